Context: an optimization exercise on an open-source flow, tuned for small area. The choices shown serve that exercise and are no tape-out recipe.
Function was checked by simulation only, so behaviour that the tests miss may differ from the original.
Order is by start time. A run may have started before the one above it ended, and the first run may already hold edits.
Some runs may be left out. An edit can pass the tests and still lose a function that they never use.
The flow treats the clock pin as an ideal source, which a real chip does not have.
Power is estimated from default activity; no workload was simulated.

<file path="flow/run.sh">
#!/bin/bash
# synth_recipe.tcl (not shown) runs the flow's synth.tcl, then flattens the netlist and writes it again
# the make line also repeats each setting of config.mk as NAME=value (left out here)
make -C /OpenROAD-flow-scripts/flow DESIGN_CONFIG=/design/flow/config.mk WORK_HOME=/design/flow/orfs CLKGATE_MAP_FILE= SYNTH_SCRIPT=/design/flow/synth_recipe.tcl finish
</file>
<file path="flow/config.mk">
export PLATFORM = sky130hd
export DESIGN_NAME = lrm_core
export DESIGN_NICKNAME = lrm_core
export VERILOG_FILES = /design/flow/design.v
export SDC_FILE = /design/flow/constraint.sdc
export NUM_CORES = 4
export LEC_CHECK = 0
export CAP_MARGIN = 20
export CORE_MARGIN = 2
export CORE_UTILIZATION = 40
export SLEW_MARGIN = 20
</file>
<file path="flow/constraint.sdc">
create_clock -name core_clock -period 30.0 [get_ports {clk}]
set_input_delay 6.0000 -clock core_clock [delete_from_list [all_inputs] [get_ports {clk}]]
set_output_delay 6.0000 -clock core_clock [all_outputs]
set_load 0.01 [all_outputs]
</file>
<file path="flow/design.v">
module lrm_core #(
    parameter integer TICK_HZ       = 2000,
    parameter integer STOP_MS       = 3000,
    parameter integer DEF_SUM_LEN   = 4,
    parameter integer DEF_THR_ON    = 1,
    parameter integer DEF_THR_OFF   = 1,
    parameter integer DEF_THR_ERR_S = 3
) (
    input  wire        clk,
    input  wire        rst,
    input  wire        cell_in,
    input  wire        arm_in,
    input  wire        sleep_in,
    input  wire [31:0] ms_now,
    input  wire        rx_valid,
    input  wire [7:0]  rx_byte,
    input  wire        tx_ready,
    output reg         rx_ack,
    output reg         tx_valid,
    output reg  [7:0]  tx_byte,
    output wire        ind_axle,
    output wire        ind_error,
    output wire        ind_status
);
    localparam [31:0] STOP_TICKS = STOP_MS * TICK_HZ / 1000;
    localparam [2:0] S_IDLE       = 3'd0;
    localparam [2:0] S_RDY        = 3'd1;
    localparam [2:0] S_PASSBY_ON  = 3'd2;
    localparam [2:0] S_PASSBY_OFF = 3'd3;
    localparam [2:0] S_ERROR      = 3'd4;
    localparam [2:0] S_SLEEP      = 3'd5;
    localparam [2:0] W_OFF      = 3'd0;
    localparam [2:0] W_ON       = 3'd1;
    localparam [2:0] W_ON_ERROR = 3'd2;
    localparam [2:0] EV_NONE = 3'd0;
    localparam [2:0] EV_ON   = 3'd1;
    localparam [2:0] EV_AXLE = 3'd2;
    localparam [2:0] EV_ERR  = 3'd3;
    localparam [2:0] EV_REC  = 3'd4;
    localparam [2:0] EV_STOP = 3'd5;
    localparam [7:0] HDR_AXLE     = 8'h01;
    localparam [7:0] HDR_AXLE_ERR = 8'h02;
    localparam [7:0] HDR_SETUP_OK = 8'h03;
    localparam [7:0] HDR_SETUP_ER = 8'h04;
    localparam [7:0] HDR_REP_ON   = 8'h05;
    localparam [7:0] HDR_REP_OFF  = 8'h06;
    localparam [7:0] HDR_REP_ERR  = 8'h07;
    localparam [7:0] HDR_REP_LEN  = 8'h08;
    localparam [7:0] HDR_START    = 8'h09;
    localparam [7:0] HDR_STOP     = 8'h0A;
    localparam [7:0] HDR_ECHO     = 8'hF1;
    localparam [7:0] FRAME_START = 8'h7C;
    localparam [7:0] FRAME_STOP  = 8'h7D;
    localparam [7:0] FRAME_ESC   = 8'h7E;
    reg [7:0]  sum_len, thr_on, thr_off, thr_err_s;
    reg [5:0]  ms_len, ms_sum;
    reg [4:0]  ms_idx;
    reg [31:0] ms_buf;
    reg [2:0]  wheel;
    reg [31:0] on_dur, off_dur, t_on, t_off;
    reg        ind_axle_r, ind_error_r;
    reg [2:0]  sess;
    reg [15:0] axle_count, passby_count, error_count;
    reg        pb_started;
    reg [31:0] passby_t0, last_axle_ts;
    reg [7:0]  tx_buf [0:15];
    reg [4:0]  tx_len, tx_pos;
    reg [7:0]  n_sum_len, n_thr_on, n_thr_off, n_thr_err_s;
    reg [5:0]  n_ms_len, n_ms_sum;
    reg [4:0]  n_ms_idx;
    reg [31:0] n_ms_buf;
    reg [2:0]  n_wheel;
    reg [31:0] n_on_dur, n_off_dur, n_t_on, n_t_off;
    reg        n_ind_axle, n_ind_error;
    reg [2:0]  n_sess;
    reg [15:0] n_axle_count, n_passby_count, n_error_count;
    reg        n_pb_started;
    reg [31:0] n_passby_t0, n_last_axle_ts;
    reg [7:0]  n_tx_buf [0:15];
    reg [4:0]  n_tx_len, n_tx_pos;
    reg        armed0;
    reg [2:0]  ev;
    reg [31:0] ev_on, ev_off, ev_ton, ev_toff;
    reg [5:0]  idx_inc;
    reg        evicted;
    reg [8:0]  n_thr;
    reg [31:0] mid;
    reg [31:0] err_ticks;
    reg        stage;
    reg [7:0]  pay [0:6];
    reg [2:0]  pay_len;
    reg [4:0]  flen;
    reg [4:0]  fpos [0:6];
    reg        pesc [0:6];
    integer    i, j;
    function [31:0] err_limit(input [7:0] secs);
        err_limit = secs * TICK_HZ;
    endfunction
    always @(*) begin
        n_sum_len      = sum_len;
        n_thr_on       = thr_on;
        n_thr_off      = thr_off;
        n_thr_err_s    = thr_err_s;
        n_ms_len       = ms_len;
        n_ms_sum       = ms_sum;
        n_ms_idx       = ms_idx;
        n_ms_buf       = ms_buf;
        n_wheel        = wheel;
        n_on_dur       = on_dur;
        n_off_dur      = off_dur;
        n_t_on         = t_on;
        n_t_off        = t_off;
        n_ind_axle     = ind_axle_r;
        n_ind_error    = ind_error_r;
        n_sess         = sess;
        n_axle_count   = axle_count;
        n_passby_count = passby_count;
        n_error_count  = error_count;
        n_pb_started   = pb_started;
        n_passby_t0    = passby_t0;
        n_last_axle_ts = last_axle_ts;
        for (i = 0; i < 16; i = i + 1)
            n_tx_buf[i] = tx_buf[i];
        n_tx_len = tx_len;
        n_tx_pos = tx_pos;
        ev      = EV_NONE;
        ev_on   = 32'd0;
        ev_off  = 32'd0;
        ev_ton  = 32'd0;
        ev_toff = 32'd0;
        idx_inc = 6'd0;
        evicted = 1'b0;
        n_thr   = 9'd0;
        mid     = 32'd0;
        err_ticks = err_limit(thr_err_s);
        stage   = 1'b0;
        for (i = 0; i < 7; i = i + 1)
            pay[i] = 8'h00;
        pay_len = 3'd0;
        flen    = 5'd0;
        for (i = 0; i < 7; i = i + 1) begin
            fpos[i] = 5'd0;
            pesc[i] = 1'b0;
        end
        rx_ack   = 1'b0;
        tx_valid = 1'b0;
        tx_byte  = 8'h00;
        armed0 = (sess == S_RDY) || (sess == S_PASSBY_ON) ||
                 (sess == S_PASSBY_OFF) || (sess == S_ERROR);
        if (armed0) begin
            idx_inc = {1'b0, ms_idx} + 6'd1;
            if (idx_inc == ms_len)
                n_ms_idx = 5'd0;
            else
                n_ms_idx = idx_inc[4:0];
            evicted  = ms_buf[n_ms_idx];
            n_ms_sum = ms_sum + {5'd0, cell_in} - {5'd0, evicted};
            n_ms_buf[n_ms_idx] = cell_in;
            case (wheel)
                W_OFF: begin
                    n_off_dur = off_dur + 32'd1;
                    n_thr = {3'd0, n_ms_sum} + {1'b0, thr_on};
                    if (n_thr > {3'd0, ms_len}) begin
                        n_wheel    = W_ON;
                        n_on_dur   = 32'd0;
                        n_t_on     = ms_now;
                        n_ind_axle = 1'b1;
                        ev         = EV_ON;
                    end else if (n_off_dur > STOP_TICKS) begin
                        ev = EV_STOP;
                    end
                end
                W_ON: begin
                    n_on_dur = on_dur + 32'd1;
                    if ({2'd0, n_ms_sum} < thr_off) begin
                        n_wheel    = W_OFF;
                        n_ind_axle = 1'b0;
                        n_t_off    = ms_now;
                        ev         = EV_AXLE;
                        ev_on      = n_on_dur;
                        ev_off     = off_dur;
                        ev_ton     = t_on;
                        ev_toff    = ms_now;
                        n_off_dur  = 32'd0;
                    end else if (n_on_dur > err_ticks) begin
                        n_wheel     = W_ON_ERROR;
                        n_ind_error = 1'b1;
                        ev          = EV_ERR;
                        ev_off      = off_dur;
                    end
                end
                W_ON_ERROR: begin
                    if (n_ms_sum == 6'd0) begin
                        n_wheel     = W_OFF;
                        n_ind_axle  = 1'b0;
                        n_ind_error = 1'b0;
                        ev          = EV_REC;
                    end
                end
                default: ;
            endcase
        end
        if (rx_valid && sess != S_SLEEP) begin
            rx_ack = 1'b1;
            if (sess == S_IDLE) begin
                stage   = 1'b1;
                pay_len = 3'd2;
                pay[1]  = rx_byte;
                if (rx_byte >= 8'hF0) begin
                    pay[0] = HDR_ECHO;
                end else if (rx_byte >= 8'd61 && rx_byte <= 8'd64) begin
                    n_thr_err_s = rx_byte - 8'd61;
                    pay[0]      = HDR_SETUP_OK;
                end else if (rx_byte >= 8'd40 && rx_byte <= 8'd59) begin
                    if ((rx_byte - 8'd40) < (sum_len >> 1)) begin
                        n_thr_off = rx_byte - 8'd40;
                        pay[0]    = HDR_SETUP_OK;
                    end else begin
                        pay[0]    = HDR_SETUP_ER;
                    end
                end else if (rx_byte >= 8'd20 && rx_byte <= 8'd39) begin
                    if ((rx_byte - 8'd20) < (sum_len >> 1)) begin
                        n_thr_on = rx_byte - 8'd20;
                        pay[0]   = HDR_SETUP_OK;
                    end else begin
                        pay[0]   = HDR_SETUP_ER;
                    end
                end else if (rx_byte >= 8'd11 && rx_byte <= 8'd15) begin
                    if (thr_on  < (8'd1 << (rx_byte - 8'd11)) &&
                        thr_off < (8'd1 << (rx_byte - 8'd11))) begin
                        n_sum_len = 8'd1 << (rx_byte - 8'd10);
                        pay[0]    = HDR_SETUP_OK;
                    end else begin
                        pay[0]    = HDR_SETUP_ER;
                    end
                end else if (rx_byte == 8'd1) begin
                    pay[0] = HDR_REP_LEN;
                    pay[1] = sum_len;
                end else if (rx_byte == 8'd2) begin
                    pay[0] = HDR_REP_ON;
                    pay[1] = thr_on;
                end else if (rx_byte == 8'd3) begin
                    pay[0] = HDR_REP_OFF;
                    pay[1] = thr_off;
                end else if (rx_byte == 8'd4) begin
                    pay[0] = HDR_REP_ERR;
                    pay[1] = thr_err_s;
                end else begin
                    pay[0] = HDR_SETUP_ER;
                end
            end
        end
        case (sess)
            S_IDLE: begin
                if (arm_in) begin
                    n_ms_buf       = 32'd0;
                    n_ms_idx       = 5'd0;
                    n_ms_sum       = 6'd0;
                    n_ms_len       = n_sum_len[5:0];
                    n_wheel        = W_OFF;
                    n_on_dur       = 32'd0;
                    n_off_dur      = 32'd0;
                    n_t_on         = 32'd0;
                    n_t_off        = 32'd0;
                    n_ind_axle     = 1'b0;
                    n_ind_error    = 1'b0;
                    n_axle_count   = 16'd0;
                    n_passby_count = 16'd0;
                    n_error_count  = 16'd0;
                    n_pb_started   = 1'b0;
                    n_passby_t0    = 32'd0;
                    n_last_axle_ts = 32'd0;
                    n_sess         = S_RDY;
                end else if (sleep_in) begin
                    n_sess = S_SLEEP;
                end
            end
            S_SLEEP: begin
                if (!sleep_in)
                    n_sess = S_IDLE;
            end
            default: begin
                if (!arm_in) begin
                    if (pb_started) begin
                        stage   = 1'b1;
                        pay_len = 3'd5;
                        pay[0]  = HDR_STOP;
                        pay[1]  = passby_count[7:0];
                        pay[2]  = passby_count[15:8];
                        pay[3]  = axle_count[7:0];
                        pay[4]  = axle_count[15:8];
                    end
                    n_axle_count = 16'd0;
                    n_pb_started = 1'b0;
                    n_ind_axle   = 1'b0;
                    n_ind_error  = 1'b0;
                    n_sess       = S_IDLE;
                end else begin
                    if (sess == S_RDY && ev == EV_ON) begin
                        n_axle_count = 16'd0;
                        n_sess       = S_PASSBY_ON;
                    end else if (sess == S_PASSBY_OFF && ev == EV_ON) begin
                        n_sess = S_PASSBY_ON;
                    end else if (sess == S_PASSBY_ON && ev == EV_AXLE) begin
                        n_axle_count = axle_count + 16'd1;
                        mid = ev_ton + ((ev_toff - ev_ton) >> 1);
                        stage = 1'b1;
                        if (!pb_started) begin
                            n_pb_started   = 1'b1;
                            n_passby_count = passby_count + 16'd1;
                            n_passby_t0    = mid;
                            n_last_axle_ts = 32'd0;
                            pay_len = 3'd7;
                            pay[0]  = HDR_START;
                            pay[1]  = n_passby_count[7:0];
                            pay[2]  = n_passby_count[15:8];
                            pay[3]  = mid[7:0];
                            pay[4]  = mid[15:8];
                            pay[5]  = mid[23:16];
                            pay[6]  = mid[31:24];
                        end else begin
                            n_last_axle_ts = mid - passby_t0;
                            pay_len = 3'd6;
                            pay[0]  = HDR_AXLE;
                            pay[1]  = ev_on[9:2];
                            pay[2]  = ev_off[9:2];
                            pay[3]  = ev_off[17:10];
                            pay[4]  = ev_off[25:18];
                            pay[5]  = {2'b00, ev_off[31:26]};
                        end
                        n_sess = S_PASSBY_OFF;
                    end else if (sess == S_PASSBY_ON && ev == EV_ERR) begin
                        n_error_count = error_count + 16'd1;
                        stage   = 1'b1;
                        pay_len = 3'd5;
                        pay[0]  = HDR_AXLE_ERR;
                        pay[1]  = ev_off[9:2];
                        pay[2]  = ev_off[17:10];
                        pay[3]  = ev_off[25:18];
                        pay[4]  = {2'b00, ev_off[31:26]};
                        n_sess  = S_ERROR;
                    end else if (sess == S_ERROR && ev == EV_REC) begin
                        if (pb_started) begin
                            n_sess = S_PASSBY_OFF;
                        end else begin
                            n_axle_count = 16'd0;
                            n_sess       = S_RDY;
                        end
                    end else if (sess == S_PASSBY_OFF && ev == EV_STOP) begin
                        stage   = 1'b1;
                        pay_len = 3'd5;
                        pay[0]  = HDR_STOP;
                        pay[1]  = passby_count[7:0];
                        pay[2]  = passby_count[15:8];
                        pay[3]  = axle_count[7:0];
                        pay[4]  = axle_count[15:8];
                        n_axle_count = 16'd0;
                        n_pb_started = 1'b0;
                        n_sess       = S_RDY;
                    end
                end
            end
        endcase
        if (stage) begin
            flen = 5'd1;
            for (i = 0; i < 7; i = i + 1) begin
                pesc[i] = (i < pay_len) &&
                          (pay[i] == FRAME_START || pay[i] == FRAME_STOP ||
                           pay[i] == FRAME_ESC);
                if (pesc[i])
                    flen = flen + 5'd1;
                fpos[i] = flen;
                if (i < pay_len)
                    flen = flen + 5'd1;
            end
            for (j = 0; j < 16; j = j + 1) begin
                if (j == 0)
                    n_tx_buf[j] = FRAME_START;
                else if (j == flen)
                    n_tx_buf[j] = FRAME_STOP;
                for (i = 0; i < 7; i = i + 1) begin
                    if (i < pay_len && fpos[i] == j)
                        n_tx_buf[j] = pay[i];
                    if (pesc[i] && fpos[i] == j + 1)
                        n_tx_buf[j] = FRAME_ESC;
                end
            end
            n_tx_len = flen + 5'd1;
            n_tx_pos = 5'd0;
        end
        if (n_sess != S_SLEEP && n_tx_len != 5'd0 && tx_ready) begin
            tx_valid = 1'b1;
            tx_byte  = n_tx_buf[n_tx_pos[3:0]];
            n_tx_pos = n_tx_pos + 5'd1;
            if (n_tx_pos == n_tx_len) begin
                n_tx_len = 5'd0;
                n_tx_pos = 5'd0;
            end
        end
    end
    always @(posedge clk) begin
        if (rst) begin
            sum_len      <= DEF_SUM_LEN[7:0];
            thr_on       <= DEF_THR_ON[7:0];
            thr_off      <= DEF_THR_OFF[7:0];
            thr_err_s    <= DEF_THR_ERR_S[7:0];
            ms_len       <= DEF_SUM_LEN[5:0];
            ms_sum       <= 6'd0;
            ms_idx       <= 5'd0;
            wheel        <= W_OFF;
            on_dur       <= 32'd0;
            off_dur      <= 32'd0;
            t_on         <= 32'd0;
            t_off        <= 32'd0;
            ind_axle_r   <= 1'b0;
            ind_error_r  <= 1'b0;
            sess         <= S_IDLE;
            axle_count   <= 16'd0;
            passby_count <= 16'd0;
            error_count  <= 16'd0;
            pb_started   <= 1'b0;
            passby_t0    <= 32'd0;
            last_axle_ts <= 32'd0;
            tx_len       <= 5'd0;
            tx_pos       <= 5'd0;
        end else begin
            sum_len      <= n_sum_len;
            thr_on       <= n_thr_on;
            thr_off      <= n_thr_off;
            thr_err_s    <= n_thr_err_s;
            ms_len       <= n_ms_len;
            ms_sum       <= n_ms_sum;
            ms_idx       <= n_ms_idx;
            wheel        <= n_wheel;
            on_dur       <= n_on_dur;
            off_dur      <= n_off_dur;
            t_on         <= n_t_on;
            t_off        <= n_t_off;
            ind_axle_r   <= n_ind_axle;
            ind_error_r  <= n_ind_error;
            sess         <= n_sess;
            axle_count   <= n_axle_count;
            passby_count <= n_passby_count;
            error_count  <= n_error_count;
            pb_started   <= n_pb_started;
            passby_t0    <= n_passby_t0;
            last_axle_ts <= n_last_axle_ts;
            tx_len       <= n_tx_len;
            tx_pos       <= n_tx_pos;
        end
    end
    always @(posedge clk) begin
        ms_buf <= n_ms_buf;
        for (i = 0; i < 16; i = i + 1)
            tx_buf[i] <= n_tx_buf[i];
    end
    assign ind_axle   = ind_axle_r;
    assign ind_error  = ind_error_r;
    assign ind_status = (sess == S_RDY) || (sess == S_PASSBY_ON) ||
                        (sess == S_PASSBY_OFF) || (sess == S_ERROR);
endmodule
</file>
==> results.cfg, run 1 <==
[status]
status = no timing/DRC/antenna violations

[worst_hold_path]
hold_path_class = register to register

[layout]
nets = 4981
drive_gt1_frac = 0.0659
layout_commonest_cell = nor2_1
final_util = 0.446
area_growth_pct = 10.8
final_cell_mix = nor2_1 (541), nand2_1 (529), a21oi_1 (384), dfxtp_1 (356), o21ai_0 (306)

[yosys]
yosysTopAreaCellShare = 0.212
synth_nets = 5046
async_flop_share = 0
ys.flop_type = dfxtp_1
synth_area_leader_cell = dfxtp_1
synth_cells = 4750
synth_seq_cells = 356
netlist_area_mm2 = 0.0336
netlist-cell-type-count = 109
synth.area.top_cells = dfxtp_1 (21%), ha_1 (8.3%), nor2_1 (6.2%), nand2_1 (5.9%), a21oi_1 (5.8%)
ys_seq_area_frac = 0.212
synth_edf_count = 0
ys_warn_count = 6
syn_area_per_cell_um2 = 7.07

[floorplanning]
die_w_um = 294
die-area_mm2 = 0.0863
ios = 60
fp.coreArea_mm2 = 0.0834
die_h_um = 294
row_count = 106
initial_utilization = 0.402

[routing]
drc = 0
via_per_inst = 6.50
wl_per_cell_um = 27.8
postRouteAntennaNets = 0
first_iter_violations = 4553
firstDrtPassIters = 6
vias = 37770
routed_wirelength_mm = 162

[setup_path]
critPathCaptureType = output pin
critPathMostFrequentCell = ha_1
critPathSlowestCell = clkdlybuf4s50_1
slowest_delay_ps = 650
worst-endpoint-arrival_ps = 22730
crit_fanout = 58
start_kind = input port
crit_type = input port to output pin
cp.required_ps = 24000

[sta]
finClkSkew_ps = 28.0
slew_headroom = 0.150
finalSetupViolCount = 0
period_minus_slack_ps = 28730
tns_ps = 0
grt_setup_unrepaired = false
layout_worst_path_cycle_share = 0.958
worst_slew_pin_slew_ps = 1270
fmax_mhz = 34.8
finalMaxSlewViolations = 0
finalHoldViolations = 0

[clock_network]
root_buffer = clkbuf_16
cts_buffer_depth = 3
cts_max_level = 2
cts.reportedPaths.clkPinSlew_ps = 50
holdBufCountCts = 0
insertion_delay_ps = 660
cts_tree = built
cts_buffers = 49
clkSinkCount = 356

[placed_design]
port_buffers = 59
dpl.hpwl_mm = 121
gp_congestion = 1.07

[power]
total_leakage_power_nw = 14.5
power_density_mw_per_mm2 = 63.8
peakVddDrop_uv = 67.6

[global_routing]
grt_pass1_wl_mm = 235
grt_overflow = 0
grt_max_degree = 67
antenna_found_initial = 8
grt_usage = 0.363
grt_pass1_vias = 34282

[job]
drv_cap = 0
-- flip-flops by register name, indices dropped and copies added, names as in the netlist, 6 cells and up --
signal and count:
thr_err_s 8, tx_buf 128, on_dur 32, passby_count 16, off_dur 32, t_on 32, thr_on 8, thr_off 8
axle_count 16, ms_len 6, sum_len 8, ms_sum 6, ms_buf 32
-- final timing paths --
| kind | startpoint | endpoint | slack [ps] | cells past startpoint |
|---|---|---|---|---|
| max | cell_in | tx_byte[4] | 1270 | 68 |
| min | ms_buf[8]$_DFF_P_ | ms_buf[8]$_DFF_P_ | 460 | 2 |
| max reg2reg | ms_idx[0]$_SDFF_PP0_ | tx_buf[4][3]$_DFF_P_ | 10030 | 83 |
| min reg2reg | ms_buf[8]$_DFF_P_ | ms_buf[8]$_DFF_P_ | 460 | 2 |
-- kinds of logic after synthesis --
kind of cell               Yosys count  share of synthesized area
AOI/OAI and AO/OA                 1475                      0.286
xor gates and xnor gates           174                     0.0473
adders and majority gates          249                     0.0986
buffers and inverters              503                     0.0574
DFF                                356                      0.212
muxes                               94                     0.0284
other                                2                   0.000224
and+or+nand+nor                   1897                      0.270
-- repair_timing --
| action | CTS | global route |
|---|---|---|
| endpoints found under the hold margin | 0 | 0 |
| setup buffers | 0 | 0 |
| setup endpoints to repair | 0 | 8 |
| resized for setup | 0 | 5 |
-- cells in the mapped netlist (all sizes together) (19+ instances only) --
cell type  count
fa            26
a22o          19
a221oi        38
nor2b         33
nand2b        30
a21o          39
nand2        532
clkbuf       261
dfxtp        356
nor2         554
mux2i         86
a31oi         68
a21oi        390
nor3         134
ha           223
and2         100
nand4         62
and3         102
o21a          35
or3           37
a22oi         64
o221ai        23
xnor2        107
nand3        170
o211ai        54
buf           35
nand3b        28
inv          203
o22ai         93
a211oi        83
a32oi         24
o21ai        323
xor2          64
o31ai         21
nor4          39
a21boi        25
-- per-layer routing --
| layer | vias up | GRT usage | wire (um) |
|---|---|---|---|
| li1 | 17247 | - | - |
| met1 | 18032 | 0.494 | 68700 |
| met2 | 2018 | 0.540 | 68000 |
| met3 | 463 | 0.0733 | 15700 |
| met4 | 10 | 0.184 | 9310 |
| met5 | - | 0 | 65 |
-- cell type report --
type                            instances  area [um2]
Sequential cell                       356        7130
Timing Repair Buffer                  180        1500
Clock buffer                           66        1380
Antenna cell                            8        20.0
Clock inverter                         22         372
Multi-Input combinational cell       3891       24700
Tap cell                             1080        1350
Inverter                              207         777
Fill cell                            8608       46200
-- power by group --
group	internal, W	switching, W
logic	0.000391	0.000702
clock network	0.000393	0.000260
registers	0.000547	0.0000786
-- critical path, delay by kind of cell --
family,cells,cell delay [ps]
adder cells (fa/ha/maj),10,3210
XOR/XNOR,3,740
buffers and inverters,5,1810
AND/OR/NAND/NOR,24,5600
AO/OA/AOI/OAI,26,5320
-- stage by stage --
| step | hold slack (ps) | instance area (um2) | instances | power, W | setup slack [ps] |
|---|---|---|---|---|---|
| detailed placement | 451 | 35400 | 5713 | 0.00169 | 1020 |
| global route | 488 | 37200 | 5803 | 0.00249 | 3.30 |
| CTS | 459 | 37100 | 5801 | 0.00235 | 933 |
| floorplan | 424 | 33600 | 4750 | 0.00134 | 4130 |
| finish | 461 | 37200 | 5810 | 0.00237 | 1270 |
| global placement | 443 | 35400 | 5713 | 0.00169 | 1400 |
==> run 2, diff against run 1 <==
==> flow/design.v (replaced) <==
module lrm_core (
    input  wire        clk,
    input  wire        rst,
    input  wire        cell_in,
    input  wire        arm_in,
    input  wire        sleep_in,
    input  wire [31:0] ms_now,
    input  wire        rx_valid,
    input  wire [7:0]  rx_byte,
    input  wire        tx_ready,
    output reg         rx_ack,
    output reg         tx_valid,
    output reg  [7:0]  tx_byte,
    output wire        ind_axle,
    output wire        ind_error,
    output wire        ind_status
);
    localparam [2:0] S_IDLE  = 3'b000;
    localparam [2:0] S_SLEEP = 3'b001;
    localparam [2:0] S_RDY   = 3'b010;   
    localparam [2:0] S_POFF  = 3'b011;   
    localparam [2:0] S_PON0  = 3'b100;   
    localparam [2:0] S_PON1  = 3'b101;   
    localparam [2:0] S_ERR0  = 3'b110;   
    localparam [2:0] S_ERR1  = 3'b111;   
    localparam [3:0] M_ECHO  = 4'h0;
    localparam [3:0] M_AXLE  = 4'h1;
    localparam [3:0] M_ERR   = 4'h2;
    localparam [3:0] M_OK    = 4'h3;
    localparam [3:0] M_NOK   = 4'h4;
    localparam [3:0] M_ON    = 4'h5;
    localparam [3:0] M_OFF   = 4'h6;
    localparam [3:0] M_RERR  = 4'h7;
    localparam [3:0] M_LEN   = 4'h8;
    localparam [3:0] M_START = 4'h9;
    localparam [3:0] M_STOP  = 4'hA;
    reg [2:0]  st;
    reg [2:0]  lenk;         
    reg [3:0]  thr_on, thr_off;
    reg [1:0]  thr_err;
    reg [31:0] mbuf;         
    reg [5:0]  msum;
    reg [12:0] on_dur;
    reg [31:0] off_dur;
    reg [31:0] T;            
    reg [29:0] D;            
    reg [15:0] axle_cnt, pb_cnt;
    reg        pb_zero;      
    reg        busy, esc;
    reg [3:0]  ty, pos;
    wire armed   = st[2] | st[1];
    wire started = st[0] & armed;
    wire w_off   = ~st[2] & st[1];
    wire w_on    = st[2] & ~st[1];
    wire w_err   = st[2] & st[1];
    assign ind_status = armed;
    assign ind_axle   = st[2];
    assign ind_error  = w_err;
    reg        evicted;
    always @(*) begin
        case (lenk)
            3'd1:    evicted = mbuf[1];
            3'd2:    evicted = mbuf[3];
            3'd3:    evicted = mbuf[7];
            3'd4:    evicted = mbuf[15];
            default: evicted = mbuf[31];
        endcase
    end
    function ge_k13(input [12:0] x, input [12:0] k);
        integer i;
        reg g;
        begin
            g = 1'b1;
            for (i = 0; i < 13; i = i + 1)
                g = k[i] ? (x[i] & g) : (x[i] | g);
            ge_k13 = g;
        end
    endfunction
    wire        s_up = cell_in & ~evicted;
    wire        s_dn = ~cell_in & evicted;
    wire [6:0]  s_t;
    wire [5:0]  nsum;
    assign s_t[0] = s_up | s_dn;
    genvar gi;
    generate for (gi = 0; gi < 6; gi = gi + 1) begin : g_sum
        assign nsum[gi]   = msum[gi] ^ s_t[gi];
        assign s_t[gi+1]  = s_t[gi] & (msum[gi] ^ s_dn);
    end endgenerate
    wire [32:0] off_c;
    wire [31:0] n_off;
    assign off_c[0] = 1'b1;
    generate for (gi = 0; gi < 32; gi = gi + 1) begin : g_off
        assign n_off[gi]   = off_dur[gi] ^ off_c[gi];
        assign off_c[gi+1] = off_dur[gi] & off_c[gi];
    end endgenerate
    wire [13:0] on_c;
    wire [12:0] n_on;
    assign on_c[0] = 1'b1;
    generate for (gi = 0; gi < 13; gi = gi + 1) begin : g_on
        assign n_on[gi]   = on_dur[gi] ^ on_c[gi];
        assign on_c[gi+1] = on_dur[gi] & on_c[gi];
    end endgenerate
    wire [6:0]  len = 7'd1 << lenk;
    wire [6:0]  a_c;
    wire [6:0]  a_s;
    assign a_c[0] = 1'b0;
    generate for (gi = 0; gi < 6; gi = gi + 1) begin : g_on_add
        wire tb = (gi < 4) ? thr_on[gi] : 1'b0;
        assign a_s[gi]   = nsum[gi] ^ tb ^ a_c[gi];
        assign a_c[gi+1] = (nsum[gi] & tb) | (a_c[gi] & (nsum[gi] ^ tb));
    end endgenerate
    assign a_s[6] = a_c[6];
    reg ev_on;
    always @(*) begin
        case (lenk)
            3'd1:    ev_on = (|a_s[6:2]) | (a_s[1] & a_s[0]);
            3'd2:    ev_on = (|a_s[6:3]) | (a_s[2] & |a_s[1:0]);
            3'd3:    ev_on = (|a_s[6:4]) | (a_s[3] & |a_s[2:0]);
            3'd4:    ev_on = (|a_s[6:5]) | (a_s[4] & |a_s[3:0]);
            default: ev_on = a_s[6] | (a_s[5] & |a_s[4:0]);
        endcase
    end
    wire ev_stop = ((|off_dur[31:13]) | ge_k13(off_dur[12:0], 13'd6000)) & ~off_c[32];
    wire [4:0] x_b;
    assign x_b[0] = 1'b0;
    generate for (gi = 0; gi < 4; gi = gi + 1) begin : g_lt
        assign x_b[gi+1] = (~nsum[gi] & thr_off[gi]) | (x_b[gi] & ~(nsum[gi] ^ thr_off[gi]));
    end endgenerate
    wire ev_axle = ~nsum[5] & ~nsum[4] & x_b[4];
    reg ev_err;
    always @(*) begin
        case (thr_err)
            2'd0:    ev_err = 1'b1;
            2'd1:    ev_err = ge_k13(on_dur, 13'd2000);
            2'd2:    ev_err = ge_k13(on_dur, 13'd4000);
            default: ev_err = ge_k13(on_dur, 13'd6000);
        endcase
    end
    wire ev_rec  = nsum == 6'd0;
    wire [32:0] m_c, m_b;
    wire [31:0] m_s;
    assign m_c[0] = 1'b0;
    assign m_b[0] = 1'b0;
    generate for (gi = 0; gi < 32; gi = gi + 1) begin : g_mid
        assign m_s[gi]   = T[gi] ^ ms_now[gi] ^ m_c[gi];
        assign m_c[gi+1] = (T[gi] & ms_now[gi]) | (m_c[gi] & (T[gi] ^ ms_now[gi]));
        assign m_b[gi+1] = (~ms_now[gi] & T[gi]) | (m_b[gi] & ~(ms_now[gi] ^ T[gi]));
    end endgenerate
    wire [31:0] mid = {m_c[32] ^ m_b[32], m_s[31:1]};
    wire [16:0] ac_c, pc_c;
    wire [15:0] n_ac, n_pc;
    assign ac_c[0] = 1'b1;
    assign pc_c[0] = 1'b1;
    generate for (gi = 0; gi < 16; gi = gi + 1) begin : g_cnt
        assign n_ac[gi]   = axle_cnt[gi] ^ ac_c[gi];
        assign ac_c[gi+1] = axle_cnt[gi] & ac_c[gi];
        assign n_pc[gi]   = pb_cnt[gi] ^ pc_c[gi];
        assign pc_c[gi+1] = pb_cnt[gi] & pc_c[gi];
    end endgenerate
    wire [7:0] b = rx_byte;
    wire [7:0] half = 8'd1 << (lenk - 3'd1);
    reg  [3:0] cmd_ty;
    reg        set_err, set_off, set_on, set_len;
    reg  [2:0] new_lenk;
    always @(*) begin
        set_err = 1'b0; set_off = 1'b0; set_on = 1'b0; set_len = 1'b0;
        new_lenk = b[2:0] + 3'd6;         
        if (b >= 8'hF0) begin
            cmd_ty = M_ECHO;
        end else if (b >= 8'd61 && b <= 8'd64) begin
            cmd_ty = M_OK; set_err = 1'b1;
        end else if (b >= 8'd40 && b <= 8'd59) begin
            if ((b - 8'd40) < half) begin
                cmd_ty = M_OK; set_off = 1'b1;
            end else
                cmd_ty = M_NOK;
        end else if (b >= 8'd20 && b <= 8'd39) begin
            if ((b - 8'd20) < half) begin
                cmd_ty = M_OK; set_on = 1'b1;
            end else
                cmd_ty = M_NOK;
        end else if (b >= 8'd11 && b <= 8'd15) begin
            if ({4'd0, thr_on}  < (8'd1 << (b - 8'd11)) &&
                {4'd0, thr_off} < (8'd1 << (b - 8'd11))) begin
                cmd_ty = M_OK; set_len = 1'b1;
            end else
                cmd_ty = M_NOK;
        end else if (b == 8'd1) cmd_ty = M_LEN;
        else if (b == 8'd2) cmd_ty = M_ON;
        else if (b == 8'd3) cmd_ty = M_OFF;
        else if (b == 8'd4) cmd_ty = M_RERR;
        else cmd_ty = M_NOK;
    end
    reg [2:0] n_st;
    reg       stage;
    reg [3:0] n_ty;
    reg       cmd_exec;
    reg       ld_t_ms, ld_t_mid, ld_t_on, ld_d_off, ld_d_b;
    reg       inc_axle, first_axle, set_pz;
    always @(*) begin
        n_st = st;
        stage = 1'b0;
        n_ty = M_STOP;
        cmd_exec = 1'b0;
        ld_t_ms = 1'b0; ld_t_mid = 1'b0; ld_t_on = 1'b0;
        ld_d_off = 1'b0; ld_d_b = 1'b0;
        inc_axle = 1'b0; first_axle = 1'b0; set_pz = 1'b0;
        rx_ack = rx_valid & (st != S_SLEEP);
        case (st)
            S_IDLE: begin
                if (rx_valid) begin
                    cmd_exec = 1'b1;
                    stage = 1'b1;
                    n_ty = cmd_ty;
                    ld_d_b = 1'b1;
                end
                if (arm_in) begin
                    n_st = S_RDY;
                    set_pz = 1'b1;
                end else if (sleep_in)
                    n_st = S_SLEEP;
            end
            S_SLEEP: begin
                if (!sleep_in) n_st = S_IDLE;
            end
            default: begin
                if (st == S_RDY) ld_t_ms = 1'b1;
                if (!arm_in) begin
                    if (started) stage = 1'b1;
                    n_st = S_IDLE;
                end else begin
                    case (st)
                        S_RDY: if (ev_on) n_st = S_PON0;
                        S_POFF: begin
                            if (ev_on) n_st = S_PON1;
                            else if (ev_stop) begin
                                stage = 1'b1;
                                n_st = S_RDY;
                            end
                        end
                        S_PON0, S_PON1: begin
                            if (ev_axle) begin
                                inc_axle = 1'b1;
                                stage = 1'b1;
                                ld_d_off = 1'b1;
                                n_st = S_POFF;
                                if (!st[0]) begin
                                    first_axle = 1'b1;
                                    ld_t_mid = 1'b1;
                                    n_ty = M_START;
                                end else begin
                                    ld_t_on = 1'b1;
                                    n_ty = M_AXLE;
                                end
                            end else if (ev_err) begin
                                stage = 1'b1;
                                ld_d_off = 1'b1;
                                n_ty = M_ERR;
                                n_st = {2'b11, st[0]};
                            end
                        end
                        default: begin   
                            if (ev_rec) n_st = {2'b01, st[0]};
                        end
                    endcase
                end
            end
        endcase
    end
    wire [3:0] ty_c   = stage ? n_ty : ty;
    wire       busy_c = stage | busy;
    wire [3:0] pos_c  = stage ? 4'd0 : pos;
    wire       esc_c  = stage ? 1'b0 : esc;
    reg [7:0] rval;
    always @(*) begin
        case (ty_c)
            M_LEN:   rval = {1'b0, len};
            M_ON:    rval = {4'd0, thr_on};
            M_OFF:   rval = {4'd0, thr_off};
            M_RERR:  rval = {6'd0, thr_err};
            default: rval = D[7:0];
        endcase
    end
    reg [7:0] pb;
    reg [3:0] last;
    always @(*) begin
        case (ty_c)
            M_AXLE:  last = 4'd6;
            M_ERR:   last = 4'd6;
            M_START: last = 4'd7;
            M_STOP:  last = 4'd5;
            default: last = 4'd2;
        endcase
        pb = 8'h00;
        case (pos_c[2:0])
            3'd1: pb = (ty_c == M_ECHO) ? 8'hF1 : {4'd0, ty_c};
            3'd2: pb = (ty_c == M_AXLE) ? T[7:0] :
                       (ty_c == M_START || ty_c == M_STOP) ? pb_cnt[7:0] : rval;
            3'd3: pb = (ty_c == M_START || ty_c == M_STOP) ? pb_cnt[15:8] : D[7:0];
            3'd4: pb = (ty_c == M_START) ? T[7:0] :
                       (ty_c == M_STOP) ? axle_cnt[7:0] : D[15:8];
            3'd5: pb = (ty_c == M_START) ? T[15:8] :
                       (ty_c == M_STOP) ? axle_cnt[15:8] : D[23:16];
            3'd6: pb = (ty_c == M_START) ? T[23:16] : {2'b00, D[29:24]};
            3'd7: pb = T[31:24];
            default: pb = 8'h00;
        endcase
    end
    wire special = (pb[7:2] == 6'b011111) && (pb[1:0] != 2'b11);
    reg       n_busy, n_esc;
    reg [3:0] n_pos;
    always @(*) begin
        n_busy = busy_c;
        n_esc = esc_c;
        n_pos = pos_c;
        tx_valid = busy_c & tx_ready & (n_st != S_SLEEP);
        if (pos_c == 4'd0)
            tx_byte = 8'h7C;
        else if (pos_c[3])
            tx_byte = 8'h7D;
        else if (special && !esc_c)
            tx_byte = 8'h7E;
        else
            tx_byte = pb;
        if (tx_valid) begin
            if (pos_c == 4'd0) begin
                n_pos = 4'd1;
            end else if (pos_c[3]) begin
                n_busy = 1'b0;
            end else if (special && !esc_c) begin
                n_esc = 1'b1;
            end else begin
                n_esc = 1'b0;
                if (pos_c == last)
                    n_pos = 4'd8;
                else if (ty_c == M_ERR && pos_c == 4'd1)
                    n_pos = 4'd3;
                else
                    n_pos = pos_c + 4'd1;
            end
        end
    end
    always @(posedge clk) begin
        if (rst) begin
            st      <= S_IDLE;
            lenk    <= 3'd2;
            thr_on  <= 4'd1;
            thr_off <= 4'd1;
            thr_err <= 2'd3;
            busy    <= 1'b0;
        end else begin
            st   <= n_st;
            busy <= n_busy;
            if (cmd_exec && set_err) thr_err <= b[1:0] - 2'd1;    
            if (cmd_exec && set_off) thr_off <= b[3:0] - 4'd8;    
            if (cmd_exec && set_on)  thr_on  <= b[3:0] - 4'd4;    
            if (cmd_exec && set_len) lenk    <= new_lenk;
        end
    end
    always @(posedge clk) begin
        mbuf    <= armed ? {mbuf[30:0], cell_in} : 32'd0;
        msum    <= armed ? nsum : 6'd0;
        on_dur  <= w_on ? n_on : 13'd0;
        if (!armed)
            off_dur <= 32'd0;
        else if (w_off)
            off_dur <= n_off;
        else if (w_on && ev_axle)
            off_dur <= 32'd0;
        if (ld_t_ms)
            T <= ms_now;
        else if (ld_t_mid)
            T <= mid;
        else if (ld_t_on)
            T[7:0] <= n_on[9:2];
        if (ld_d_off)
            D <= off_dur[31:2];
        else if (ld_d_b)
            D[7:0] <= rx_byte;
        if (inc_axle)
            axle_cnt <= first_axle ? 16'd1 : n_ac;
        if (first_axle) begin
            pb_cnt  <= pb_zero ? 16'd1 : n_pc;
            pb_zero <= 1'b0;
        end else if (set_pz)
            pb_zero <= 1'b1;
        ty  <= ty_c;
        pos <= n_pos;
        esc <= n_esc;
    end
endmodule
==> run 2 against run 1 <==
  * Still clean
  * Synthesized area shrank 61%
  * Combinational power shrank 87%
  * Clock power fell by 54%
  * Flip-flop and latch count decreased by 152
  * Hold slack worse by 40 ps
  * Final cell count decreased by 69%
  * Die area shrank 60%
  * Non-clock buffer count decreased by 110
  * Design area is 59% lower
  * Highest routed layer is now met4
==> results.cfg, run 2 <==
[status]
status = no timing/DRC/antenna violations

[placed_design]
port_buffers = 59
dpl.hpwl_mm = 26.8
place_inst = 1759
gp_congestion = 0.994

[power]
peakVddDrop_uv = 43.2
power_density_mw_per_mm2 = 49.9
total_leakage_power_nw = 6.06

[yosys]
synth_edf_count = 94
netlist_area_mm2 = 0.0133
synth_cells = 1300
synth_seq_cells = 204
netlist-cell-type-count = 99
syn_area_per_cell_um2 = 10.2
synth_area_leader_cell = edfxtp_1
async_flop_share = 0
synth_common_cells = ha_1 (154), dfxtp_1 (110), nand2_1 (107), edfxtp_1 (94), inv_1 (78)
yosysTopAreaCellShare = 0.213
synth_nets = 1535
ys.flop_type = dfxtp_1
ys_warn_count = 1
ys_seq_area_frac = 0.379
yosysMostFrequentCell = ha_1
synth.area.top_cells = edfxtp_1 (21%), dfxtp_1 (17%), ha_1 (15%), fa_1 (5.1%), nand2_1 (3.0%)

[global_routing]
grt_max_degree = 50
grt_pass1_vias = 9970
grt_overflow = 0
antenna_found_initial = 0
grt_pass1_wl_mm = 55.5
grt_usage = 0.206

[setup_path]
start_kind = input port
crit_type = input port to output pin
crit_fanout = 19
cp.required_ps = 24000
slowest_delay_ps = 530
worst-endpoint-arrival_ps = 14060
critPathSlowestCell = o21ai_4
critPathCaptureType = output pin
r2r_slack_ps = 16440

[layout]
fillers = 3066
layout_commonest_cell = ha_1
area_growth_pct = 13.7
drive_gt1_frac = 0.0728
nets = 1578
final_util = 0.462
fin_cells = 1802
antennaDiodeCount = 0
final_cell_mix = ha_1 (154), dfxtp_1 (110), nand2_1 (107), edfxtp_1 (94), inv_1 (78)
reg_top3 = T x32, mbuf x32, off_dur x32

[floorplanning]
ios = 60
die_w_um = 186
fp.coreArea_mm2 = 0.0326
die_h_um = 186
initial_utilization = 0.406
row_count = 66
die-area_mm2 = 0.0346

[sta]
finalMaxSlewViolations = 0
worst_slew_pin_slew_ps = 991
tns_ps = 0
finalHoldViolations = 0
layout_worst_path_cycle_share = 0.669
slew_headroom = 0.339
period_minus_slack_ps = 20060
finalSetupViolCount = 0
finClkSkew_ps = 31.4
fmax_mhz = 49.8
grt_setup_unrepaired = false

[routing]
first_iter_violations = 750
wl_per_cell_um = 19.5
vias = 10085
drc = 0
firstDrtPassIters = 5
via_per_inst = 5.60
postRouteAntennaNets = 0
routed_wirelength_mm = 35.2

[clock_network]
cts.reportedPaths.clkPinSlew_ps = 60
post_cts_buffers = 0
cts_max_level = 1
holdBufCountCts = 0
clkSinkCount = 204
postCtsResizedCells = 0
cts_buffer_depth = 3
insertion_delay_ps = 540
cts_buffers = 24
cts_tree = built
root_buffer = clkbuf_16

[worst_hold_path]
hold_path_class = register to register

[job]
drv_cap = 0
==> run 2: cell types whose count changed after synthesis, sizes merged, moves of 91 or more <==
cell	previous run	this run
a21oi	390	42
clkbuf	261	34
dfxtp	356	110
edfxtp	0	94
inv	203	81
nand2	532	108
nand3	170	28
nor2	554	58
nor3	134	20
o21ai	323	77
o22ai	93	2
xnor2	107	13
==> run 2: cells by family after synthesis <==
kind of cell,count (synthesis),share of synthesized area
simple gates,389,0.155
compound gates,325,0.182
flops,204,0.379
fa+ha+maj,188,0.197
buf+inv,136,0.0428
mux,38,0.0305
xor+xnor,20,0.0138
==> run 2: final timing paths <==
path	cells past startpoint	from	endpoint
min reg2reg	1	mbuf[2]$_SDFF_PP0_	mbuf[3]$_SDFF_PP0_
max reg2reg	38	T[0]$_DFFE_PP_	T[31]$_DFFE_PP_
min	1	mbuf[2]$_SDFF_PP0_	mbuf[3]$_SDFF_PP0_
max	31	cell_in	tx_byte[0]
==> run 2: layer usage <==
metal | global-route usage | part of all wire | vias to the layer above
met5 | 0 | 0 | -
met2 | 0.333 | 0.45 | 239
li1 | - | - | 4858
met1 | 0.288 | 0.47 | 4926
met3 | 0.0280 | 0.047 | 62
met4 | 0.0561 | 0.027 | 0
==> run 2: per-stage QoR <==
step / hold WS [ps] / setup slack [ps] / instance area [um2] / total power (W)
2_1_floorplan: 397 / 11640 / 13300 / 0.000406
3_3_place_gp: 405 / 10240 / 14200 / 0.000452
3_5_place_dp: 411 / 10050 / 14200 / 0.000454
4_1_cts: 425 / 10000 / 15100 / 0.000758
5_1_grt: 442 / 9410 / 15100 / 0.000786
6_report: 422 / 9940 / 15100 / 0.000752
==> run 2: cell type report <==
class / instances / area (um2) / share of cell area
Clock buffer: 35 / 727 / 0.0482
Inverter: 83 / 312 / 0.0207
Tap cell: 442 / 553 / 0.0367
Sequential cell: 204 / 5020 / 0.333
Multi-Input combinational cell: 960 / 7690 / 0.510
Timing Repair Buffer: 70 / 673 / 0.0447
Clock inverter: 8 / 93.8 / 0.00623
==> run 2: worst max-delay path: cells and delay by family <==
| kind | cells | cell delay, ps |
|---|---|---|
| AOI/OAI and AO/OA | 10 | 2830 |
| xor gates and xnor gates | 1 | 230 |
| adders and majority gates | 8 | 2350 |
| buffers and inverters | 7 | 1370 |
| and+or+nand+nor | 5 | 1260 |
==> run 2: where the power goes <==
part / switching [W] / internal [W] / total, W
Sequential: 0.0000103 / 0.000300 / 0.000310
Clock: 0.000118 / 0.000185 / 0.000303
Combinational: 0.0000814 / 0.0000577 / 0.000139
==> run 3, diff against run 2 <==
==> flow/design.v (replaced) <==
module lrm_core (
    input  wire        clk,
    input  wire        rst,
    input  wire        cell_in,
    input  wire        arm_in,
    input  wire        sleep_in,
    input  wire [31:0] ms_now,
    input  wire        rx_valid,
    input  wire [7:0]  rx_byte,
    input  wire        tx_ready,
    output reg         rx_ack,
    output reg         tx_valid,
    output reg  [7:0]  tx_byte,
    output wire        ind_axle,
    output wire        ind_error,
    output wire        ind_status
);
    localparam [2:0] S_IDLE  = 3'b000;
    localparam [2:0] S_SLEEP = 3'b001;
    localparam [2:0] S_RDY   = 3'b010;   
    localparam [2:0] S_POFF  = 3'b011;   
    localparam [2:0] S_PON0  = 3'b100;   
    localparam [2:0] S_PON1  = 3'b101;   
    localparam [2:0] S_ERR0  = 3'b110;   
    localparam [2:0] S_ERR1  = 3'b111;   
    localparam [3:0] M_ECHO  = 4'h0;
    localparam [3:0] M_AXLE  = 4'h1;
    localparam [3:0] M_ERR   = 4'h2;
    localparam [3:0] M_OK    = 4'h3;
    localparam [3:0] M_NOK   = 4'h4;
    localparam [3:0] M_ON    = 4'h5;
    localparam [3:0] M_OFF   = 4'h6;
    localparam [3:0] M_RERR  = 4'h7;
    localparam [3:0] M_LEN   = 4'h8;
    localparam [3:0] M_START = 4'h9;
    localparam [3:0] M_STOP  = 4'hA;
    localparam [3:0] M_ERR0  = 4'hB;   
    reg [2:0]  st;
    reg [2:0]  lenk;         
    reg [3:0]  thr_on, thr_off;
    reg [1:0]  thr_err;
    reg [31:0] mbuf;
    reg [5:0]  msum;
    reg [12:0] on_dur;
    reg [31:0] off_dur;
    reg [31:0] T;
    reg [13:0] D;
    reg [15:0] axle_cnt, pb_cnt;
    reg        pb_zero;      
    reg        busy, esc;
    reg [3:0]  ty, pos;
    wire armed   = st[2] | st[1];
    wire started = st[0] & armed;
    wire w_off   = ~st[2] & st[1];
    wire w_on    = st[2] & ~st[1];
    wire w_err   = st[2] & st[1];
    assign ind_status = armed;
    assign ind_axle   = st[2];
    assign ind_error  = w_err;
    reg        evicted;
    always @(*) begin
        case (lenk)
            3'd3:    evicted = mbuf[1];
            3'd4:    evicted = mbuf[3];
            3'd5:    evicted = mbuf[7];
            3'd6:    evicted = mbuf[15];
            default: evicted = mbuf[31];
        endcase
    end
    function ge_k13(input [12:0] x, input [12:0] k);
        integer i;
        reg g;
        begin
            g = 1'b1;
            for (i = 0; i < 13; i = i + 1)
                g = k[i] ? (x[i] & g) : (x[i] | g);
            ge_k13 = g;
        end
    endfunction
    wire        s_up = cell_in & ~evicted;
    wire        s_dn = ~cell_in & evicted;
    wire [6:0]  s_t;
    wire [5:0]  nsum;
    assign s_t[0] = s_up | s_dn;
    genvar gi;
    generate for (gi = 0; gi < 6; gi = gi + 1) begin : g_sum
        assign nsum[gi]   = msum[gi] ^ s_t[gi];
        assign s_t[gi+1]  = s_t[gi] & (msum[gi] ^ s_dn);
    end endgenerate
    wire [32:0] off_c;
    wire [31:0] n_off;
    assign off_c[0] = w_off;
    generate for (gi = 0; gi < 32; gi = gi + 1) begin : g_off
        assign n_off[gi]   = off_dur[gi] ^ off_c[gi];
        assign off_c[gi+1] = off_dur[gi] & off_c[gi];
    end endgenerate
    wire [13:0] on_c;
    wire [12:0] n_on;
    assign on_c[0] = 1'b1;
    generate for (gi = 0; gi < 13; gi = gi + 1) begin : g_on
        assign n_on[gi]   = on_dur[gi] ^ on_c[gi];
        assign on_c[gi+1] = on_dur[gi] & on_c[gi];
    end endgenerate
    reg  [6:0]  len;
    always @(*) begin
        case (lenk)
            3'd3:    len = 7'd2;
            3'd4:    len = 7'd4;
            3'd5:    len = 7'd8;
            3'd6:    len = 7'd16;
            default: len = 7'd32;
        endcase
    end
    wire [6:0]  a_c;
    wire [6:0]  a_s;
    wire [5:0]  thr6 = {2'b00, thr_on};
    assign a_c[0] = 1'b0;
    generate for (gi = 0; gi < 6; gi = gi + 1) begin : g_on_add
        assign a_s[gi]   = nsum[gi] ^ thr6[gi] ^ a_c[gi];
        assign a_c[gi+1] = (nsum[gi] & thr6[gi]) | (a_c[gi] & (nsum[gi] ^ thr6[gi]));
    end endgenerate
    assign a_s[6] = a_c[6];
    reg ev_on;
    always @(*) begin
        case (lenk)
            3'd3:    ev_on = (|a_s[6:2]) | (a_s[1] & a_s[0]);
            3'd4:    ev_on = (|a_s[6:3]) | (a_s[2] & |a_s[1:0]);
            3'd5:    ev_on = (|a_s[6:4]) | (a_s[3] & |a_s[2:0]);
            3'd6:    ev_on = (|a_s[6:5]) | (a_s[4] & |a_s[3:0]);
            default: ev_on = a_s[6] | (a_s[5] & |a_s[4:0]);
        endcase
    end
    wire ev_stop = ((|off_dur[31:13]) | ge_k13(off_dur[12:0], 13'd6000)) & ~off_c[32];
    wire [4:0] x_b;
    assign x_b[0] = 1'b0;
    generate for (gi = 0; gi < 4; gi = gi + 1) begin : g_lt
        assign x_b[gi+1] = (~nsum[gi] & thr_off[gi]) | (x_b[gi] & (~nsum[gi] | thr_off[gi]));
    end endgenerate
    wire ev_axle = ~nsum[5] & ~nsum[4] & x_b[4];
    reg ev_err;
    always @(*) begin
        case (thr_err)
            2'd0:    ev_err = 1'b1;
            2'd1:    ev_err = ge_k13(on_dur, 13'd2000);
            2'd2:    ev_err = ge_k13(on_dur, 13'd4000);
            default: ev_err = ge_k13(on_dur, 13'd6000);
        endcase
    end
    wire ev_rec  = nsum == 6'd0;
    wire [32:0] m_c, m_b;
    wire [31:0] m_s;
    assign m_c[0] = 1'b0;
    assign m_b[0] = 1'b0;
    generate for (gi = 0; gi < 32; gi = gi + 1) begin : g_mid
        assign m_s[gi]   = T[gi] ^ ms_now[gi] ^ m_c[gi];
        assign m_c[gi+1] = (T[gi] & ms_now[gi]) | (m_c[gi] & (T[gi] ^ ms_now[gi]));
        assign m_b[gi+1] = (ms_now[gi] == T[gi]) ? m_b[gi] : T[gi];
    end endgenerate
    wire [31:0] mid = {m_c[32] ^ m_b[32], m_s[31:1]};
    function ge_k8(input [7:0] x, input [7:0] k);
        integer i;
        reg g;
        begin
            g = 1'b1;
            for (i = 0; i < 8; i = i + 1)
                g = k[i] ? (x[i] & g) : (x[i] | g);
            ge_k8 = g;
        end
    endfunction
    wire [7:0] b = rx_byte;
    wire c_echo = ge_k8(b, 8'hF0);
    wire c_err  = ge_k8(b, 8'd61) & ~ge_k8(b, 8'd65);
    wire c_off  = ge_k8(b, 8'd40) & ~ge_k8(b, 8'd60);
    wire c_on   = ge_k8(b, 8'd20) & ~ge_k8(b, 8'd40);
    wire c_len  = ge_k8(b, 8'd11) & ~ge_k8(b, 8'd16);
    reg  ok_off, ok_on, ok_len;
    always @(*) begin
        case (lenk)
            3'd3:    begin ok_off = ~ge_k8(b, 8'd41); ok_on = ~ge_k8(b, 8'd21); end
            3'd4:    begin ok_off = ~ge_k8(b, 8'd42); ok_on = ~ge_k8(b, 8'd22); end
            3'd5:    begin ok_off = ~ge_k8(b, 8'd44); ok_on = ~ge_k8(b, 8'd24); end
            3'd6:    begin ok_off = ~ge_k8(b, 8'd48); ok_on = ~ge_k8(b, 8'd28); end
            default: begin ok_off = ~ge_k8(b, 8'd56); ok_on = ~ge_k8(b, 8'd36); end
        endcase
        case (b[2:0])
            3'd3:    ok_len = (thr_on == 4'd0) & (thr_off == 4'd0);
            3'd4:    ok_len = (thr_on[3:1] == 3'd0) & (thr_off[3:1] == 3'd0);
            3'd5:    ok_len = (thr_on[3:2] == 2'd0) & (thr_off[3:2] == 2'd0);
            3'd6:    ok_len = ~thr_on[3] & ~thr_off[3];
            default: ok_len = 1'b1;
        endcase
    end
    wire set_err = c_err;
    wire set_off = c_off & ok_off;
    wire set_on  = c_on & ok_on;
    wire set_len = c_len & ok_len;
    reg  [3:0] cmd_ty;
    always @(*) begin
        if (c_echo)
            cmd_ty = M_ECHO;
        else if (set_err | set_off | set_on | set_len)
            cmd_ty = M_OK;
        else if (b == 8'd1) cmd_ty = M_LEN;
        else if (b == 8'd2) cmd_ty = M_ON;
        else if (b == 8'd3) cmd_ty = M_OFF;
        else if (b == 8'd4) cmd_ty = M_RERR;
        else cmd_ty = M_NOK;
    end
    wire [1:0] v_err = {b[1] ~^ b[0], ~b[0]};           
    wire [3:0] v_off = {~b[3], b[2:0]};                  
    wire [3:0] v_on  = {b[3] ~^ b[2], ~b[2], b[1:0]};    
    reg [2:0] n_st;
    reg       stage;
    reg [3:0] n_ty;
    reg       cmd_exec;
    reg       ld_t_ms, ld_t_mid, ld_t_off, ld_d_on, ld_d_off, ld_d_b;
    reg       inc_axle, first_axle, set_pz;
    always @(*) begin
        n_st = st;
        stage = 1'b0;
        n_ty = M_STOP;
        cmd_exec = 1'b0;
        ld_t_ms = 1'b0; ld_t_mid = 1'b0; ld_t_off = 1'b0;
        ld_d_on = 1'b0; ld_d_off = 1'b0; ld_d_b = 1'b0;
        inc_axle = 1'b0; first_axle = 1'b0; set_pz = 1'b0;
        rx_ack = rx_valid & (st != S_SLEEP);
        case (st)
            S_IDLE: begin
                if (rx_valid) begin
                    cmd_exec = 1'b1;
                    stage = 1'b1;
                    n_ty = cmd_ty;
                    ld_d_b = 1'b1;
                end
                if (arm_in) begin
                    n_st = S_RDY;
                    set_pz = 1'b1;
                end else if (sleep_in)
                    n_st = S_SLEEP;
            end
            S_SLEEP: begin
                if (!sleep_in) n_st = S_IDLE;
            end
            default: begin
                if (st == S_RDY) ld_t_ms = 1'b1;
                if (!arm_in) begin
                    if (started) stage = 1'b1;
                    n_st = S_IDLE;
                end else begin
                    case (st)
                        S_RDY: if (ev_on) n_st = S_PON0;
                        S_POFF: begin
                            if (ev_on) n_st = S_PON1;
                            else if (ev_stop) begin
                                stage = 1'b1;
                                n_st = S_RDY;
                            end
                        end
                        S_PON0, S_PON1: begin
                            if (ev_axle) begin
                                inc_axle = 1'b1;
                                stage = 1'b1;
                                n_st = S_POFF;
                                if (!st[0]) begin
                                    first_axle = 1'b1;
                                    ld_t_mid = 1'b1;
                                    n_ty = M_START;
                                end else begin
                                    ld_t_off = 1'b1;
                                    ld_d_on = 1'b1;
                                    n_ty = M_AXLE;
                                end
                            end else if (ev_err) begin
                                stage = 1'b1;
                                if (st[0]) begin
                                    ld_t_off = 1'b1;
                                    n_ty = M_ERR;
                                end else begin
                                    ld_d_off = 1'b1;
                                    n_ty = M_ERR0;
                                end
                                n_st = {2'b11, st[0]};
                            end
                        end
                        default: begin   
                            if (ev_rec) n_st = {2'b01, st[0]};
                        end
                    endcase
                end
            end
        endcase
    end
    reg [7:0] rval;
    always @(*) begin
        case (ty)
            M_LEN:   rval = {1'b0, len};
            M_ON:    rval = {4'd0, thr_on};
            M_OFF:   rval = {4'd0, thr_off};
            M_RERR:  rval = {6'd0, thr_err};
            default: rval = D[7:0];
        endcase
    end
    wire stst = (ty == M_START) || (ty == M_STOP);
    wire acd  = (ty == M_STOP) || (ty == M_ERR0);
    reg [7:0] pb;
    reg [3:0] adv_pos;
    always @(*) begin
        case (pos[2:0])
            3'd1: pb = (ty == M_ECHO) ? 8'hF1 :
                       (ty == M_ERR0) ? 8'h02 : {4'd0, ty};
            3'd2: pb = stst ? pb_cnt[7:0] : rval;
            3'd3: pb = pb_cnt[15:8];
            3'd4: pb = acd ? axle_cnt[7:0]  : T[7:0];
            3'd5: pb = acd ? axle_cnt[15:8] : T[15:8];
            3'd6: pb = (ty == M_ERR0) ? D[7:0] : T[23:16];
            3'd7: pb = (ty == M_ERR0) ? {2'b00, D[13:8]} : T[31:24];
            default: pb = 8'h00;
        endcase
        case (pos[2:0])
            3'd1:    adv_pos = (ty == M_ERR || ty == M_ERR0) ? 4'd4 : 4'd2;
            3'd2:    adv_pos = (ty == M_AXLE) ? 4'd4 :
                               (ty == M_START || ty == M_STOP) ? 4'd3 : 4'd8;
            3'd3:    adv_pos = 4'd4;
            3'd4:    adv_pos = 4'd5;
            3'd5:    adv_pos = (ty == M_STOP) ? 4'd8 : 4'd6;
            3'd6:    adv_pos = 4'd7;
            default: adv_pos = 4'd8;
        endcase
    end
    wire special = (pb[7:2] == 6'b011111) && (pb[1:0] != 2'b11);
    wire p0 = (pos == 4'd0);
    wire do_esc = special & ~esc;
    reg       n_busy, n_esc;
    reg [3:0] n_pos, n_tyr;
    always @(*) begin
        tx_valid = (stage | busy) & tx_ready & (n_st != S_SLEEP);
        if (stage | p0)
            tx_byte = 8'h7C;
        else if (pos[3])
            tx_byte = 8'h7D;
        else if (do_esc)
            tx_byte = 8'h7E;
        else
            tx_byte = pb;
        n_busy = busy;
        n_esc = esc;
        n_pos = pos;
        n_tyr = ty;
        if (stage) begin
            n_busy = 1'b1;
            n_esc = 1'b0;
            n_tyr = n_ty;
            n_pos = {3'd0, tx_valid};
        end else if (tx_valid) begin
            if (p0) begin
                n_pos = 4'd1;
            end else if (pos[3]) begin
                n_busy = 1'b0;
            end else if (do_esc) begin
                n_esc = 1'b1;
            end else begin
                n_esc = 1'b0;
                n_pos = adv_pos;
            end
        end
    end
    wire [16:0] ac_c, pc_c;
    wire [15:0] n_ac, n_pc;
    wire [15:0] ac_b = first_axle ? 16'd0 : axle_cnt;
    assign ac_c[0] = inc_axle;
    assign pc_c[0] = 1'b1;
    generate for (gi = 0; gi < 16; gi = gi + 1) begin : g_cnt
        assign n_ac[gi]   = ac_b[gi] ^ ac_c[gi];
        assign ac_c[gi+1] = ac_b[gi] & ac_c[gi];
        assign n_pc[gi]   = pb_cnt[gi] ^ pc_c[gi];
        assign pc_c[gi+1] = pb_cnt[gi] & pc_c[gi];
    end endgenerate
    wire [31:0] n_mbuf;
    assign n_mbuf[0] = ~(armed & cell_in);
    generate for (gi = 1; gi < 32; gi = gi + 1) begin : g_mbuf
        if (gi % 2 == 1)
            assign n_mbuf[gi] = armed & ~mbuf[gi-1];
        else
            assign n_mbuf[gi] = ~(armed & mbuf[gi-1]);
    end endgenerate
    always @(posedge clk) begin
        if (rst) begin
            st      <= S_IDLE;
            lenk    <= 3'd4;
            thr_on  <= 4'd1;
            thr_off <= 4'd1;
            thr_err <= 2'd3;
            busy    <= 1'b0;
        end else begin
            st   <= n_st;
            busy <= n_busy;
            if (cmd_exec && set_err) thr_err <= v_err;
            if (cmd_exec && set_off) thr_off <= v_off;
            if (cmd_exec && set_on)  thr_on  <= v_on;
            if (cmd_exec && set_len) lenk    <= b[2:0];
        end
    end
    always @(posedge clk) begin
        mbuf    <= n_mbuf;
        msum    <= armed ? nsum : 6'd0;
        on_dur  <= w_on ? n_on : 13'd0;
        off_dur <= (!armed || (w_on && ev_axle)) ? 32'd0 : n_off;
        if (ld_t_ms)
            T <= ms_now;
        else if (ld_t_mid)
            T <= mid;
        else if (ld_t_off)
            T <= {2'b00, off_dur[31:2]};
        if (ld_d_off)
            D <= off_dur[31:18];
        else if (ld_d_on)
            D[7:0] <= n_on[9:2];
        else if (ld_d_b)
            D[7:0] <= rx_byte;
        axle_cnt <= ld_d_off ? off_dur[17:2] : n_ac;
        if (first_axle) begin
            pb_cnt  <= pb_zero ? 16'd1 : n_pc;
            pb_zero <= 1'b0;
        end else if (set_pz)
            pb_zero <= 1'b1;
        ty  <= n_tyr;
        pos <= n_pos;
        esc <= n_esc;
    end
endmodule
==> flow/flow/run.sh (new file) <==
#!/bin/bash
# Layout: the standard ORFS flow (standard.sh) with these changes:
#  - synthesis: synth_recipe.tcl plus an area-oriented ABC script and no
#    adder pre-mapping (flow/synth.tcl, flow/area.abc); same registers;
#  - ports are buffered with buf_1 cells;
#  - the clock tree uses clkbuf_4/clkbuf_8 without dummy loads; clock
#    buffers that leave a flip-flop clock slew above 115 ps are upsized
#    (flow/fixclk.tcl, run after CTS).
# Each step's full log is in orfs/logs/; the make output is in layout.log.
set -euo pipefail
here=$(pwd)
export LRM_ABC_SCRIPT=$here/flow/area.abc
export BUFFER_PORTS_ARGS="-buffer_cell sky130_fd_sc_hd__buf_1"
export CTS_ARGS="-sink_clustering_enable -repair_clock_nets -dont_use_dummy_load -buf_list {sky130_fd_sc_hd__clkbuf_4 sky130_fd_sc_hd__clkbuf_8}"
export POST_CTS_TCL=$here/flow/fixclk.tcl
sed "s|SYNTH_SCRIPT=[^ ]*|SYNTH_SCRIPT=$here/flow/synth.tcl|" standard.sh > layout.sh
grep -q "SYNTH_SCRIPT=$here/flow/synth.tcl" layout.sh
bash layout.sh > layout.log 2>&1
==> flow/flow/area.abc (new file) <==
strash
dc2
dch -f
amap
topo
==> flow/flow/fixclk.tcl (new file) <==
# POST_CTS hook: upsize clock buffers whose flip-flop clock pins see a slew
# above 115 ps (estimated from placement), then legalize again.
estimate_parasitics -placement
set drivers {}
foreach pin [get_pins -hierarchical */CLK] {
  if {[get_property $pin slew_max] > 0.115} {
    set net [get_nets -of_objects $pin]
    foreach d [get_pins -of_objects $net -filter "direction==output"] {
      set name [get_full_name [get_cells -of_objects $d]]
      if {[lsearch $drivers $name] < 0} { lappend drivers $name }
    }
  }
}
set changed 0
foreach name $drivers {
  set inst [get_cells $name]
  set m [get_property $inst ref_name]
  if {[string match sky130_fd_sc_hd__clkbuf_* $m] && $m ne "sky130_fd_sc_hd__clkbuf_16"} {
    puts "fixclk: $name $m -> sky130_fd_sc_hd__clkbuf_16"
    replace_cell $inst sky130_fd_sc_hd__clkbuf_16
    incr changed
  }
}
if {$changed > 0} {
  detailed_placement
  check_placement -verbose
  estimate_parasitics -placement
}
==> flow/flow/synth.tcl (new file) <==
# The standard synthesis script (synth_recipe.tcl) with two changes to
# the combinational mapping only: adders are not pre-mapped to fa/ha cells,
# and ABC maps for area with flow/area.abc. Registers are untouched.
proc synth {args} { yosys synth -nofsm -noshare {*}$args }
proc abc {args} {
  set i [lsearch -exact $args -script]
  if { $i >= 0 } { lset args [expr {$i + 1}] $::env(LRM_ABC_SCRIPT) }
  yosys abc {*}$args
}
unset ::env(ADDER_MAP_FILE)
source $::env(SCRIPTS_DIR)/synth.tcl
# left out here: clear keep_hierarchy, flatten, clean up, hide names made inside functions, write 1_2_yosys.v
==> flow/standard.sh (new file) <==
#!/bin/bash
# synth_recipe.tcl (not shown) runs the flow's synth.tcl, then flattens the netlist and writes it again
# the make line also repeats each setting of config.mk as NAME=value (left out here)
make -C /OpenROAD-flow-scripts/flow DESIGN_CONFIG=/design/flow/config.mk WORK_HOME=/design/flow/orfs CLKGATE_MAP_FILE= SYNTH_SCRIPT=/design/flow/synth_recipe.tcl "${@:-finish}"
--- a/flow/config.mk
+++ b/flow/config.mk
@@ -5,7 +5,8 @@
 export SDC_FILE = /design/flow/constraint.sdc
 export NUM_CORES = 4
 export LEC_CHECK = 0
+export ABC_AREA = 1
 export CAP_MARGIN = 20
 export CORE_MARGIN = 2
-export CORE_UTILIZATION = 40
+export CORE_UTILIZATION = 60
 export SLEW_MARGIN = 20
removed: flow/run.sh
==> run 3 against run 2 <==
  * Synthesized area down 25%
  * Hold slack worse by 55 ps
  * Critical path type unchanged
  * Flip-flop and latch count down 16
  * Register-to-register slack better by 5000 ps
  * Largest power group unchanged
  * Non-clock buffer count unchanged
  * Power down 28%
  * Wire length down 23%
  * Sequential share of layout area up 7.7 points
  * Combinational power down 14%
  * Count of clock-buffer cells in the layout down 18
  * Critical path depth down 7
  * Largest cell class unchanged
==> results.cfg, run 3 <==
[layout]
drive_gt1_frac = 0.0239
layout_commonest_cell = nor2_1
final_cell_mix = nor2_1 (205), clkinv_1 (201), dfxtp_1 (121), nand2_1 (114), o21ai_0 (96)
antennaDiodeCount = 0
final_util = 0.659
fin_cells = 1557
nets = 1386
reg_top3 = T x32, mbuf x32, off_dur x32
area_growth_pct = 8.35

[sta]
slew_headroom = 0.267
period_minus_slack_ps = 16670
fmax_mhz = 60.0
worst_slew_pin_slew_ps = 1070
finalHoldViolations = 0
tns_ps = 0
finClkSkew_ps = 37.5
finalMaxSlewViolations = 0
grt_setup_unrepaired = false
layout_worst_path_cycle_share = 0.556
finalSetupViolCount = 0

[yosys]
ys_warn_count = 1
synth_cells = 1250
yosysTopAreaCellShare = 0.243
synth_comb_area_leader = compound AO/OA/AOI/OAI gates
syn_area_per_cell_um2 = 7.98
netlist_area_mm2 = 0.00998
synthMuxAreaShare = 0
yosys.area_share.xor_xnor = 0
synth_fa_ha_area_frac = 0
ys_seq_area_frac = 0.444
yosysMostFrequentCell = nor2_1
async_flop_share = 0
synth_compound_gate_area_share = 0.288
synth_common_cells = nor2_1 (206), clkinv_1 (201), dfxtp_1 (121), nand2_1 (115), o21ai_0 (97)
synth.area.top_cells = dfxtp_1 (24%), edfxtp_1 (20%), nor2_1 (7.7%), clkinv_1 (7.6%), o21ai_0 (4.9%)
synth_area_leader_cell = dfxtp_1
synth_edf_count = 67
synth_seq_cells = 188
yosys.area_share.simple = 0.192
ys.flop_type = dfxtp_1
synth_nets = 1297
netlist-cell-type-count = 46

[power]
power_density_mw_per_mm2 = 50.0
peakVddDrop_uv = 29.6
total_leakage_power_nw = 3.40

[setup_path]
cp.required_ps = 24000
rr_worst_depth = 45
r2r-end = pos[0]$_DFFE_PP_
crit_type = input port to output pin
r2r_slack_ps = 21480
crit_fanout = 15
critPathCaptureType = output pin
critPathCapture = tx_byte[4]
critPathLaunch = cell_in
start_kind = input port
r2r_start = st[1]$_SDFF_PP0_
worst-endpoint-arrival_ps = 10670

[floorplanning]
ios = 60
initial_utilization = 0.608
die_w_um = 133
row_count = 47
die-area_mm2 = 0.0177
fp.coreArea_mm2 = 0.0164
die_h_um = 133

[global_routing]
grt_usage = 0.310
grt_max_degree = 55
grt_pass1_wl_mm = 43.5
grt_pass1_vias = 8580
grt_overflow = 0
antenna_found_initial = 0

[placed_design]
place_inst = 1540
dpl.hpwl_mm = 20.3
port_buffers = 59
gp_congestion = 0.927

[clock_network]
clkSinkCount = 188
insertion_delay_ps = 480
cts_tree = built
cts.reportedPaths.clkPinSlew_ps = 100

[job]
drv_cap = 0

[routing]
wl_per_cell_um = 17.3
vias = 9628
postRouteAntennaNets = 0
routed_wirelength_mm = 26.9
first_iter_violations = 879
firstDrtPassIters = 7
drc = 0
via_per_inst = 6.18

[worst_hold_path]
hold_path_class = register to register

[status]
status = no timing/DRC/antenna violations
run 3: cell count changes after synthesis, moves of 34 or more:
| cell | change |
|---|---|
| and2_1 | -51 |
| fa_1 | -34 |
| a211oi_1 | +36 |
| o22ai_1 | +37 |
| nor2_1 | +148 |
| clkinv_1 | +199 |
| ha_1 | -154 |
| clkbuf_1 | -34 |
| inv_1 | -78 |
run 3: worst max-delay path: stages:
cell      delay, ps
buf_1           100
nor2_1          310
clkinv_1        190
o221ai_1        300
clkinv_1        140
o22ai_1         430
nor2_1           70
a21oi_1         190
nand2_1         100
o21ai_0         120
nand2_1         100
o21ai_0         100
nor2_1          100
or2_0           220
a21oi_1         150
o32ai_1         110
nor3b_1         180
nand3_1         120
a31oi_1          80
nor2_1          250
clkinv_1        460
or2_0           460
nand2b_1        190
buf_1           170
run 3: layout make-up:
class,count,area (um2)
multi-input combinational,861,4810
tap,220,275
timing repair buffer,70,304
fill,1469,5590
sequential,188,4430
clock buffer,17,234
inverter,201,754
run 3: logic make-up (layout without fill, tap and decap cells):
logic type | after synthesis | in the layout
flops | 188 | 188
compound gates | 418 | 418
simple gates | 443 | 443
buf+inv | 201 | 288
run 3: report_power, final:
| group | leakage, nW | internal, W | switching (W) |
|---|---|---|---|
| combinational | 1.67 | 0.0000402 | 0.0000801 |
| sequential | 1.60 | 0.000282 | 0.0000103 |
| clock | 0.122 | 0.0000501 | 0.0000779 |
run 3: worst min-delay path by stage:
stage	start	to	slack, ps	cells past startpoint
after floorplan	mbuf[9]$_DFF_P_	mbuf[10]$_DFF_P_	340	1
after global placement	mbuf[13]$_DFF_P_	mbuf[14]$_DFF_P_	340	1
after detailed placement	mbuf[19]$_DFF_P_	mbuf[20]$_DFF_P_	350	1
after global routing	mbuf[11]$_DFF_P_	mbuf[12]$_DFF_P_	390	1
final	mbuf[18]$_DFF_P_	mbuf[19]$_DFF_P_	370	1
run 3: layer usage:
metal / GRT usage / share of wire / up-vias
met5: 0 / 0 / -
li1: - / - / 4783
met3: 0.0628 / 0.089 / 38
met1: 0.453 / 0.46 / 4409
met2: 0.465 / 0.43 / 398
met4: 0.0926 / 0.018 / 0
run 3: per-stage QoR:
step                      power, W  hold slack, ps  worst slack [ps]  instance area (um2)
after global routing      0.000567             386             12780                10800
final                     0.000541             367             13330                10800
after floorplan           0.000378             343             14450                 9980
after detailed placement  0.000415             349             13450                10600
after global placement    0.000414             345             13590                10600
==> run 4, diff against run 3 <==
--- a/flow/design.v
+++ b/flow/design.v
@@ -368,13 +368,24 @@
     wire [15:0] n_ac, n_pc;
     wire [15:0] ac_b = first_axle ? 16'd0 : axle_cnt;
     assign ac_c[0] = inc_axle;
-    assign pc_c[0] = 1'b1;
+    wire [15:0] pc_b = (first_axle & pb_zero) ? 16'd0 : pb_cnt;
+    assign pc_c[0] = first_axle;
     generate for (gi = 0; gi < 16; gi = gi + 1) begin : g_cnt
         assign n_ac[gi]   = ac_b[gi] ^ ac_c[gi];
         assign ac_c[gi+1] = ac_b[gi] & ac_c[gi];
-        assign n_pc[gi]   = pb_cnt[gi] ^ pc_c[gi];
-        assign pc_c[gi+1] = pb_cnt[gi] & pc_c[gi];
+        assign n_pc[gi]   = pc_b[gi] ^ pc_c[gi];
+        assign pc_c[gi+1] = pc_b[gi] & pc_c[gi];
     end endgenerate
+    wire t_hold = ~(ld_t_ms | ld_t_mid | ld_t_off);
+    wire [31:0] n_T = ({32{ld_t_ms}}  & ms_now)
+                    | ({32{ld_t_mid & ~ld_t_ms}} & mid)
+                    | ({32{ld_t_off & ~ld_t_ms & ~ld_t_mid}} & {2'b00, off_dur[31:2]})
+                    | ({32{t_hold}}   & T);
+    wire d_hold = ~(ld_d_off | ld_d_on | ld_d_b);
+    wire [7:0] n_D = ({8{ld_d_off}} & off_dur[25:18])
+                   | ({8{ld_d_on & ~ld_d_off}} & n_on[9:2])
+                   | ({8{ld_d_b & ~ld_d_off & ~ld_d_on}} & rx_byte)
+                   | ({8{d_hold}} & D[7:0]);
     wire [31:0] n_mbuf;
     assign n_mbuf[0] = ~(armed & cell_in);
     generate for (gi = 1; gi < 32; gi = gi + 1) begin : g_mbuf
@@ -405,23 +416,15 @@
         msum    <= armed ? nsum : 6'd0;
         on_dur  <= w_on ? n_on : 13'd0;
         off_dur <= (!armed || (w_on && ev_axle)) ? 32'd0 : n_off;
-        if (ld_t_ms)
-            T <= ms_now;
-        else if (ld_t_mid)
-            T <= mid;
-        else if (ld_t_off)
-            T <= {2'b00, off_dur[31:2]};
+        T <= n_T;
         if (ld_d_off)
-            D <= off_dur[31:18];
-        else if (ld_d_on)
-            D[7:0] <= n_on[9:2];
-        else if (ld_d_b)
-            D[7:0] <= rx_byte;
+            D[13:8] <= off_dur[31:26];
+        D[7:0] <= n_D;
         axle_cnt <= ld_d_off ? off_dur[17:2] : n_ac;
-        if (first_axle) begin
-            pb_cnt  <= pb_zero ? 16'd1 : n_pc;
+        pb_cnt <= n_pc;
+        if (first_axle)
             pb_zero <= 1'b0;
-        end else if (set_pz)
+        else if (set_pz)
             pb_zero <= 1'b1;
         ty  <= n_tyr;
         pos <= n_pos;
==> run 4 against run 3 <==
  * Die area shrank 3.7%
  * Flip-flop and latch count did not move
  * Sequential share of layout area is 3.9 points lower
  * Core utilization increased by 0.23 points
  * Maximum frequency is 1.4% lower
  * Clock skew is 2.5 ps lower
  * Largest power group unchanged
==> results.cfg, run 4 <==
[sta]
finalSetupViolCount = 0
grt_setup_unrepaired = false
period_minus_slack_ps = 16910
fmax_mhz = 59.1
finalHoldViolations = 0
worst_slew_pin_slew_ps = 1040
layout_worst_path_cycle_share = 0.564
tns_ps = 0
finClkSkew_ps = 35.0
finalMaxSlewViolations = 0
slew_headroom = 0.300

[setup_path]
critPathSlowestCell = clkinv_1
critPathCaptureType = output pin
crit_fanout = 16
slowest_delay_ps = 540
cp.required_ps = 24000
crit_type = input port to output pin
cp_top_family = compound AO/OA/AOI/OAI gates
critPathMostFrequentCell = clkinv_1
cp_num_buf_inv = 7
worst-endpoint-arrival_ps = 10910
start_kind = input port

[yosys]
synth_common_cells = clkinv_1 (212), nor2_1 (201), dfxtp_1 (177), nand2_1 (128), o21ai_0 (128)
synth_nets = 1335
ys_warn_count = 1
syn_area_per_cell_um2 = 7.45
synth_area_leader_cell = dfxtp_1
synth_fa_ha_area_frac = 0
synth_compound_gate_area_share = 0.317
ys.flop_type = dfxtp_1
synth_comb_area_leader = compound AO/OA/AOI/OAI gates
netlist-cell-type-count = 46
synth_edf_count = 11
yosysTopAreaCellShare = 0.369
ys_seq_area_frac = 0.403
netlist_area_mm2 = 0.00960
synth_seq_cells = 188
yosysMostFrequentCell = clkinv_1
synth.area.top_cells = dfxtp_1 (37%), clkinv_1 (8.3%), nor2_1 (7.9%), o21ai_0 (6.7%), nand2_1 (5.0%)
synth_cells = 1288
yosys.area_share.simple = 0.196
yosys.area_share.xor_xnor = 0
async_flop_share = 0
synthMuxAreaShare = 0

[floorplanning]
ios = 60
fp.coreArea_mm2 = 0.0158
die_h_um = 130
row_count = 46
die-area_mm2 = 0.0170
initial_utilization = 0.609
die_w_um = 130

[power]
p_switching_w = 0.000237
pwr-share-clk = 0.201
p_seq_frac = 0.480
p_comb_frac = 0.319
peakVddDrop_uv = 33.6
switching_share = 0.365
power_density_mw_per_mm2 = 62.2
p_int_w = 0.000412
power_w = 0.000648
total_leakage_power_nw = 3.41

[layout]
fillers = 1470
fin_cells = 1591
area_growth_pct = 8.63
final_cell_mix = clkinv_1 (212), nor2_1 (198), dfxtp_1 (177), nand2_1 (128), o21ai_0 (128)
nets = 1424
final_util = 0.661
layout_commonest_cell = clkinv_1
drive_gt1_frac = 0.0233
antennaDiodeCount = 0
reg_top3 = T x32, mbuf x32, off_dur x32

[worst_hold_path]
hold_path_class = register to register

[routing]
drc = 0
wl_per_cell_um = 17.7
first_iter_violations = 815
vias = 9843
postRouteAntennaNets = 0
firstDrtPassIters = 5
routed_wirelength_mm = 28.2
via_per_inst = 6.19

[global_routing]
grt_overflow = 0
grt_pass1_wl_mm = 44.3
grt_pass1_vias = 8792
antenna_found_initial = 0
grt_usage = 0.335
grt_max_degree = 34

[placed_design]
port_buffers = 59
gp_congestion = 0.969
dpl.hpwl_mm = 21.0
place_inst = 1573

[job]
drv_cap = 0

[clock_network]
clkSinkCount = 188
cts_tree = built
insertion_delay_ps = 480
cts.reportedPaths.clkPinSlew_ps = 100

[status]
status = no timing/DRC/antenna violations
run 4: changes by cell type in the layout (fill, tap and decap cells not counted), moves of 6 or more:
cell / previous run / this run
clkinv_1: 201 / 212
nor3b_1: 10 / 1
a211oi_1: 45 / 33
nor2_1: 205 / 198
edfxtp_1: 67 / 11
o21a_1: 19 / 25
o211ai_1: 25 / 8
o21ai_0: 96 / 128
dfxtp_1: 121 / 177
a222oi_1: 1 / 18
nand2_1: 114 / 128
run 4: final timing paths:
check                           cells past startpoint        startpoint                to  slack, ps
worst max-delay path                               25           cell_in        tx_byte[0]      13090
worst min-delay path                                1   mbuf[2]$_DFF_P_   mbuf[3]$_DFF_P_        360
worst max register to register                     43  st[1]$_SDFF_PP0_  pos[0]$_DFFE_PP_      21790
worst min register to register                      1   mbuf[2]$_DFF_P_   mbuf[3]$_DFF_P_        360
run 4: power by group through the flow:
stage	clock network, W	registers (W)	logic (W)
floorplan	0	0.000309	0.000151
global placement	0	0.000316	0.000200
detailed placement	0	0.000317	0.000203
global route	0.000140	0.000315	0.000233
finish	0.000130	0.000311	0.000207
run 4: cell families (layout without fill, tap and decap cells):
group | count (synthesis) | after routing
buf+inv | 212 | 299
compound gates | 446 | 446
flops | 188 | 188
simple gates | 442 | 442
run 4: stage by stage:
| step | area, um2 | hold WS [ps] | worst slack (ps) |
|---|---|---|---|
| floorplan | 9600 | 343 | 14140 |
| global placement | 10200 | 344 | 13330 |
| detailed placement | 10200 | 347 | 13140 |
| global route | 10400 | 360 | 12380 |
| finish | 10400 | 358 | 13090 |
run 4: routing by layer:
metal  up-vias  track usage  share of wire
li1       4884            -              -
met1      4519        0.420           0.42
met2       372        0.568           0.48
met3        68       0.0635          0.067
met4         0        0.140          0.036
met5         -            0              0
run 4: final cells by class:
cell class	count	area, um2	area share
well taps	216	270	0.0259
flip-flops and latches	188	3870	0.371
repair buffers	70	312	0.0299
inverters	212	796	0.0763
clock buffers	17	234	0.0224
multi-input cells	888	4940	0.474
==> run 5, diff against run 4 <==
--- a/flow/flow/run.sh
+++ b/flow/flow/run.sh
@@ -3,9 +3,9 @@
 #  - synthesis: synth_recipe.tcl plus an area-oriented ABC script and no
 #    adder pre-mapping (flow/synth.tcl, flow/area.abc); same registers;
 #  - ports are buffered with buf_1 cells;
-#  - the clock tree uses clkbuf_4/clkbuf_8 without dummy loads; clock
-#    buffers that leave a flip-flop clock slew above 115 ps are upsized
-#    (flow/fixclk.tcl, run after CTS).
+#  - the clock tree uses clkbuf_4/clkbuf_8 without dummy loads; after CTS
+#    each clock buffer is sized to the smallest of clkbuf_4/8/16 that keeps
+#    its flip-flop clock pins at or below 110 ps (flow/fixclk.tcl).
 # Each step's full log is in orfs/logs/; the make output is in layout.log.
 set -euo pipefail
 here=$(pwd)
==> flow/flow/fixclk.tcl (replaced) <==
# POST_CTS hook: size each clock buffer to the smallest of clkbuf_4/8/16
# that keeps every flip-flop clock pin it drives at or below 110 ps
# (estimated from placement), then legalize again.
proc lrm_sink_slew {inst} {
  set worst 0.0
  foreach op [get_pins -of_objects $inst -filter "direction==output"] {
    foreach p [get_pins -of_objects [get_nets -of_objects $op] -filter "direction==input"] {
      set s [get_property $p slew_max]
      if {$s > $worst} { set worst $s }
    }
  }
  return $worst
}
estimate_parasitics -placement
set sizes {sky130_fd_sc_hd__clkbuf_4 sky130_fd_sc_hd__clkbuf_8 sky130_fd_sc_hd__clkbuf_16}
foreach inst [get_cells *] {
  set m [get_property $inst ref_name]
  if {[lsearch $sizes $m] < 0} { continue }
  foreach s $sizes {
    replace_cell $inst $s
    estimate_parasitics -placement
    if {[lrm_sink_slew $inst] <= 0.110} { break }
  }
  puts "fixclk: [get_full_name $inst] $m -> [get_property $inst ref_name]"
}
detailed_placement
check_placement -verbose
estimate_parasitics -placement
--- a/flow/config.mk
+++ b/flow/config.mk
@@ -8,5 +8,6 @@
 export ABC_AREA = 1
 export CAP_MARGIN = 20
 export CORE_MARGIN = 2
-export CORE_UTILIZATION = 60
+export CORE_UTILIZATION = 70
+export PLACE_DENSITY = 0.78
 export SLEW_MARGIN = 20
==> run 5 against run 4 <==
  * Design area is 0.80% lower
  * Wire length grew 0.58%
  * Synthesized area unchanged
  * Flip-flop and latch count stayed put
  * Combinational power barely moved
  * Largest cell class unchanged
==> results.cfg, run 5 <==
[status]
status = no timing/DRC/antenna violations

[setup_path]
crit_fanout = 16
start_kind = input port
cp.required_ps = 24000
crit_type = input port to output pin
worst-endpoint-arrival_ps = 10910
r2r_slack_ps = 21660
critPathCaptureType = output pin

[yosys]
ys_seq_area_frac = 0.403
synth_nets = 1335
ys.flop_type = dfxtp_1
async_flop_share = 0
yosysTopAreaCellShare = 0.369
yosysMostFrequentCell = clkinv_1
netlist_area_mm2 = 0.00960
synth_edf_count = 11
ys_warn_count = 1
synth.area.top_cells = dfxtp_1 (37%), clkinv_1 (8.3%), nor2_1 (7.9%), o21ai_0 (6.7%), nand2_1 (5.0%)
netlist-cell-type-count = 46
synth_seq_cells = 188
synth_cells = 1288
synth_common_cells = clkinv_1 (212), nor2_1 (201), dfxtp_1 (177), nand2_1 (128), o21ai_0 (128)
synth_area_leader_cell = dfxtp_1
syn_area_per_cell_um2 = 7.45

[sta]
layout_worst_path_cycle_share = 0.564
fmax_mhz = 59.2
fin_hold_ws_ps = 372
slew_headroom = 0.261
period_minus_slack_ps = 16910
finalSetupViolCount = 0
grt_setup_unrepaired = false
setup_slack_ps = 13090
worst_slew_pin_slew_ps = 1100
finalHoldViolations = 0
finalMaxSlewViolations = 0
tns_ps = 0
finClkSkew_ps = 35.1

[layout]
reg_top3 = T x32, mbuf x32, off_dur x32
nets = 1422
final_util = 0.778
drive_gt1_frac = 0.0226
antennaDiodeCount = 0
final_cell_mix = clkinv_1 (212), nor2_1 (197), dfxtp_1 (177), nand2_1 (128), o21ai_0 (128)
layout_commonest_cell = clkinv_1
area_growth_pct = 7.75
final_cell_area_mm2 = 0.0103

[floorplanning]
die-area_mm2 = 0.0147
ios = 60
fp.coreArea_mm2 = 0.0133
initial_utilization = 0.722
die_w_um = 121
die_h_um = 121
row_count = 42

[power]
switching_share = 0.366
p_comb_frac = 0.322
power_density_mw_per_mm2 = 62.4
pwr-share-clk = 0.195
p_seq_frac = 0.483
peakVddDrop_uv = 46.8
p_int_w = 0.000410
p_switching_w = 0.000236
total_leakage_power_nw = 3.39

[routing]
drc = 0
postRouteAntennaNets = 0
firstDrtPassIters = 9
vias = 10263
wl_per_cell_um = 18.3
via_per_inst = 6.63
routed_wirelength_mm = 28.4
first_iter_violations = 1299

[global_routing]
antenna_found_initial = 0
grt_usage = 0.397
grt_max_degree = 34
grt_overflow = 0
grt_pass1_vias = 9636
grt_pass1_wl_mm = 45.9

[placed_design]
port_buffers = 59
dpl.hpwl_mm = 21.0
gp_congestion = 0.998
place_area_mm2 = 0.0101
dp_slack_ps = 13210

[worst_hold_path]
hold_path_class = register to register

[job]
drv_cap = 0

[clock_network]
insertion_delay_ps = 410
cts.reportedPaths.clkPinSlew_ps = 110
clkSinkCount = 188
cts_tree = built
run 5: cell counts after synthesis:
No cell type changed its count.
run 5: layout make-up:
type,count,area (um2)
sequential,188,3870
timing repair buffer,68,289
multi-input combinational,888,4950
inverter,212,796
fill,1022,2950
tap,176,220
clock buffer,17,220
run 5: layer usage:
| metal | GRT usage | share of wire | vias to the layer above |
|---|---|---|---|
| met5 | 0 | 0 | - |
| met4 | 0.219 | 0.055 | 0 |
| met3 | 0.0808 | 0.091 | 145 |
| met2 | 0.672 | 0.47 | 605 |
| met1 | 0.470 | 0.38 | 4625 |
| li1 | - | - | 4888 |
run 5: path summary, 6_finish.rpt:
kind,to,cells after the start,start
min,mbuf[7]$_DFF_P_,1,mbuf[6]$_DFF_P_
min reg2reg,mbuf[7]$_DFF_P_,1,mbuf[6]$_DFF_P_
max reg2reg,pos[2]$_SDFFE_PP0P_,44,st[1]$_SDFF_PP0_
max,tx_byte[0],25,cell_in
run 5: through the flow:
stage          total power (W)  std cells
5_1_grt               0.000683       1549
6_report              0.000646       1549
3_5_place_dp          0.000519       1532
2_1_floorplan         0.000461       1288
3_3_place_gp          0.000512       1532
run 5: logic make-up (layout without fill, tap and decap cells):
group	Yosys count	count (layout)	synth area share
AOI/OAI and AO/OA	446	446	0.317
buffers and inverters	212	297	0.0829
DFF	188	188	0.403
and+or+nand+nor	442	442	0.196
run 5: critical path, stage by stage:
cell and delay, ps:
buf_1 100, nor2_1 350, clkinv_1 230, o221ai_1 290
clkinv_1 130, o21ai_0 120, nand2_1 80, o21ai_0 230
clkinv_1 190, a22oi_1 270, nand2_1 100, o21ai_0 120
nor2_1 100, or2_0 210, a22oi_1 160, o32ai_1 110
nor3b_1 200, nand3_1 130, nand3_1 80, a31oi_1 420
clkinv_1 530, nor3_1 370, clkinv_1 90, o21ai_0 140
buf_1 160
run 5: power groups by stage:
stage | registers (W) | clock network, W | logic (W)
after floorplan | 0.000309 | 0 | 0.000151
after global placement | 0.000316 | 0 | 0.000197
after detailed placement | 0.000316 | 0 | 0.000202
after global routing | 0.000315 | 0.000134 | 0.000234
final | 0.000312 | 0.000126 | 0.000208
==> run 6, diff against run 5 <==
--- a/flow/flow/fixclk.tcl
+++ b/flow/flow/fixclk.tcl
@@ -1,10 +1,12 @@
 # POST_CTS hook: size each clock buffer to the smallest of clkbuf_4/8/16
 # that keeps every flip-flop clock pin it drives at or below 110 ps
-# (estimated from placement), then legalize again.
+# (estimated from placement), then legalize again. A buffer that drives
+# no flip-flop keeps the smallest size.
 proc lrm_sink_slew {inst} {
   set worst 0.0
   foreach op [get_pins -of_objects $inst -filter "direction==output"] {
     foreach p [get_pins -of_objects [get_nets -of_objects $op] -filter "direction==input"] {
+      if {[get_property $p name] ne "CLK"} { continue }
       set s [get_property $p slew_max]
       if {$s > $worst} { set worst $s }
     }
--- a/flow/config.mk
+++ b/flow/config.mk
@@ -8,6 +8,6 @@
 export ABC_AREA = 1
 export CAP_MARGIN = 20
 export CORE_MARGIN = 2
-export CORE_UTILIZATION = 70
-export PLACE_DENSITY = 0.78
+export CORE_UTILIZATION = 80
+export PLACE_DENSITY = 0.88
 export SLEW_MARGIN = 20
==> run 6 against run 5 <==
  * Non-clock buffer count shrank 1
  * Synthesized area unchanged
  * Flip-flop and latch count is the same
  * Core utilization increased by 8.8 points
  * Hold slack got worse by 1.1 ps
  * Via count rose by 1.6%
  * Setup slack got worse by 39 ps
  * Combinational power hardly changed
  * Design area is 0.65% lower
  * Sequential share of layout area increased by 0.25 points
  * Final cell count decreased by 1.9%
  * Highest routed layer unchanged
==> results.cfg, run 6 <==
[worst_hold_path]
hold_path_class = register to register

[layout]
layout_commonest_cell = clkinv_1
area_growth_pct = 7.05
ff_latch_area_mm2 = 0.00387
nets = 1421
reg_top3 = T x32, mbuf x32, off_dur x32
fin_cells = 1520
final_cell_mix = clkinv_1 (212), nor2_1 (198), dfxtp_1 (177), nand2_1 (128), o21ai_0 (128)
fillers = 718
multi_input_area_mm2 = 0.00494
drive_gt1_frac = 0.0211

[routing]
firstDrtPassIters = 9
vias = 10424
via_per_inst = 6.86
drc = 0
routed_wirelength_mm = 28.1
first_iter_violations = 1572
wl_per_cell_um = 18.5
postRouteAntennaNets = 0

[placed_design]
dp_slack_ps = 13120
place_inst = 1502
port_buffers = 59
gp_congestion = 1.16
dpl.hpwl_mm = 20.3

[clock_network]
clkSinkCount = 188
insertion_delay_ps = 620
cts_tree = built
cts.reportedPaths.clkPinSlew_ps = 90

[setup_path]
r2r_start = st[1]$_SDFF_PP0_
critPathCaptureType = output pin
cp.required_ps = 24000
r2r_slack_ps = 21630
critPathLaunch = cell_in
start_kind = input port
critPathCapture = tx_byte[0]
rr_worst_depth = 43
r2r-end = pos[0]$_DFFE_PP_
crit_type = input port to output pin
crit_fanout = 16
worst-endpoint-arrival_ps = 10940

[yosys]
synth_edf_count = 11
yosysMostFrequentCell = clkinv_1
syn_area_per_cell_um2 = 7.45
netlist-cell-type-count = 46
async_flop_share = 0
ys_warn_count = 1
ys.flop_type = dfxtp_1
synth_area_leader_cell = dfxtp_1
synth_common_cells = clkinv_1 (212), nor2_1 (201), dfxtp_1 (177), nand2_1 (128), o21ai_0 (128)
synth.area.top_cells = dfxtp_1 (37%), clkinv_1 (8.3%), nor2_1 (7.9%), o21ai_0 (6.7%), nand2_1 (5.0%)
yosysTopAreaCellShare = 0.369
netlist_area_mm2 = 0.00960
ys_seq_area_frac = 0.403
synth_seq_cells = 188
synth_cells = 1288
synth_nets = 1335

[power]
pwr-share-clk = 0.184
switching_share = 0.370
total_leakage_power_nw = 3.38
power_w = 0.000639
p_switching_w = 0.000236
p_comb_frac = 0.328
power_density_mw_per_mm2 = 62.2
p_int_w = 0.000403
p_seq_frac = 0.488
peakVddDrop_uv = 45.6

[floorplanning]
fp.coreArea_mm2 = 0.0119
die-area_mm2 = 0.0129
row_count = 40
die_h_um = 114
initial_utilization = 0.809
ios = 60
die_w_um = 114

[sta]
layout_worst_path_cycle_share = 0.565
finalHoldViolations = 0
grt_setup_unrepaired = false
finalMaxSlewViolations = 0
setup_slack_ps = 13060
slew_headroom = 0.281
finalSetupViolCount = 0
worst_slew_pin_slew_ps = 1070
fmax_mhz = 59.0
period_minus_slack_ps = 16940
tns_ps = 0
finClkSkew_ps = 36.9
fin_hold_ws_ps = 371

[global_routing]
grt_max_degree = 34
grt_pass1_wl_mm = 45.2
antenna_found_initial = 1
grt_overflow = 0
grt_usage = 0.439
grt_pass1_vias = 9716

[job]
drv_cap = 0

[status]
status = no timing/DRC/antenna violations
==> run 6: cell counts after synthesis <==
Identical to the previous run, type by type.
==> run 6: how the worst min path moves through the flow <==
stage	start	slack, ps	to	depth (start not counted)
floorplan	mbuf[9]$_DFF_P_	340	mbuf[10]$_DFF_P_	1
global placement	mbuf[27]$_DFF_P_	340	mbuf[28]$_DFF_P_	1
detailed placement	mbuf[19]$_DFF_P_	350	mbuf[20]$_DFF_P_	1
global route	mbuf[12]$_DFF_P_	370	mbuf[13]$_DFF_P_	1
finish	mbuf[5]$_DFF_P_	370	mbuf[6]$_DFF_P_	1
==> run 6: power groups by stage <==
stage                     Sequential (W)  Clock (W)  Combinational (W)
final                           0.000312   0.000117           0.000210
after global placement          0.000315          0           0.000194
after detailed placement        0.000316          0           0.000201
after floorplan                 0.000309          0           0.000151
after global routing            0.000315   0.000127           0.000234
==> run 6: cells by family (layout without fill, tap and decap cells) <==
family	Yosys count	in the layout	synth area share
simple gates	442	442	0.196
buf+inv	212	296	0.0829
flops	188	188	0.403
other cells	0	1	0
compound gates	446	446	0.317
==> run 6: per-stage QoR <==
| step | area (um2) | utilization |
|---|---|---|
| global route | 10300 | 0.866 |
| finish | 10300 | 0.866 |
| floorplan | 9600 | - |
| global placement | 10100 | 0.850 |
| detailed placement | 10100 | 0.850 |
==> run 6: final cells by class <==
class	instances	share of cell area
antenna	1	0.000243
clock buffer	17	0.0191
inverter	212	0.0774
multi-input combinational	888	0.481
sequential	188	0.377
tap	147	0.0179
timing repair buffer	67	0.0274
==> run 6: critical path, cell delays in order <==
cell	delay [ps]
buf_1	90
nor2_1	350
o22ai_1	170
clkinv_1	100
o221ai_1	170
clkinv_1	100
o21ai_0	120
o21ai_0	490
clkinv_1	180
a22oi_1	260
nand2_1	90
o21ai_0	110
nor2_1	100
or2_0	200
a22oi_1	150
o32ai_1	110
nor3b_1	190
nand3_1	120
nand3_1	90
a31oi_1	430
clkinv_1	510
nor3_1	380
clkinv_1	90
o21ai_0	160
buf_1	170
==> run 6: routing by layer <==
metal,vias up,part of all wire,global-route usage
met1,4669,0.37,0.505
li1,4863,-,-
met3,171,0.11,0.0978
met5,-,0,0
met4,0,0.065,0.287
met2,721,0.46,0.737
==> run 7, diff against run 6 <==
--- a/flow/design.v
+++ b/flow/design.v
@@ -47,7 +47,7 @@
     reg [13:0] D;
     reg [15:0] axle_cnt, pb_cnt;
     reg        pb_zero;      
-    reg        busy, esc;
+    reg        esc;
     reg [3:0]  ty, pos;
     wire armed   = st[2] | st[1];
     wire started = st[0] & armed;
@@ -290,16 +290,6 @@
             end
         endcase
     end
-    reg [7:0] rval;
-    always @(*) begin
-        case (ty)
-            M_LEN:   rval = {1'b0, len};
-            M_ON:    rval = {4'd0, thr_on};
-            M_OFF:   rval = {4'd0, thr_off};
-            M_RERR:  rval = {6'd0, thr_err};
-            default: rval = D[7:0];
-        endcase
-    end
     wire stst = (ty == M_START) || (ty == M_STOP);
     wire acd  = (ty == M_STOP) || (ty == M_ERR0);
     reg [7:0] pb;
@@ -308,7 +298,7 @@
         case (pos[2:0])
             3'd1: pb = (ty == M_ECHO) ? 8'hF1 :
                        (ty == M_ERR0) ? 8'h02 : {4'd0, ty};
-            3'd2: pb = stst ? pb_cnt[7:0] : rval;
+            3'd2: pb = stst ? pb_cnt[7:0] : D[7:0];
             3'd3: pb = pb_cnt[15:8];
             3'd4: pb = acd ? axle_cnt[7:0]  : T[7:0];
             3'd5: pb = acd ? axle_cnt[15:8] : T[15:8];
@@ -330,7 +320,8 @@
     wire special = (pb[7:2] == 6'b011111) && (pb[1:0] != 2'b11);
     wire p0 = (pos == 4'd0);
     wire do_esc = special & ~esc;
-    reg       n_busy, n_esc;
+    wire      busy = ~(pos[3] & pos[2]);
+    reg       n_esc;
     reg [3:0] n_pos, n_tyr;
     always @(*) begin
         tx_valid = (stage | busy) & tx_ready & (n_st != S_SLEEP);
@@ -342,12 +333,10 @@
             tx_byte = 8'h7E;
         else
             tx_byte = pb;
-        n_busy = busy;
         n_esc = esc;
         n_pos = pos;
         n_tyr = ty;
         if (stage) begin
-            n_busy = 1'b1;
             n_esc = 1'b0;
             n_tyr = n_ty;
             n_pos = {3'd0, tx_valid};
@@ -355,7 +344,7 @@
             if (p0) begin
                 n_pos = 4'd1;
             end else if (pos[3]) begin
-                n_busy = 1'b0;
+                n_pos = 4'hC;
             end else if (do_esc) begin
                 n_esc = 1'b1;
             end else begin
@@ -381,10 +370,20 @@
                     | ({32{ld_t_mid & ~ld_t_ms}} & mid)
                     | ({32{ld_t_off & ~ld_t_ms & ~ld_t_mid}} & {2'b00, off_dur[31:2]})
                     | ({32{t_hold}}   & T);
+    reg [7:0] rbyte;
+    always @(*) begin
+        case (cmd_ty)
+            M_LEN:   rbyte = {1'b0, len};
+            M_ON:    rbyte = {4'd0, thr_on};
+            M_OFF:   rbyte = {4'd0, thr_off};
+            M_RERR:  rbyte = {6'd0, thr_err};
+            default: rbyte = rx_byte;
+        endcase
+    end
     wire d_hold = ~(ld_d_off | ld_d_on | ld_d_b);
     wire [7:0] n_D = ({8{ld_d_off}} & off_dur[25:18])
                    | ({8{ld_d_on & ~ld_d_off}} & n_on[9:2])
-                   | ({8{ld_d_b & ~ld_d_off & ~ld_d_on}} & rx_byte)
+                   | ({8{ld_d_b & ~ld_d_off & ~ld_d_on}} & rbyte)
                    | ({8{d_hold}} & D[7:0]);
     wire [31:0] n_mbuf;
     assign n_mbuf[0] = ~(armed & cell_in);
@@ -397,14 +396,14 @@
     always @(posedge clk) begin
         if (rst) begin
             st      <= S_IDLE;
+            pos     <= 4'hC;
             lenk    <= 3'd4;
             thr_on  <= 4'd1;
             thr_off <= 4'd1;
             thr_err <= 2'd3;
-            busy    <= 1'b0;
         end else begin
             st   <= n_st;
-            busy <= n_busy;
+            pos  <= n_pos;
             if (cmd_exec && set_err) thr_err <= v_err;
             if (cmd_exec && set_off) thr_off <= v_off;
             if (cmd_exec && set_on)  thr_on  <= v_on;
@@ -427,7 +426,6 @@
         else if (set_pz)
             pb_zero <= 1'b1;
         ty  <= n_tyr;
-        pos <= n_pos;
         esc <= n_esc;
     end
 endmodule
==> run 7 against run 6 <==
  * Still clean on timing, DRC and antenna
  * Non-clock buffer count unchanged
  * Final cell count decreased by 0.13%
  * Power decreased by 0.45%
  * Register-to-register slack got worse by 520 ps
  * Clock skew increased by 5.7 ps
  * Synthesized cell count increased by 0.16%
  * Critical path type unchanged
==> results.cfg, run 7 <==
[sta]
fmax_mhz = 56.3
fin_hold_ws_ps = 363
tns_ps = 0
layout_worst_path_cycle_share = 0.592
finalMaxSlewViolations = 0
worst_slew_pin_slew_ps = 1190
period_minus_slack_ps = 17770
finalHoldViolations = 0
finClkSkew_ps = 42.6
slew_headroom = 0.188
grt_setup_unrepaired = false
finalSetupViolCount = 0

[layout]
final_util = 0.888
fin_cells = 1518
nets = 1423
drive_gt1_frac = 0.0204
final_cell_area_mm2 = 0.0102
reg_top3 = T x32, mbuf x32, off_dur x32
fillers = 625
multi_input_area_mm2 = 0.00491
layout_commonest_cell = clkinv_1
area_growth_pct = 6.92
ff_latch_area_mm2 = 0.00384
final_cell_mix = clkinv_1 (217), nor2_1 (209), dfxtp_1 (177), o21ai_0 (135), nand2_1 (123)

[setup_path]
worst-endpoint-arrival_ps = 11770
cp.required_ps = 24000
crit_type = input port to output pin
crit_fanout = 9
start_kind = input port
r2r_slack_ps = 21110
critPathCaptureType = output pin

[placed_design]
gp_congestion = 1.09
place_inst = 1500
port_buffers = 59
dpl.hpwl_mm = 19.8
place_area_mm2 = 0.0100

[routing]
wl_per_cell_um = 18.6
via_per_inst = 7.06
vias = 10714
routed_wirelength_mm = 28.3
postRouteAntennaNets = 0
first_iter_violations = 1564
drc = 0
firstDrtPassIters = 6

[global_routing]
grt_pass1_vias = 9777
grt_usage = 0.445
grt_max_degree = 36
antenna_found_initial = 1
use_met3 = 0.0846
grt_pass1_wl_mm = 45.7
busiest_layer = met2
use_met2 = 0.733
gr-usage-met1 = 0.532
grt_overflow = 0

[yosys]
ys_seq_area_frac = 0.402
synth.area.top_cells = dfxtp_1 (37%), clkinv_1 (8.5%), nor2_1 (8.3%), o21ai_0 (7.1%), nand2_1 (4.8%)
synth_nets = 1337
yosysTopAreaCellShare = 0.371
synth_seq_cells = 187
netlist-cell-type-count = 49
async_flop_share = 0
netlist_area_mm2 = 0.00956
synth_common_cells = clkinv_1 (217), nor2_1 (211), dfxtp_1 (177), o21ai_0 (136), nand2_1 (123)
synth_edf_count = 10
syn_area_per_cell_um2 = 7.41
synth_cells = 1290
yosysMostFrequentCell = clkinv_1
ys.flop_type = dfxtp_1
synth_area_leader_cell = dfxtp_1
ys_warn_count = 1

[floorplanning]
die_w_um = 113
fp.coreArea_mm2 = 0.0115
die_h_um = 113
initial_utilization = 0.830
row_count = 39
ios = 60
die-area_mm2 = 0.0128

[clock_network]
cts.reportedPaths.clkPinSlew_ps = 100
cts_tree = built
clkSinkCount = 187
insertion_delay_ps = 630

[power]
total_leakage_power_nw = 3.35
power_density_mw_per_mm2 = 62.2
peakVddDrop_uv = 49.2

[job]
drv_cap = 0

[worst_hold_path]
hold_path_class = register to register

[status]
status = no timing/DRC/antenna violations
run 7: per-stage QoR:
step                      total power [W]  setup WS, ps
after floorplan                  0.000459         13910
after global placement           0.000504         13080
after detailed placement         0.000512         12550
after global routing             0.000668         11980
final                            0.000636         12230
run 7: layout make-up:
class | count | area share
Tap cell | 143 | 0.0175
Inverter | 217 | 0.0797
Antenna cell | 1 | 0.000245
Sequential cell | 187 | 0.376
Multi-Input combinational cell | 886 | 0.480
Clock buffer | 17 | 0.0185
Timing Repair Buffer | 67 | 0.0275
run 7: path summary, 6_finish.rpt:
path | endpoint | depth (start not counted) | from
setup / recovery | tx_valid | 23 | cell_in
hold reg to reg | mbuf[29]$_DFF_P_ | 1 | mbuf[28]$_DFF_P_
setup reg to reg | pos[0]$_SDFFE_PP0P_ | 44 | st[1]$_SDFF_PP0_
hold / removal | mbuf[29]$_DFF_P_ | 1 | mbuf[28]$_DFF_P_
run 7: power breakdown:
part	internal (W)	switching (W)	total [W]	leakage [nW]
Sequential	0.000286	0.0000252	0.000311	1.53
Combinational	0.0000755	0.000133	0.000208	1.72
Clock	0.0000400	0.0000770	0.000117	0.104
run 7: cells by family after synthesis:
group	synth area share
buffers and inverters	0.0852
AO/OA/AOI/OAI	0.328
AND/OR/NAND/NOR	0.185
flip-flops	0.402
run 7: worst max-delay path: stages:
cell	delay, ps
buf_1	90
nor2_1	410
clkinv_1	260
o221ai_1	310
clkinv_1	160
o22ai_1	460
clkinv_1	240
a22oi_1	330
nand2_1	130
o21ai_0	170
nand2_1	140
o21a_1	130
o41ai_1	370
o21ai_0	180
a31oi_1	220
nor3b_1	290
a311oi_1	130
o21ai_1	680
clkinv_1	300
nand2_1	210
o21ai_0	260
clkinv_1	140
buf_1	160
run 7: routing by layer:
metal,vias up,wire length [um]
met1,4722,10100
met2,874,13000
met3,219,3410
li1,4899,-
met4,0,1830
met5,-,0
==> run 8, diff against run 7 <==
--- a/flow/config.mk
+++ b/flow/config.mk
@@ -6,8 +6,8 @@
 export NUM_CORES = 4
 export LEC_CHECK = 0
 export ABC_AREA = 1
-export CAP_MARGIN = 20
+export CAP_MARGIN = 5
 export CORE_MARGIN = 2
 export CORE_UTILIZATION = 80
 export PLACE_DENSITY = 0.88
-export SLEW_MARGIN = 20
+export SLEW_MARGIN = 5
==> run 8 against run 7 <==
  * Power is essentially flat
  * Die area is the same
  * Critical path depth grew 4
  * Final cell count is essentially flat
  * Via count shrank 0.39%
  * Synthesized cell count is the same
  * Clock skew grew 1.3 ps
  * Flip-flop and latch count is the same
  * Sequential power is essentially flat
  * Register-to-register slack gained 260 ps
  * Critical path type unchanged
  * Largest cell class unchanged
  * Largest power group unchanged
  * Highest routed layer unchanged
==> results.cfg, run 8 <==
[yosys]
syn_area_per_cell_um2 = 7.41
synth_seq_cells = 187
netlist-cell-type-count = 49
synth_edf_count = 10
netlist_area_mm2 = 0.00956
synth.area.top_cells = dfxtp_1 (37%), clkinv_1 (8.5%), nor2_1 (8.3%), o21ai_0 (7.1%), nand2_1 (4.8%)
synth_nets = 1337
ys_warn_count = 1
ys_seq_area_frac = 0.402
ys.flop_type = dfxtp_1
yosysMostFrequentCell = clkinv_1
yosysTopAreaCellShare = 0.371
synth_area_leader_cell = dfxtp_1
synth_common_cells = clkinv_1 (217), nor2_1 (211), dfxtp_1 (177), o21ai_0 (136), nand2_1 (123)
synth_cells = 1290
async_flop_share = 0

[floorplanning]
die_h_um = 113
ios = 60
die_w_um = 113
row_count = 39
initial_utilization = 0.830
fp.coreArea_mm2 = 0.0115
die-area_mm2 = 0.0128

[worst_hold_path]
hold-path-endpoint = mbuf[29]$_DFF_P_
hold_path_class = register to register
min_from = mbuf[28]$_DFF_P_
holdPathStages = 1

[layout]
reg_top3 = T x32, mbuf x32, off_dur x32
drive_gt1_frac = 0.0211
area_growth_pct = 6.98
fin_cells = 1519
layout_commonest_cell = clkinv_1
nets = 1424
final_cell_mix = clkinv_1 (217), nor2_1 (209), dfxtp_1 (177), o21ai_0 (136), nand2_1 (123)

[job]
drv_cap = 0

[placed_design]
dpl.hpwl_mm = 19.8
place_inst = 1500
port_buffers = 59
gp_congestion = 1.09

[setup_path]
r2r_slack_ps = 21370
start_kind = input port
rr_worst_depth = 44
critPathCaptureType = output pin
cp.required_ps = 24000
r2r-end = pos[0]$_SDFFE_PP0P_
crit_type = input port to output pin
worst-endpoint-arrival_ps = 11500
crit_fanout = 7
r2r_start = st[1]$_SDFF_PP0_

[sta]
layout_worst_path_cycle_share = 0.583
finalSetupViolCount = 0
finClkSkew_ps = 43.9
grt_setup_unrepaired = false
finalHoldViolations = 0
fin_hold_ws_ps = 363
period_minus_slack_ps = 17500
finalMaxSlewViolations = 0
fmax_mhz = 57.1
slew_headroom = 0.174
worst_slew_pin_slew_ps = 1210
tns_ps = 0

[global_routing]
gr-usage-met1 = 0.532
grt_overflow = 0
grt_pass1_vias = 9777
antenna_found_initial = 1
use_met2 = 0.733
busiest_layer = met2
use_met3 = 0.0846
grt_max_degree = 36
grt_pass1_wl_mm = 45.7
grt_usage = 0.445

[routing]
first_iter_violations = 1551
postRouteAntennaNets = 0
vias = 10672
via_per_inst = 7.03
firstDrtPassIters = 8
wl_per_cell_um = 18.6
drc = 0
routed_wirelength_mm = 28.3

[power]
power_w = 0.000637
peakVddDrop_uv = 49.1
total_leakage_power_nw = 3.36
power_density_mw_per_mm2 = 62.3

[clock_network]
clkSinkCount = 187
cts.reportedPaths.clkPinSlew_ps = 100
cts_tree = built
insertion_delay_ps = 640

[status]
status = no timing/DRC/antenna violations
## run 8: critical path, cell delays in order
cell and delay (ps):
buf_1 90, nor2_1 400, clkinv_1 250, o221ai_1 310
clkinv_1 150, o22ai_1 420, clkinv_1 230, a22oi_1 370
nand2_1 150, o21ai_0 150, nand2_1 140, o21ai_0 160
nor2_1 120, nand2_1 110, o21ai_0 100, nand3_1 130
o41ai_1 80, o21ai_0 90, a31oi_1 80, nor3b_1 200
a311oi_1 260, o21ai_0 220, buf_2 270, nor2_1 290
clkinv_1 190, or3_1 380, buf_1 130
## run 8: cells by family after synthesis
family                 count (synthesis)  share of synthesized area
AOI/OAI and AO/OA                    461                      0.328
and+or+nand+nor                      425                      0.185
buffers and inverters                217                     0.0852
DFF                                  187                      0.402
## run 8: area by class of cell
| type | instances | area (um2) |
|---|---|---|
| diodes | 1 | 2.50 |
| clock buffers | 17 | 189 |
| fillers | 624 | 1290 |
| inverters | 217 | 815 |
| multi-input cells | 886 | 4910 |
| flip-flops and latches | 187 | 3840 |
| well taps | 143 | 179 |
| repair buffers | 68 | 287 |
## run 8: how the worst max path moves through the flow
stage            endpoint  cells after the start  startpoint
5_1_grt        tx_byte[6]                     27     cell_in
3_3_place_gp     tx_valid                     23     cell_in
2_1_floorplan    tx_valid                     21     cell_in
3_5_place_dp     tx_valid                     23     cell_in
6_report       tx_byte[6]                     27     cell_in
## run 8: through the flow
stage | cell area, um2 | utilization | setup slack [ps]
2_1_floorplan | 9560 | - | 13910
3_3_place_gp | 10000 | 0.871 | 13080
3_5_place_dp | 10000 | 0.871 | 12550
5_1_grt | 10200 | 0.888 | 12200
6_report | 10200 | 0.888 | 12500
## run 8: metal layers
layer / vias to the layer above / part of all wire
li1: 4884 / -
met4: 0 / 0.066
met5: - / 0
met1: 4707 / 0.36
met3: 218 / 0.12
met2: 863 / 0.46
## run 8: power by group
part / internal (W) / total [W] / leakage, nW / switching [W]
clock network: 0.0000400 / 0.000117 / 0.104 / 0.0000772
registers: 0.000286 / 0.000311 / 1.53 / 0.0000253
logic: 0.0000756 / 0.000209 / 1.72 / 0.000133
total: 0.000401 / 0.000637 / 3.36 / 0.000235

what the ideal ports hide:
Ports are ideal in the flow. The routed layouts listed here were re-timed in OpenROAD. Step 1 (the two cells are an assumption about what drives the block):
set clk [get_ports {clk}]
set_driving_cell -lib_cell sky130_fd_sc_hd__clkbuf_16 $clk
set_driving_cell -lib_cell sky130_fd_sc_hd__buf_2 [delete_from_list [all_inputs] $clk]
Step 2 adds t to the input delays and takes it off the output delays; t is the mean of the earliest and latest rising clock arrival at the registers after step 1. Input paths then give back, and output paths get back, about the clock's delay inside the block. a / b / c = no drivers / after step 1 / after step 2; a / b = the first two.
| run | t (ns) | setup slack, ns | worst setup path after step 2 | pins driven straight from the clock port |
|---|---|---|---|---|
| run 1 | 0.716 | 1.266 / 1.241 / 1.241 | input to output | 1 |
| run 2 | 0.570 | 9.940 / 9.918 / 9.918 | input to output | 1 |
| run 3 | 0.506 | 13.327 / 13.307 / 13.307 | input to output | 1 |
| run 4 | 0.506 | 13.089 / 13.066 / 13.066 | input to output | 1 |
| run 5 | 0.438 | 13.094 / 13.073 / 13.073 | input to output | 1 |
| run 6 | 0.644 | 13.056 / 13.035 / 13.035 | input to output | 1 |
| run 7 | 0.647 | 12.232 / 12.212 / 12.212 | input to output | 1 |
| run 8 | 0.658 | 12.499 / 12.479 / 12.479 | input to output | 1 |
After both steps every run listed still meets setup and hold. The setup slack of run 1, which loses most, moves by -0.025 ns with the drivers and by -0.025 ns with both steps.
